What follows belongs to an exercise in optimizing a design on an open flow for small area, a short achievable clock period and few clock cycles per item; a production flow would make more cautious choices. At most, simulation tests tie the RTL to the original design; equivalence was not proved. The runs stand in the order in which they began. Some may have run side by side, so a run need not build on the results above it, and the first need not be the original design. The series may have gaps, and a smaller design here may also do less where the tests do not look. For runs 2, 5 and 7, only the layout was checked, not whether the RTL still works.

$ cat design/flow/design.v
module pqce_hyb_enc (
    input  wire        clk,
    input  wire        rst,
    input  wire        cmd_valid,
    output wire        cmd_ready,
    input  wire [5:0]  cmd_bw,          
    input  wire [15:0] cmd_count,       
    input  wire        in_valid,
    input  wire [31:0] in_data,
    output wire        in_ready,
    output wire        out_valid,
    output wire [7:0]  out_data,
    input  wire        out_ready,
    output wire        done,
    output wire        done_fault,      
    output wire [19:0] done_len         
);
    localparam integer MAX_BP = 64;
    localparam [3:0] S_IDLE  = 4'd0,
                     S_GET   = 4'd1,
                     S_STEP  = 4'd2,
                     S_APPEND= 4'd3,
                     S_END   = 4'd4,
                     S_BPH   = 4'd5,
                     S_BPP   = 4'd6,
                     S_RLEH  = 4'd7,
                     S_RLEP  = 4'd8,
                     S_DONE  = 4'd9;
    reg [3:0]  state;
    reg [3:0]  ret;           
    reg [5:0]  bw;
    reg [15:0] n_total;
    reg [15:0] idx;           
    reg [15:0] fetched;       
    reg [31:0] cur;           
    reg [31:0] nxt;           
    reg [31:0] prv;           
    reg [15:0] repeats;
    reg [6:0]  run_len;
    reg [31:0] run_buf [0:MAX_BP-1];
    reg [39:0] acc;
    reg [5:0]  acc_bits;
    reg [6:0]  ld_idx;        
    reg [8:0]  bytes_left;
    reg [16:0] vi;            
    reg [31:0] rle_val;
    reg [2:0]  rle_left;
    reg        fault;
    reg [19:0] out_cnt;
    wire [32:0] wmask33 = (33'd1 << bw) - 33'd1;
    wire [31:0] wmask   = wmask33[31:0];
    wire [5:0]  rle_nb6 = (bw + 6'd7) >> 3;
    wire [6:0]  groups7 = (run_len + 7'd7) >> 3;
    wire [3:0]  groups  = groups7[3:0];
    wire        has_nxt = (idx + 16'd1 < n_total);
    wire        open_rep = (repeats == 16'd0) && (run_len[2:0] == 3'd0) && has_nxt && (cur == nxt);
    wire        cont_rep = (repeats != 16'd0) && (cur == prv);
    wire [31:0] ld_val  = (ld_idx < run_len) ? (run_buf[ld_idx[5:0]] & wmask) : 32'd0;
    assign cmd_ready = (state == S_IDLE);
    assign in_ready  = (state == S_GET) && (fetched < n_total);
    wire   take      = in_ready && in_valid;
    reg        ov;
    reg [7:0]  od;
    always @(*) begin
        ov = 1'b0;
        od = 8'd0;
        case (state)
            S_BPH:  begin ov = 1'b1; od = {3'd0, groups, 1'b1}; end
            S_BPP:  begin ov = (bytes_left != 9'd0) && (acc_bits >= 6'd8); od = acc[7:0]; end
            S_RLEH: begin ov = 1'b1; od = {(vi >= 17'd128), vi[6:0]}; end
            S_RLEP: begin ov = (rle_left != 3'd0); od = rle_val[7:0]; end
            default: ;
        endcase
    end
    assign out_valid = ov;
    assign out_data  = od;
    wire   give      = out_valid && out_ready;
    assign done       = (state == S_DONE);
    assign done_fault = fault;
    assign done_len   = out_cnt;
    always @(posedge clk) begin
        if (rst) begin
            state <= S_IDLE;
        end else begin
            if (give)
                out_cnt <= out_cnt + 20'd1;
            case (state)
            S_IDLE: begin
                if (cmd_valid) begin
                    bw       <= cmd_bw;
                    n_total  <= cmd_count;
                    idx      <= 16'd0;
                    fetched  <= 16'd0;
                    repeats  <= 16'd0;
                    run_len  <= 7'd0;
                    out_cnt  <= 20'd0;
                    fault    <= 1'b0;
                    if (cmd_bw > 6'd32) begin
                        fault <= 1'b1;
                        state <= S_DONE;
                    end else if (cmd_count == 16'd0) begin
                        state <= S_DONE;
                    end else begin
                        state <= S_GET;
                    end
                end
            end
            S_GET: begin
                if (fetched == 16'd0) begin
                    if (take) begin
                        cur     <= in_data;
                        fetched <= 16'd1;
                    end
                end else if (fetched < n_total && fetched == idx + 16'd1) begin
                    if (take) begin
                        nxt     <= in_data;
                        fetched <= fetched + 16'd1;
                        state   <= S_STEP;
                    end
                end else begin
                    state <= S_STEP;
                end
            end
            S_STEP: begin
                if (open_rep) begin
                    if (run_len != 7'd0) begin
                        ret   <= S_STEP;
                        state <= S_BPH;
                    end else begin
                        repeats <= 16'd1;
                        prv     <= cur;
                        cur     <= nxt;
                        idx     <= idx + 16'd1;
                        state   <= has_nxt ? S_GET : S_END;
                    end
                end else if (cont_rep) begin
                    repeats <= repeats + 16'd1;
                    prv     <= cur;
                    cur     <= nxt;
                    idx     <= idx + 16'd1;
                    state   <= has_nxt ? S_GET : S_END;
                end else if (repeats != 16'd0) begin
                    vi       <= {repeats, 1'b0};
                    rle_val  <= prv;
                    rle_left <= rle_nb6[2:0];
                    repeats  <= 16'd0;
                    ret      <= S_APPEND;
                    state    <= S_RLEH;
                end else begin
                    state <= S_APPEND;
                end
            end
            S_APPEND: begin
                if (run_len == MAX_BP[6:0]) begin
                    ret   <= S_APPEND;
                    state <= S_BPH;
                end else begin
                    run_buf[run_len[5:0]] <= cur;
                    run_len <= run_len + 7'd1;
                    prv     <= cur;
                    cur     <= nxt;
                    idx     <= idx + 16'd1;
                    state   <= has_nxt ? S_GET : S_END;
                end
            end
            S_END: begin
                if (repeats != 16'd0) begin
                    vi       <= {repeats, 1'b0};
                    rle_val  <= prv;
                    rle_left <= rle_nb6[2:0];
                    repeats  <= 16'd0;
                    ret      <= S_END;
                    state    <= S_RLEH;
                end else if (run_len != 7'd0) begin
                    ret   <= S_END;
                    state <= S_BPH;
                end else begin
                    state <= S_DONE;
                end
            end
            S_BPH: begin
                if (give) begin
                    acc        <= 40'd0;
                    acc_bits   <= 6'd0;
                    ld_idx     <= 7'd0;
                    bytes_left <= groups * bw;
                    state      <= S_BPP;
                end
            end
            S_BPP: begin
                if (bytes_left == 9'd0) begin
                    run_len <= 7'd0;
                    state   <= ret;
                end else if (acc_bits >= 6'd8) begin
                    if (give) begin
                        acc        <= acc >> 8;
                        acc_bits   <= acc_bits - 6'd8;
                        bytes_left <= bytes_left - 9'd1;
                    end
                end else begin
                    acc      <= acc | ({8'd0, ld_val} << acc_bits);
                    acc_bits <= acc_bits + bw;
                    ld_idx   <= ld_idx + 7'd1;
                end
            end
            S_RLEH: begin
                if (give) begin
                    vi <= vi >> 7;
                    if (vi < 17'd128)
                        state <= S_RLEP;
                end
            end
            S_RLEP: begin
                if (rle_left == 3'd0) begin
                    state <= ret;
                end else if (give) begin
                    rle_val  <= rle_val >> 8;
                    rle_left <= rle_left - 3'd1;
                end
            end
            S_DONE: begin
                state <= S_IDLE;
            end
            default: state <= S_IDLE;
            endcase
        end
    end
endmodule
$ cat design/flow/run.sh
#!/bin/bash
# synth_recipe.tcl (not shown) runs the flow's synth.tcl, then flattens the netlist and writes it again
# the make line also repeats each setting of config.mk as NAME=value (left out here)
make -C /OpenROAD-flow-scripts/flow DESIGN_CONFIG=/design/flow/config.mk WORK_HOME=/design/flow/orfs CLKGATE_MAP_FILE= SYNTH_SCRIPT=/design/flow/synth_recipe.tcl finish
$ cat design/flow/config.mk
export PLATFORM = sky130hd
export DESIGN_NAME = pqce_hyb_enc
export DESIGN_NICKNAME = pqce_hyb_enc
export VERILOG_FILES = /design/flow/design.v
export SDC_FILE = /design/flow/constraint.sdc
export NUM_CORES = 4
export LEC_CHECK = 0
export CAP_MARGIN = 20
export CORE_MARGIN = 2
export CORE_UTILIZATION = 40
export SLEW_MARGIN = 20
$ cat design/flow/constraint.sdc
create_clock -name core_clock -period 8.0 [get_ports {clk}]
set_input_delay 1.6000 -clock core_clock [delete_from_list [all_inputs] [get_ports {clk}]]
set_output_delay 1.6000 -clock core_clock [all_outputs]
set_load 0.01 [all_outputs]
==> run_summary.xml, run 1 <==
<?xml version="1.0" encoding="UTF-8"?>
<metrics>
  <group name="timing">
    <metric name="post_route_clock_period_utilization" unit="%">72.23</metric>
    <metric name="timing.clock.skew" unit="ns">0.07980</metric>
    <metric name="worst_slew_pin_slew" unit="ns">1.281</metric>
    <metric name="hold_viol" unit="">0</metric>
    <metric name="finalWorstPathRequiredPeriod" unit="ns">5.778</metric>
    <metric name="grt_setup_unrepaired" unit="">no</metric>
    <metric name="achievable-frequency" unit="GHz">0.1731</metric>
    <metric name="slew_headroom" unit="%">14.36</metric>
    <metric name="drv_slew" unit="">0</metric>
    <metric name="fin_setup_tns" unit="ns">0</metric>
    <metric name="setup-violations-final" unit="">0</metric>
  </group>
  <group name="place">
    <metric name="place.detailed.instances" unit="">8787</metric>
    <metric name="port_buffers" unit="">91</metric>
    <metric name="gp_routability_congestion" unit="">0.9849</metric>
    <metric name="hpwlAfterDp" unit="mm">192.0</metric>
    <metric name="place_area" unit="µm²">104100</metric>
  </group>
  <group name="clock_network">
    <metric name="cts.hold.buffers_added" unit="">0</metric>
    <metric name="cts-resized-gates" unit="">0</metric>
    <metric name="clkTransAtPathRegs" unit="ns">0.06</metric>
    <metric name="cts-root-to-sink-buffers" unit="">3</metric>
    <metric name="clk_root_buffer_cell" unit="">sky130_fd_sc_hd__clkbuf_16</metric>
    <metric name="clkLatencyLatePin" unit="ns">0.89</metric>
    <metric name="postCtsSetupRepairBufs" unit="">0</metric>
    <metric name="cts_htree_levels" unit="">4</metric>
    <metric name="cts.sink_count" unit="">2369</metric>
    <metric name="tritoncts_buffers" unit="">236</metric>
    <metric name="tritoncts" unit="">done</metric>
  </group>
  <group name="route">
    <metric name="detail_route.first_pass.iterations" unit="">7</metric>
    <metric name="wl_per_cell" unit="µm">33.18</metric>
    <metric name="detail_route.wirelength" unit="mm">306.7</metric>
    <metric name="routed-via-count" unit="">56310</metric>
    <metric name="routed_antenna_nets" unit="">0</metric>
    <metric name="viasPerCell" unit="">6.090</metric>
    <metric name="drcViolationCount" unit="">0</metric>
    <metric name="drtIter0Drc" unit="">8910</metric>
  </group>
  <group name="floorplan">
    <metric name="chipWidth" unit="µm">500.4</metric>
    <metric name="start_util" unit="%">40.15</metric>
    <metric name="dieHeight" unit="µm">500.4</metric>
    <metric name="num_io_pins" unit="">92</metric>
    <metric name="dieArea" unit="µm²">250400</metric>
    <metric name="coreArea" unit="µm²">245500</metric>
    <metric name="cell_row_count" unit="">182</metric>
  </group>
  <group name="worst_setup_path">
    <metric name="required" unit="ns">6.40</metric>
    <metric name="cpPeakStageDelay" unit="ns">0.70</metric>
    <metric name="criticalPathCategory" unit="">flop to output port</metric>
    <metric name="path_cells" unit="">clkinv_1 -&gt; a21o_1 -&gt; or3_1 -&gt; xnor2_1 -&gt; nand2_1 -&gt; nand2_1 -&gt; clkdlybuf4s50_1</metric>
    <metric name="crit_slowest_cell" unit="">sky130_fd_sc_hd__edfxtp_1</metric>
    <metric name="cpMostUsedCell" unit="">sky130_fd_sc_hd__nand2_1</metric>
    <metric name="critical_path_launch_point_type" unit="">flop</metric>
    <metric name="end_kind" unit="">output port</metric>
    <metric name="crit_path_max_fanout" unit="">7</metric>
    <metric name="r2r_setup_slack" unit="ns">2.47</metric>
    <metric name="critPathArrivalTime" unit="ns">4.18</metric>
  </group>
  <group name="synth">
    <metric name="synth_warnings" unit="">1</metric>
    <metric name="synth_edf_count" unit="">2359</metric>
    <metric name="seq_total_area_yosys" unit="%">72.07</metric>
    <metric name="synth_top_flop_cell" unit="">sky130_fd_sc_hd__edfxtp_1</metric>
    <metric name="synth_seq_cells" unit="">2369</metric>
    <metric name="post_synth_instance_area" unit="µm²">98570</metric>
    <metric name="syn_nets" unit="">5665</metric>
    <metric name="synth_async_sr_flop_share" unit="%">0</metric>
    <metric name="ys_types" unit="">101</metric>
    <metric name="post_synth_inst_count" unit="">5529</metric>
    <metric name="synthesis.area_per_instance" unit="µm²">17.83</metric>
  </group>
  <group name="finish">
    <metric name="layout.nets" unit="">5942</metric>
    <metric name="drive_gt1_share" unit="%">20.04</metric>
    <metric name="layoutNonFillerInstCount" unit="">9245</metric>
    <metric name="area_growth_syn_to_layout" unit="%">13.79</metric>
    <metric name="post-route-cell-area" unit="µm²">112200</metric>
  </group>
  <group name="global_route">
    <metric name="grt_remaining_overflow" unit="">0</metric>
    <metric name="grt_max_degree" unit="">71</metric>
    <metric name="via_count_of_the_first_global_routing_pass" unit="">54240</metric>
    <metric name="antenna_found_initial" unit="">28</metric>
    <metric name="grt_util_all_layers" unit="%">24.17</metric>
    <metric name="grt_first_pass_wirelength" unit="mm">428.8</metric>
  </group>
  <group name="job">
    <metric name="drv_cap" unit="">0</metric>
  </group>
  <group name="run_status">
    <metric name="outcome" unit="">no timing/DRC/antenna violations</metric>
  </group>
  <group name="hold_path">
    <metric name="worstHoldPathType" unit="">flop to flop</metric>
  </group>
</metrics>
## final timing paths
kind | endpoint | cells after the start | start
setup / recovery | out_data[4] | 7 | run_len[3]
hold / removal | rle_val[12] | 2 | rle_val[20]
setup reg to reg | run_buf[58][0] | 7 | state[2]
hold reg to reg | rle_val[12] | 2 | rle_val[20]
## routing by layer
| metal | share of wire (%) | GRT usage [%] | vias up |
|---|---|---|---|
| met5 | 0.088 | 0.5016 | - |
| met4 | 3.5 | 7.676 | 16 |
| met3 | 11 | 5.604 | 511 |
| met2 | 45 | 36.00 | 3189 |
| met1 | 41 | 35.10 | 29690 |
| li1 | - | - | 22900 |
## state kept, by name (all words and copies together), names as in the netlist, 16 cells and up, named ones only
| signal | cells |
|---|---|
| out_cnt | 20 |
| idx | 16 |
| fetched | 16 |
| cur | 32 |
| prv | 32 |
| n_total | 16 |
| acc | 40 |
| rle_val | 32 |
| repeats | 16 |
| nxt | 32 |
| vi | 17 |
| run_buf | 2048 |
## worst max-delay path: cells and delay by family, from the launching register on
family	cells	cell delay [ns]
AND/OR/NAND/NOR	3	0.72
flip-flops	1	0.70
AO/OA/AOI/OAI	1	0.27
buffers and inverters	2	0.95
XOR/XNOR	1	0.65
## layout make-up
| cell class | count | area (µm²) |
|---|---|---|
| fillers | 20900 | 133300 |
| flip-flops and latches | 2369 | 71060 |
| multi-input cells | 2775 | 25850 |
| clock buffers | 279 | 6107 |
| well taps | 3220 | 4029 |
| repair buffers | 335 | 2865 |
| clock inverters | 172 | 1901 |
| inverters | 89 | 336.6 |
| diodes | 6 | 15.01 |
## logic make-up after synthesis
group,Yosys count,synth area share (%)
xor gates and xnor gates,167,1.555
AOI/OAI and AO/OA,714,4.963
and+or+nand+nor,1081,5.146
muxes,736,12.88
DFF,2369,72.07
buffers and inverters,385,2.341
adders and majority gates,77,1.046
## synthesized netlist by cell type, drive strengths merged (68+ instances only)
cell type,n,area (µm²)
nand2,373,1400
nor4,69,450.4
mux4,417,9425
inv,82,307.8
clkbuf,123,461.7
a22oi,89,668.1
o21ai,143,715.7
mux2i,257,2572
xor2,111,972.2
nor2,285,1072
ha,68,850.8
buf,173,1511
a21oi,141,709.4
edfxtp,2359,70840
nand3,78,390.4
## per-stage QoR
step	utilization, %	setup slack (ns)	hold slack, ns
2_1_floorplan	-	1.066	0.4963
3_3_place_gp	42.40	2.090	0.5058
3_5_place_dp	42.42	2.591	0.5100
4_1_cts	45.68	2.109	0.5009
5_1_grt	45.69	1.844	0.5512
6_report	45.69	2.222	0.5182
## placed cells by master (no fill, tap or decap), types with 35 or more instances in the layout
cell type,count
sky130_fd_sc_hd__buf_4,233
sky130_fd_sc_hd__mux2i_1,257
sky130_fd_sc_hd__nand2_1,373
sky130_fd_sc_hd__xnor2_1,51
sky130_fd_sc_hd__xor2_1,111
sky130_fd_sc_hd__a31oi_1,39
sky130_fd_sc_hd__clkdlybuf4s50_1,91
sky130_fd_sc_hd__nand4_1,35
sky130_fd_sc_hd__mux2_2,62
sky130_fd_sc_hd__nor2_4,62
sky130_fd_sc_hd__inv_1,79
sky130_fd_sc_hd__o21ai_0,124
sky130_fd_sc_hd__clkbuf_16,236
sky130_fd_sc_hd__a22oi_1,89
sky130_fd_sc_hd__nor4_1,60
sky130_fd_sc_hd__nand3_1,78
sky130_fd_sc_hd__a21oi_1,140
sky130_fd_sc_hd__clkbuf_1,39
sky130_fd_sc_hd__nor2_1,218
sky130_fd_sc_hd__mux4_2,408
sky130_fd_sc_hd__clkinv_2,48
sky130_fd_sc_hd__edfxtp_1,2359
sky130_fd_sc_hd__nor3_1,48
sky130_fd_sc_hd__ha_1,68
sky130_fd_sc_hd__clkinv_1,62
Testbench counts, summed over its fixed seeds: cycles 200,985, items 53,034.
Power of run 1 is not shown: the default activity estimate is doubtful for this run.
==> run 2, diff against run 1 <==
==> design/flow/design.v (replaced) <==
module pqce_hyb_enc (
    input  wire        clk,
    input  wire        rst,
    input  wire        cmd_valid,
    output wire        cmd_ready,
    input  wire [5:0]  cmd_bw,          
    input  wire [15:0] cmd_count,       
    input  wire        in_valid,
    input  wire [31:0] in_data,
    output wire        in_ready,
    output wire        out_valid,
    output wire [7:0]  out_data,
    input  wire        out_ready,
    output wire        done,
    output wire        done_fault,      
    output wire [19:0] done_len         
);
    reg        running;       
    reg        cready;
    reg        done_r;
    reg [5:0]  bw;
    reg [15:0] rem;           
    reg        all_taken;
    reg        ended;
    reg        fault;
    reg [19:0] out_cnt;
    reg [31:0] sval, nval, cval;
    reg        sv, nv, cv;
    reg        seq, neq, ceq;
    reg        irdy;
    reg        rep_active;
    reg [15:0] repeats;
    reg [31:0] rle_val;
    reg [6:0]  run_len;
    reg [30:0] acc;
    reg [4:0]  abits;
    reg [6:0]  wptr, rptr;
    reg [31:0] mem [0:63];
    reg        we_r;
    reg [5:0]  wa_r;
    reg [31:0] wd_r;
    reg        slot_full;
    reg        slot_rle;
    reg [3:0]  slot_g;
    reg [6:0]  slot_end;
    localparam [2:0] R_IDLE = 3'd0, R_BPP = 3'd1, R_RH1 = 3'd2, R_RH2 = 3'd3, R_RV = 3'd4;
    reg [2:0]  rph;
    reg        act_rle;
    reg [6:0]  aend;
    reg [8:0]  bcnt;
    reg [1:0]  sel;
    reg        ov;
    reg [7:0]  od;
    wire [31:0] wmask;
    genvar gi;
    generate
        for (gi = 0; gi < 32; gi = gi + 1) begin : g_mask
            assign wmask[gi] = (bw > gi);
        end
    endgenerate
    wire [2:0] rle_nb = bw[5:3] + {2'd0, (bw[2:0] != 3'd0)};
    wire rle_busy  = (slot_full && slot_rle) || (rph != R_IDLE && act_rle);
    wire space     = !((wptr[6] != rptr[6]) && (wptr[5:0] == rptr[5:0]));
    wire [5:0] abw   = {1'b0, abits} + bw;
    wire       wfull = abw[5];                       
    wire [31:0] xval = cval & wmask;
    wire [62:0] comb = {32'd0, acc} | ({31'd0, xval} << abits);
    wire       has_part = (abits != 5'd0);
    wire can_step  = cv && (nv || all_taken);
    wire open_rep  = !rep_active && (run_len[2:0] == 3'd0) && nv && neq;
    wire cont_rep  = rep_active && ceq;
    wire app       = !open_rep && !cont_rep;
    wire run_nz    = (run_len != 7'd0);
    wire st_ok     = open_rep ? (!rle_busy && (!run_nz || (!slot_full && (!has_part || space))))
                   : cont_rep ? 1'b1
                   : ((!rep_active || !slot_full) && (!wfull || space) &&
                      (run_len != 7'd63 || !slot_full));
    wire step      = can_step && st_ok;
    wire do_end    = running && !ended && !cv && !nv && !sv && all_taken;
    wire end_ok    = rep_active ? !slot_full
                   : run_nz ? (!slot_full && (!has_part || space)) : 1'b1;
    wire end_go    = do_end && end_ok;
    wire take      = irdy && in_valid;
    wire move      = nv && (!cv || step);
    wire n_load    = !nv || move;
    wire n_from_s  = sv && n_load;
    wire n_from_in = !sv && take && n_load;
    wire s_load    = !sv && take && !n_load;
    wire adv       = !ov || out_ready;
    wire give      = ov && out_ready;
    wire [6:0] g7     = (run_len + 7'd7) >> 3;
    wire [8:0] pbytes = slot_g * bw;
    wire accept    = cready && cmd_valid;
    wire cmd_bad   = (cmd_bw > 6'd32);
    wire cmd_go    = !cmd_bad && (cmd_count != 16'd0);
    assign cmd_ready  = cready;
    assign in_ready   = irdy;
    assign done       = done_r;
    assign done_fault = fault;
    assign done_len   = out_cnt;
    assign out_valid  = ov;
    assign out_data   = od;
    wire drained = !slot_full && (rph == R_IDLE) && (!ov || out_ready);
    wire finish  = running && ended && drained;
    wire running_n   = accept ? cmd_go : (running && !finish);
    wire all_taken_n = accept ? (cmd_count == 16'd0) : (take ? (rem == 16'd1) : all_taken);
    wire sv_n        = accept ? 1'b0 : (sv ? !n_load : s_load);
    reg        we;
    reg [31:0] wdata;
    always @(*) begin
        we    = 1'b0;
        wdata = comb[31:0];
        if (step) begin
            if (open_rep) begin
                we    = run_nz && has_part;
                wdata = {1'b0, acc};
            end else if (app) begin
                we = wfull;
            end
        end else if (end_go) begin
            we    = !rep_active && run_nz && has_part;
            wdata = {1'b0, acc};
        end
    end
    always @(posedge clk) begin
        wd_r <= wdata;
        wa_r <= wptr[5:0];
        if (we_r)
            mem[wa_r] <= wd_r;
    end
    wire [31:0] rword = mem[rptr[5:0]];
    wire [7:0]  rbyte = rword[{sel, 3'd0} +: 8];
    always @(posedge clk) begin
        if (rst) begin
            running   <= 1'b0;
            cready    <= 1'b1;
            done_r    <= 1'b0;
            irdy      <= 1'b0;
            sv        <= 1'b0;
            nv        <= 1'b0;
            cv        <= 1'b0;
            slot_full <= 1'b0;
            rph       <= R_IDLE;
            ov        <= 1'b0;
            we_r      <= 1'b0;
            wptr      <= 7'd0;
            rptr      <= 7'd0;
            sel       <= 2'd0;
        end else begin
            we_r    <= we;
            running <= running_n;
            irdy    <= running_n && !all_taken_n && !sv_n;
            all_taken <= all_taken_n;
            sv      <= sv_n;
            done_r <= 1'b0;
            if (accept) begin
                bw         <= cmd_bw;
                rem        <= cmd_count;
                ended      <= 1'b0;
                out_cnt    <= 20'd0;
                rep_active <= 1'b0;
                run_len    <= 7'd0;
                acc        <= 31'd0;
                abits      <= 5'd0;
                fault      <= cmd_bad;
                cready     <= !cmd_go;
                done_r     <= !cmd_go;
            end else if (finish) begin
                cready <= 1'b1;
                done_r <= 1'b1;
            end
            if (give)
                out_cnt <= out_cnt + 20'd1;
            if (take)
                rem <= rem - 16'd1;
            if (s_load) begin
                sval <= in_data;
                seq  <= (in_data == nval);
            end
            if (n_from_s) begin
                nval <= sval;
                neq  <= seq;
            end else if (n_from_in) begin
                nval <= in_data;
                neq  <= (in_data == nval);
            end
            if (move) begin
                cval <= nval;
                ceq  <= neq;
            end
            if (accept)
                nv <= 1'b0;
            else if (n_from_s || n_from_in)
                nv <= 1'b1;
            else if (move)
                nv <= 1'b0;
            if (accept)
                cv <= 1'b0;
            else if (move)
                cv <= 1'b1;
            else if (step)
                cv <= 1'b0;
            if (step) begin
                if (open_rep) begin
                    if (run_nz) begin
                        acc     <= 31'd0;
                        abits   <= 5'd0;
                        run_len <= 7'd0;
                        if (has_part)
                            wptr <= wptr + 7'd1;
                    end
                    rep_active <= 1'b1;
                    repeats    <= 16'd1;
                    rle_val    <= cval;
                end else if (cont_rep) begin
                    repeats <= repeats + 16'd1;
                end else begin
                    rep_active <= 1'b0;
                    abits <= abw[4:0];
                    if (wfull) begin
                        acc  <= comb[62:32];
                        wptr <= wptr + 7'd1;
                    end else begin
                        acc  <= comb[30:0];
                    end
                    run_len <= (run_len == 7'd63) ? 7'd0 : run_len + 7'd1;
                end
            end else if (end_go) begin
                ended <= 1'b1;
                if (!rep_active && run_nz && has_part)
                    wptr <= wptr + 7'd1;
            end
            if (step && open_rep && run_nz) begin
                slot_full <= 1'b1;
                slot_rle  <= 1'b0;
                slot_g    <= run_len[6:3];
                slot_end  <= wptr + {6'd0, has_part};
            end else if (step && app && rep_active) begin
                slot_full <= 1'b1;
                slot_rle  <= 1'b1;
            end else if (step && app && run_len == 7'd63) begin
                slot_full <= 1'b1;
                slot_rle  <= 1'b0;
                slot_g    <= 4'd8;
                slot_end  <= wptr + {6'd0, wfull};
            end else if (end_go && rep_active) begin
                slot_full <= 1'b1;
                slot_rle  <= 1'b1;
            end else if (end_go && run_nz) begin
                slot_full <= 1'b1;
                slot_rle  <= 1'b0;
                slot_g    <= g7[3:0];
                slot_end  <= wptr + {6'd0, has_part};
            end else if (adv && rph == R_IDLE && slot_full) begin
                slot_full <= 1'b0;
            end
            if (adv) begin
                ov <= 1'b0;
                case (rph)
                R_IDLE: begin
                    if (slot_full) begin
                        ov      <= 1'b1;
                        act_rle <= slot_rle;
                        aend    <= slot_end;
                        sel     <= 2'd0;
                        if (!slot_rle) begin
                            od   <= {3'd0, slot_g, 1'b1};
                            bcnt <= pbytes;
                            rph  <= (pbytes != 9'd0) ? R_BPP : R_IDLE;
                        end else begin
                            od  <= {(repeats >= 16'd64), repeats[5:0], 1'b0};
                            rph <= (repeats >= 16'd64) ? R_RH1 :
                                   (rle_nb != 3'd0)     ? R_RV  : R_IDLE;
                        end
                    end
                end
                R_RH1: begin
                    ov  <= 1'b1;
                    od  <= {(repeats >= 16'd8192), repeats[12:6]};
                    rph <= (repeats >= 16'd8192) ? R_RH2 :
                           (rle_nb != 3'd0)       ? R_RV  : R_IDLE;
                end
                R_RH2: begin
                    ov  <= 1'b1;
                    od  <= {5'd0, repeats[15:13]};
                    rph <= (rle_nb != 3'd0) ? R_RV : R_IDLE;
                end
                R_RV: begin
                    ov  <= 1'b1;
                    od  <= rle_val[{sel, 3'd0} +: 8];
                    sel <= sel + 2'd1;
                    if ({1'b0, sel} + 3'd1 == rle_nb) begin
                        rph <= R_IDLE;
                        sel <= 2'd0;
                    end
                end
                R_BPP: begin
                    ov   <= 1'b1;
                    od   <= (rptr != aend) ? rbyte : 8'd0;
                    sel  <= sel + 2'd1;
                    bcnt <= bcnt - 9'd1;
                    if (sel == 2'd3 && rptr != aend)
                        rptr <= rptr + 7'd1;
                    if (bcnt == 9'd1) begin
                        rph  <= R_IDLE;
                        rptr <= aend;
                        sel  <= 2'd0;
                    end
                end
                default: rph <= R_IDLE;
                endcase
            end
        end
    end
endmodule
==> run_summary.xml, run 2 <==
<?xml version="1.0" encoding="UTF-8"?>
<metrics>
  <group name="run_status">
    <metric name="outcome" unit="">no timing/DRC/antenna violations</metric>
  </group>
  <group name="route">
    <metric name="detail_route.first_pass.iterations" unit="">6</metric>
    <metric name="highest-signal-layer" unit="">met5</metric>
    <metric name="wirelength_met1" unit="mm">109.4</metric>
    <metric name="routed-via-count" unit="">51550</metric>
    <metric name="wl_per_cell" unit="µm">30.45</metric>
    <metric name="routed_antenna_nets" unit="">0</metric>
    <metric name="viasPerCell" unit="">5.957</metric>
    <metric name="dr_wl_met2" unit="mm">121.9</metric>
    <metric name="detail_route.wirelength" unit="mm">263.5</metric>
    <metric name="drtIter0Drc" unit="">6710</metric>
    <metric name="met3WireLength" unit="mm">23.76</metric>
    <metric name="drcViolationCount" unit="">0</metric>
  </group>
  <group name="timing">
    <metric name="final.hold.worst_slack" unit="ns">0.4197</metric>
    <metric name="fin_setup_tns" unit="ns">0</metric>
    <metric name="achievable-frequency" unit="GHz">0.2080</metric>
    <metric name="setup-violations-final" unit="">0</metric>
    <metric name="post_route_clock_period_utilization" unit="%">60.10</metric>
    <metric name="hold_viol" unit="">0</metric>
    <metric name="grt_setup_unrepaired" unit="">no</metric>
    <metric name="slew_headroom" unit="%">16.01</metric>
    <metric name="drv_slew" unit="">0</metric>
    <metric name="finalWorstPathRequiredPeriod" unit="ns">4.808</metric>
    <metric name="timing.clock.skew" unit="ns">0.07011</metric>
    <metric name="worst_slew_pin_slew" unit="ns">1.260</metric>
  </group>
  <group name="floorplan">
    <metric name="chipWidth" unit="µm">495.7</metric>
    <metric name="coreArea" unit="µm²">240500</metric>
    <metric name="dieArea" unit="µm²">245700</metric>
    <metric name="num_io_pins" unit="">92</metric>
    <metric name="start_util" unit="%">40.21</metric>
    <metric name="cell_row_count" unit="">180</metric>
    <metric name="dieHeight" unit="µm">495.7</metric>
  </group>
  <group name="clock_network">
    <metric name="cts-resized-gates" unit="">0</metric>
    <metric name="tritoncts" unit="">done</metric>
    <metric name="clkLatencyLatePin" unit="ns">0.89</metric>
    <metric name="cts.hold.buffers_added" unit="">0</metric>
    <metric name="cts-root-to-sink-buffers" unit="">3</metric>
    <metric name="clk_root_buffer_cell" unit="">sky130_fd_sc_hd__clkbuf_16</metric>
    <metric name="postCtsSetupRepairBufs" unit="">0</metric>
    <metric name="tritoncts_buffers" unit="">237</metric>
    <metric name="clkTransAtPathRegs" unit="ns">0.06</metric>
    <metric name="cts.sink_count" unit="">2394</metric>
    <metric name="cts_htree_levels" unit="">4</metric>
  </group>
  <group name="worst_setup_path">
    <metric name="critical_path_launch_point_type" unit="">flop</metric>
    <metric name="end_kind" unit="">flop</metric>
    <metric name="required" unit="ns">8.59</metric>
    <metric name="criticalPathCategory" unit="">flop to flop</metric>
    <metric name="crit_path_max_fanout" unit="">32</metric>
    <metric name="critPathArrivalTime" unit="ns">5.39</metric>
  </group>
  <group name="job">
    <metric name="drv_cap" unit="">0</metric>
  </group>
  <group name="finish">
    <metric name="final_cell_mix" unit="">sky130_fd_sc_hd__edfxtp_1 (2321), sky130_fd_sc_hd__mux4_2 (546), sky130_fd_sc_hd__clkbuf_16 (237)</metric>
    <metric name="largest_register_ff_count" unit="">2048</metric>
    <metric name="layout.cells.most_common" unit="">sky130_fd_sc_hd__edfxtp_1</metric>
    <metric name="multi_input_area" unit="µm²">24750</metric>
    <metric name="area_growth_syn_to_layout" unit="%">13.85</metric>
    <metric name="layout.nets" unit="">5362</metric>
    <metric name="drive_gt1_share" unit="%">23.52</metric>
    <metric name="seq_area" unit="µm²">71220</metric>
    <metric name="final_core_util" unit="%">45.78</metric>
    <metric name="nFillCells" unit="">20310</metric>
  </group>
  <group name="global_route">
    <metric name="grt_remaining_overflow" unit="">0</metric>
    <metric name="grt_util_all_layers" unit="%">21.30</metric>
    <metric name="antenna_found_initial" unit="">19</metric>
    <metric name="via_count_of_the_first_global_routing_pass" unit="">51140</metric>
    <metric name="grt_max_degree" unit="">97</metric>
    <metric name="grt_first_pass_wirelength" unit="mm">376.1</metric>
  </group>
  <group name="synth">
    <metric name="ys_types" unit="">92</metric>
    <metric name="yosysMostFrequentCell" unit="">sky130_fd_sc_hd__edfxtp_1</metric>
    <metric name="post_synth_instance_area" unit="µm²">96720</metric>
    <metric name="syn_nets" unit="">5148</metric>
    <metric name="synth_warnings" unit="">1</metric>
    <metric name="synth_common_cells" unit="">sky130_fd_sc_hd__edfxtp_1 (2321), sky130_fd_sc_hd__mux4_2 (546), sky130_fd_sc_hd__nor2_1 (199), sky130_fd_sc_hd__nand2_1 (192), sky130_fd_sc_hd__clkbuf_1 (168)</metric>
    <metric name="post_synth_inst_count" unit="">5044</metric>
    <metric name="synth_edf_count" unit="">2321</metric>
    <metric name="synth_async_sr_flop_share" unit="%">0</metric>
    <metric name="synthesis.area_per_instance" unit="µm²">19.18</metric>
    <metric name="synth_area_leader_cell" unit="">sky130_fd_sc_hd__edfxtp_1</metric>
    <metric name="seq_total_area_yosys" unit="%">73.57</metric>
    <metric name="synth_top_flop_cell" unit="">sky130_fd_sc_hd__edfxtp_1</metric>
    <metric name="synth.top_cell.area_share" unit="%">72.06</metric>
    <metric name="synth_seq_cells" unit="">2394</metric>
    <metric name="synth_top_cells_by_area" unit="">sky130_fd_sc_hd__edfxtp_1 (72%), sky130_fd_sc_hd__mux4_2 (13%), sky130_fd_sc_hd__dfxtp_1 (1.5%)</metric>
  </group>
  <group name="place">
    <metric name="port_buffers" unit="">91</metric>
    <metric name="hpwlAfterDp" unit="mm">152.6</metric>
    <metric name="gp_routability_congestion" unit="">0.8779</metric>
  </group>
  <group name="hold_path">
    <metric name="worstHoldPathType" unit="">flop to flop</metric>
  </group>
</metrics>
## run 2: cell count changes after synthesis, sizes merged, moves of 26 or more
cell    delta
a22oi     +28
buf       -57
clkbuf    +45
dfxtp     +63
edfxtp    -38
ha        -32
inv       -28
mux2i    -159
mux4     +131
nand2    -181
nor2      -85
nor4      -37
o21ai     -26
xor2      -35
## run 2: worst max-delay path, stage by stage (launching register included)
cell and delay [ns]:
sky130_fd_sc_hd__edfxtp_1 1.05, sky130_fd_sc_hd__ha_1 0.43, sky130_fd_sc_hd__o21a_1 0.21, sky130_fd_sc_hd__and3_1 0.17, sky130_fd_sc_hd__nor3_2 0.63, sky130_fd_sc_hd__inv_2 0.21
sky130_fd_sc_hd__a21boi_1 0.60, sky130_fd_sc_hd__a211oi_1 0.19, sky130_fd_sc_hd__nand2b_1 0.55, sky130_fd_sc_hd__a221o_1 0.51
## run 2: kinds of logic after synthesis
logic type      count (synthesis)  share of synthesized area (%)
compound gates                703                          5.048
xor+xnor                      111                          1.005
fa+ha+maj                      45                         0.6520
buf+inv                       340                          1.471
flops                        2394                          73.57
mux                           709                          14.52
simple gates                  742                          3.737
## run 2: path summary, 6_finish.rpt
| check | to | start | slack (ns) | cells after the start |
|---|---|---|---|---|
| worst max-delay path | acc[15] | abits[2] | 3.19 | 9 |
| worst min-delay path | aend[0] | slot_end[0] | 0.42 | 0 |
| worst min register to register | aend[0] | slot_end[0] | 0.42 | 0 |
| worst max register to register | acc[15] | abits[2] | 3.19 | 9 |
## run 2: per-layer routing
layer,vias up,GRT usage (%)
met5,-,0
met2,2478,32.92
met4,12,6.387
li1,21340,-
met3,450,4.313
met1,27280,30.58
## run 2: through the flow
stage | worst slack (ns) | instances | cell area (µm²)
6_report | 3.192 | 8654 | 110100
4_1_cts | 3.298 | 8648 | 110100
2_1_floorplan | 1.569 | 5044 | 96720
5_1_grt | 2.909 | 8648 | 110100
3_5_place_dp | 3.253 | 8204 | 102400
3_3_place_gp | 3.399 | 8204 | 102400
## run 2: layout make-up
type	instances	share of cell area, %
well taps	3185	3.619
clock inverters	146	1.297
repair buffers	259	2.070
flip-flops and latches	2394	64.68
inverters	56	0.1909
clock buffers	298	5.649
multi-input cells	2310	22.48
diodes	6	0.01364
Power of run 2 is not shown: the default activity estimate is doubtful for this run.
==> run 3, diff against run 2 <==
--- a/design/flow/design.v
+++ b/design/flow/design.v
@@ -34,6 +34,8 @@
     reg [6:0]  run_len;
     reg [30:0] acc;
     reg [4:0]  abits;
+    reg [5:0]  abw;           
+    reg        space;         
     reg [6:0]  wptr, rptr;
     reg [31:0] mem [0:63];
     reg        we_r;
@@ -60,8 +62,6 @@
     endgenerate
     wire [2:0] rle_nb = bw[5:3] + {2'd0, (bw[2:0] != 3'd0)};
     wire rle_busy  = (slot_full && slot_rle) || (rph != R_IDLE && act_rle);
-    wire space     = !((wptr[6] != rptr[6]) && (wptr[5:0] == rptr[5:0]));
-    wire [5:0] abw   = {1'b0, abits} + bw;
     wire       wfull = abw[5];                       
     wire [31:0] xval = cval & wmask;
     wire [62:0] comb = {32'd0, acc} | ({31'd0, xval} << abits);
@@ -105,6 +105,23 @@
     wire running_n   = accept ? cmd_go : (running && !finish);
     wire all_taken_n = accept ? (cmd_count == 16'd0) : (take ? (rem == 16'd1) : all_taken);
     wire sv_n        = accept ? 1'b0 : (sv ? !n_load : s_load);
+    reg [6:0] wptr_n, rptr_n;
+    always @(*) begin
+        wptr_n = wptr;
+        if (step && open_rep && run_nz && has_part)
+            wptr_n = wptr + 7'd1;
+        else if (step && app && wfull)
+            wptr_n = wptr + 7'd1;
+        else if (!step && end_go && !rep_active && run_nz && has_part)
+            wptr_n = wptr + 7'd1;
+        rptr_n = rptr;
+        if (adv && rph == R_BPP) begin
+            if (bcnt == 9'd1)
+                rptr_n = aend;
+            else if (sel == 2'd3 && rptr != aend)
+                rptr_n = rptr + 7'd1;
+        end
+    end
     reg        we;
     reg [31:0] wdata;
     always @(*) begin
@@ -145,9 +162,13 @@
             we_r      <= 1'b0;
             wptr      <= 7'd0;
             rptr      <= 7'd0;
+            space     <= 1'b1;
             sel       <= 2'd0;
         end else begin
             we_r    <= we;
+            wptr    <= wptr_n;
+            rptr    <= rptr_n;
+            space   <= !((wptr_n[6] != rptr_n[6]) && (wptr_n[5:0] == rptr_n[5:0]));
             running <= running_n;
             irdy    <= running_n && !all_taken_n && !sv_n;
             all_taken <= all_taken_n;
@@ -162,6 +183,7 @@
                 run_len    <= 7'd0;
                 acc        <= 31'd0;
                 abits      <= 5'd0;
+                abw        <= cmd_bw;
                 fault      <= cmd_bad;
                 cready     <= !cmd_go;
                 done_r     <= !cmd_go;
@@ -205,9 +227,8 @@
                     if (run_nz) begin
                         acc     <= 31'd0;
                         abits   <= 5'd0;
+                        abw     <= bw;
                         run_len <= 7'd0;
-                        if (has_part)
-                            wptr <= wptr + 7'd1;
                     end
                     rep_active <= 1'b1;
                     repeats    <= 16'd1;
@@ -217,9 +238,9 @@
                 end else begin
                     rep_active <= 1'b0;
                     abits <= abw[4:0];
+                    abw   <= {1'b0, abw[4:0]} + bw;
                     if (wfull) begin
                         acc  <= comb[62:32];
-                        wptr <= wptr + 7'd1;
                     end else begin
                         acc  <= comb[30:0];
                     end
@@ -227,8 +248,6 @@
                 end
             end else if (end_go) begin
                 ended <= 1'b1;
-                if (!rep_active && run_nz && has_part)
-                    wptr <= wptr + 7'd1;
             end
             if (step && open_rep && run_nz) begin
                 slot_full <= 1'b1;
@@ -299,11 +318,8 @@
                     od   <= (rptr != aend) ? rbyte : 8'd0;
                     sel  <= sel + 2'd1;
                     bcnt <= bcnt - 9'd1;
-                    if (sel == 2'd3 && rptr != aend)
-                        rptr <= rptr + 7'd1;
                     if (bcnt == 9'd1) begin
                         rph  <= R_IDLE;
-                        rptr <= aend;
                         sel  <= 2'd0;
                     end
                 end
--- a/design/flow/config.mk
+++ b/design/flow/config.mk
@@ -8,4 +8,5 @@
 export CAP_MARGIN = 20
 export CORE_MARGIN = 2
 export CORE_UTILIZATION = 40
+export SETUP_SLACK_MARGIN = 4.5
 export SLEW_MARGIN = 20
==> run_summary.xml, run 3 <==
<?xml version="1.0" encoding="UTF-8"?>
<metrics>
  <group name="run_status">
    <metric name="outcome" unit="">no timing/DRC/antenna violations</metric>
  </group>
  <group name="global_route">
    <metric name="via_count_of_the_first_global_routing_pass" unit="">50570</metric>
    <metric name="grt_max_degree" unit="">80</metric>
    <metric name="grt_remaining_overflow" unit="">0</metric>
    <metric name="antenna_found_initial" unit="">19</metric>
    <metric name="grt_util_all_layers" unit="%">20.97</metric>
    <metric name="grt_first_pass_wirelength" unit="mm">374.0</metric>
  </group>
  <group name="finish">
    <metric name="layout.nets" unit="">5349</metric>
    <metric name="nFillCells" unit="">20250</metric>
    <metric name="drive_gt1_share" unit="%">27.92</metric>
    <metric name="largest_register_ff_count" unit="">2048</metric>
    <metric name="final_cell_mix" unit="">sky130_fd_sc_hd__edfxtp_1 (2327), sky130_fd_sc_hd__mux4_2 (670), sky130_fd_sc_hd__clkbuf_16 (238)</metric>
    <metric name="final_core_util" unit="%">46.32</metric>
    <metric name="area_growth_syn_to_layout" unit="%">15.24</metric>
    <metric name="layout.cells.most_common" unit="">sky130_fd_sc_hd__edfxtp_1</metric>
  </group>
  <group name="floorplan">
    <metric name="chipWidth" unit="µm">498.4</metric>
    <metric name="num_io_pins" unit="">92</metric>
    <metric name="dieArea" unit="µm²">248400</metric>
    <metric name="cell_row_count" unit="">181</metric>
    <metric name="dieHeight" unit="µm">498.4</metric>
    <metric name="coreArea" unit="µm²">243200</metric>
    <metric name="start_util" unit="%">40.19</metric>
  </group>
  <group name="synth">
    <metric name="synth_xor_xnor_area_share" unit="%">1.039</metric>
    <metric name="synthesis.area_per_instance" unit="µm²">19.80</metric>
    <metric name="synth.area.mux_share" unit="%">16.78</metric>
    <metric name="combinational_family_with_the_most_area_after_synthesis" unit="">multiplexers</metric>
    <metric name="seq_total_area_yosys" unit="%">72.87</metric>
    <metric name="synth_seq_cells" unit="">2395</metric>
    <metric name="synth_warnings" unit="">1</metric>
    <metric name="yosysMostFrequentCell" unit="">sky130_fd_sc_hd__edfxtp_1</metric>
    <metric name="post_synth_instance_area" unit="µm²">97760</metric>
    <metric name="synth_common_cells" unit="">sky130_fd_sc_hd__edfxtp_1 (2327), sky130_fd_sc_hd__mux4_2 (670), sky130_fd_sc_hd__nor2_1 (236), sky130_fd_sc_hd__nand2_1 (190), sky130_fd_sc_hd__clkbuf_1 (151)</metric>
    <metric name="synth_top_flop_cell" unit="">sky130_fd_sc_hd__edfxtp_1</metric>
    <metric name="syn_nets" unit="">5040</metric>
    <metric name="post_synth_inst_count" unit="">4936</metric>
    <metric name="synth_area_leader_cell" unit="">sky130_fd_sc_hd__edfxtp_1</metric>
    <metric name="synth.top_cell.area_share" unit="%">71.48</metric>
    <metric name="synth_edf_count" unit="">2327</metric>
    <metric name="yosys.area_share.adder" unit="%">0.6451</metric>
    <metric name="synth_async_sr_flop_share" unit="%">0</metric>
    <metric name="synth_simple_gate_area_share" unit="%">3.447</metric>
    <metric name="synth_compound_area_share" unit="%">3.695</metric>
    <metric name="ys_types" unit="">88</metric>
    <metric name="synth_top_cells_by_area" unit="">sky130_fd_sc_hd__edfxtp_1 (71%), sky130_fd_sc_hd__mux4_2 (15%), sky130_fd_sc_hd__dfxtp_1 (1.4%)</metric>
  </group>
  <group name="place">
    <metric name="port_buffers" unit="">91</metric>
    <metric name="gp_routability_congestion" unit="">0.8877</metric>
    <metric name="hpwlAfterDp" unit="mm">145.6</metric>
  </group>
  <group name="worst_setup_path">
    <metric name="crit_path_max_fanout" unit="">38</metric>
    <metric name="critical_path_launch_point_type" unit="">flop</metric>
    <metric name="cpMostUsedCell" unit="">sky130_fd_sc_hd__mux4_2</metric>
    <metric name="critPathArrivalTime" unit="ns">4.14</metric>
    <metric name="rr_worst_depth" unit="">9</metric>
    <metric name="end_kind" unit="">flop</metric>
    <metric name="setup.worst_path.start" unit="">rptr[0]</metric>
    <metric name="crit_end" unit="">od[3]</metric>
    <metric name="path_cells" unit="">buf_12 -&gt; buf_16 -&gt; mux4_2 -&gt; mux4_2 -&gt; mux2i_1 -&gt; nor2_1 -&gt; a21oi_1 -&gt; a41oi_1 -&gt; a31o_1</metric>
    <metric name="crit_slowest_cell" unit="">sky130_fd_sc_hd__mux4_2</metric>
    <metric name="criticalPathCategory" unit="">flop to flop</metric>
    <metric name="regToRegStartpoint" unit="">rptr[0]</metric>
    <metric name="cpPeakStageDelay" unit="ns">0.56</metric>
    <metric name="r2r_setup_slack" unit="ns">4.51</metric>
    <metric name="required" unit="ns">8.64</metric>
    <metric name="r2r-end" unit="">od[3]</metric>
  </group>
  <group name="clock_network">
    <metric name="cts_htree_levels" unit="">4</metric>
    <metric name="tritoncts" unit="">done</metric>
    <metric name="clkTransAtPathRegs" unit="ns">0.06</metric>
    <metric name="cts-root-to-sink-buffers" unit="">3</metric>
    <metric name="cts.sink_count" unit="">2395</metric>
    <metric name="clk_root_buffer_cell" unit="">sky130_fd_sc_hd__clkbuf_16</metric>
    <metric name="clkLatencyLatePin" unit="ns">0.91</metric>
    <metric name="tritoncts_buffers" unit="">232</metric>
  </group>
  <group name="route">
    <metric name="wirelength_met1" unit="mm">109.3</metric>
    <metric name="drcViolationCount" unit="">0</metric>
    <metric name="detail_route.wirelength" unit="mm">265.3</metric>
    <metric name="met3WireLength" unit="mm">21.94</metric>
    <metric name="dr_wl_met2" unit="mm">126.9</metric>
    <metric name="detail_route.first_pass.iterations" unit="">6</metric>
    <metric name="wl_per_cell" unit="µm">30.65</metric>
    <metric name="routed_antenna_nets" unit="">0</metric>
    <metric name="routed-via-count" unit="">51290</metric>
    <metric name="viasPerCell" unit="">5.926</metric>
    <metric name="drtIter0Drc" unit="">6923</metric>
    <metric name="highest-signal-layer" unit="">met5</metric>
  </group>
  <group name="timing">
    <metric name="hold_viol" unit="">0</metric>
    <metric name="setup-violations-final" unit="">0</metric>
    <metric name="slew_headroom" unit="%">22.03</metric>
    <metric name="grt_setup_unrepaired" unit="">yes</metric>
    <metric name="achievable-frequency" unit="GHz">0.2864</metric>
    <metric name="post_route_clock_period_utilization" unit="%">43.64</metric>
    <metric name="timing.clock.skew" unit="ns">0.07009</metric>
    <metric name="finalWorstPathRequiredPeriod" unit="ns">3.491</metric>
    <metric name="worst_slew_pin_slew" unit="ns">1.167</metric>
    <metric name="fin_setup_tns" unit="ns">0</metric>
    <metric name="drv_slew" unit="">0</metric>
  </group>
  <group name="job">
    <metric name="drv_cap" unit="">0</metric>
  </group>
  <group name="hold_path">
    <metric name="worstHoldPathType" unit="">flop to flop</metric>
  </group>
</metrics>
run 3: cell types whose count changed after synthesis, sizes merged, moves of 15 or more:
cell,delta
clkbuf,-17
a221oi,-27
mux2i,-30
nor2b,-16
nor2,+38
a22oi,-102
mux4,+122
a22o,-22
buf,+15
xnor2,+16
run 3: final cells by class:
cell class / count / area, µm² / area share, %
timing repair buffer: 356 / 3643 / 3.234
multi-input combinational: 2209 / 25840 / 22.94
inverter: 50 / 196.4 / 0.1744
clock buffer: 285 / 6076 / 5.393
sequential: 2395 / 71300 / 63.29
timing repair inverter: 1 / 7.507 / 0.006664
clock inverter: 152 / 1567 / 1.391
antenna: 6 / 15.01 / 0.01333
tap: 3202 / 4006 / 3.556
run 3: worst max-delay path, delay by kind of cell (launching register included):
family	cells	cell delay (ns)
compound gates	3	0.58
buf+inv	2	0.49
flops	1	0.37
mux	3	1.54
simple gates	1	0.17
run 3: worst min path at each step:
stage / startpoint / end / cells after the start
after CTS: slot_end[4] / aend[4] / 0
final: slot_end[4] / aend[4] / 0
after floorplan: wptr[2] / wa_r[2] / 0
after global placement: slot_end[4] / aend[4] / 0
after global routing: slot_end[6] / aend[6] / 0
after detailed placement: slot_end[4] / aend[4] / 0
run 3: per-layer routing:
metal | global-route usage, % | up-vias
met3 | 3.468 | 342
li1 | - | 21120
met1 | 29.65 | 27510
met2 | 33.80 | 2320
met4 | 5.681 | 4
met5 | 0 | -
run 3: timing repair:
item / in CTS / in global routing
endpoints found under the hold margin: 0 / 0
resized for setup: 79 / 54
setup buffers: 36 / 52
endpoints found under the setup margin: 200 / 112
hold buffers: 0 / 0
gates cloned: 10 / 6
pin swaps: 1 / 12
run 3: cells by family (layout without fill, tap and decap cells):
family,count (synthesis),after routing
compound gates,543,543
xor+xnor,116,116
buf+inv,332,844
mux,794,794
flops,2395,2395
simple gates,711,711
other cells,0,6
fa+ha+maj,45,45
run 3: through the flow:
step / cell area [µm²] / cells / hold slack (ns) / worst slack (ns)
after global placement: 103400 / 8109 / 0.4072 / 3.563
after floorplan: 97870 / 4936 / 0.3290 / 4.482
final: 112700 / 8656 / 0.4176 / 4.509
after detailed placement: 103400 / 8109 / 0.4045 / 3.572
after global routing: 112600 / 8652 / 0.4324 / 4.388
after CTS: 111900 / 8592 / 0.4190 / 4.256
Testbench counts for the RTL of run 3, summed over its fixed seeds: cycles 75,318, items 53,034.
Power of run 3 is not shown: the default activity estimate is doubtful for this run.
==> run 4, diff against run 3 <==
--- a/design/flow/config.mk
+++ b/design/flow/config.mk
@@ -8,5 +8,7 @@
 export CAP_MARGIN = 20
 export CORE_MARGIN = 2
 export CORE_UTILIZATION = 40
+export CTS_CLUSTER_DIAMETER = 120
+export CTS_CLUSTER_SIZE = 20
 export SETUP_SLACK_MARGIN = 4.5
 export SLEW_MARGIN = 20
==> run_summary.xml, run 4 <==
<?xml version="1.0" encoding="UTF-8"?>
<metrics>
  <group name="synth">
    <metric name="syn_nets" unit="">5040</metric>
    <metric name="yosysMostFrequentCell" unit="">sky130_fd_sc_hd__edfxtp_1</metric>
    <metric name="synth_common_cells" unit="">sky130_fd_sc_hd__edfxtp_1 (2327), sky130_fd_sc_hd__mux4_2 (670), sky130_fd_sc_hd__nor2_1 (236), sky130_fd_sc_hd__nand2_1 (190), sky130_fd_sc_hd__clkbuf_1 (151)</metric>
    <metric name="synth_seq_cells" unit="">2395</metric>
    <metric name="post_synth_inst_count" unit="">4936</metric>
    <metric name="synth_area_leader_cell" unit="">sky130_fd_sc_hd__edfxtp_1</metric>
    <metric name="synth_warnings" unit="">1</metric>
    <metric name="synth.top_cell.area_share" unit="%">71.48</metric>
    <metric name="ys_types" unit="">88</metric>
    <metric name="synth_xor_xnor_area_share" unit="%">1.039</metric>
    <metric name="seq_total_area_yosys" unit="%">72.87</metric>
    <metric name="yosys.area_share.adder" unit="%">0.6451</metric>
    <metric name="synth_top_cells_by_area" unit="">sky130_fd_sc_hd__edfxtp_1 (71%), sky130_fd_sc_hd__mux4_2 (15%), sky130_fd_sc_hd__dfxtp_1 (1.4%)</metric>
    <metric name="synth_top_flop_cell" unit="">sky130_fd_sc_hd__edfxtp_1</metric>
    <metric name="synth_simple_gate_area_share" unit="%">3.447</metric>
    <metric name="synth_edf_count" unit="">2327</metric>
    <metric name="synth_compound_area_share" unit="%">3.695</metric>
    <metric name="post_synth_instance_area" unit="µm²">97760</metric>
    <metric name="synthesis.area_per_instance" unit="µm²">19.80</metric>
    <metric name="combinational_family_with_the_most_area_after_synthesis" unit="">multiplexers</metric>
    <metric name="synth_async_sr_flop_share" unit="%">0</metric>
    <metric name="synth.area.mux_share" unit="%">16.78</metric>
  </group>
  <group name="floorplan">
    <metric name="dieArea" unit="µm²">248400</metric>
    <metric name="coreArea" unit="µm²">243200</metric>
    <metric name="num_io_pins" unit="">92</metric>
    <metric name="start_util" unit="%">40.19</metric>
    <metric name="dieHeight" unit="µm">498.4</metric>
    <metric name="chipWidth" unit="µm">498.4</metric>
    <metric name="cell_row_count" unit="">181</metric>
  </group>
  <group name="route">
    <metric name="wl_per_cell" unit="µm">31.36</metric>
    <metric name="drcViolationCount" unit="">0</metric>
    <metric name="viasPerCell" unit="">6.013</metric>
    <metric name="drtIter0Drc" unit="">7125</metric>
    <metric name="highest-signal-layer" unit="">met5</metric>
    <metric name="routed-via-count" unit="">50520</metric>
    <metric name="routed_antenna_nets" unit="">0</metric>
    <metric name="met3WireLength" unit="mm">21.20</metric>
    <metric name="dr_wl_met2" unit="mm">126.2</metric>
    <metric name="wirelength_met1" unit="mm">109.1</metric>
    <metric name="detail_route.wirelength" unit="mm">263.5</metric>
    <metric name="detail_route.first_pass.iterations" unit="">9</metric>
  </group>
  <group name="finish">
    <metric name="largest_register_ff_count" unit="">2048</metric>
    <metric name="final_core_util" unit="%">44.77</metric>
    <metric name="area_growth_syn_to_layout" unit="%">11.40</metric>
    <metric name="final_cell_mix" unit="">sky130_fd_sc_hd__edfxtp_1 (2327), sky130_fd_sc_hd__mux4_2 (670), sky130_fd_sc_hd__buf_4 (191)</metric>
    <metric name="multi_input_area" unit="µm²">25830</metric>
    <metric name="seq_area" unit="µm²">71300</metric>
    <metric name="layout.cells.most_common" unit="">sky130_fd_sc_hd__edfxtp_1</metric>
    <metric name="drive_gt1_share" unit="%">25.39</metric>
    <metric name="layout.nets" unit="">5241</metric>
    <metric name="nFillCells" unit="">20540</metric>
  </group>
  <group name="timing">
    <metric name="finalWorstPathRequiredPeriod" unit="ns">3.515</metric>
    <metric name="achievable-frequency" unit="GHz">0.2845</metric>
    <metric name="hold_viol" unit="">0</metric>
    <metric name="fin_setup_tns" unit="ns">0</metric>
    <metric name="post_route_clock_period_utilization" unit="%">43.93</metric>
    <metric name="drv_slew" unit="">0</metric>
    <metric name="grt_setup_unrepaired" unit="">yes</metric>
    <metric name="timing.clock.skew" unit="ns">0.04778</metric>
    <metric name="final.hold.worst_slack" unit="ns">0.4235</metric>
    <metric name="worst_slew_pin_slew" unit="ns">1.257</metric>
    <metric name="slew_headroom" unit="%">16.00</metric>
    <metric name="setup-violations-final" unit="">0</metric>
  </group>
  <group name="clock_network">
    <metric name="tritoncts_buffers" unit="">138</metric>
    <metric name="clkLatencyLatePin" unit="ns">0.85</metric>
    <metric name="cts-root-to-sink-buffers" unit="">3</metric>
    <metric name="clk_root_buffer_cell" unit="">sky130_fd_sc_hd__clkbuf_16</metric>
    <metric name="cts_htree_levels" unit="">4</metric>
    <metric name="tritoncts" unit="">done</metric>
    <metric name="clkTransAtPathRegs" unit="ns">0.08</metric>
    <metric name="cts.sink_count" unit="">2395</metric>
  </group>
  <group name="job">
    <metric name="drv_cap" unit="">0</metric>
  </group>
  <group name="place">
    <metric name="port_buffers" unit="">91</metric>
    <metric name="gp_routability_congestion" unit="">0.8877</metric>
    <metric name="hpwlAfterDp" unit="mm">145.6</metric>
  </group>
  <group name="global_route">
    <metric name="grt_max_degree" unit="">80</metric>
    <metric name="antenna_found_initial" unit="">25</metric>
    <metric name="grt_util_all_layers" unit="%">20.81</metric>
    <metric name="grt_remaining_overflow" unit="">0</metric>
    <metric name="via_count_of_the_first_global_routing_pass" unit="">49470</metric>
    <metric name="grt_first_pass_wirelength" unit="mm">370.8</metric>
  </group>
  <group name="worst_setup_path">
    <metric name="crit_slowest_cell" unit="">sky130_fd_sc_hd__buf_4</metric>
    <metric name="criticalPathCategory" unit="">flop to flop</metric>
    <metric name="required" unit="ns">8.58</metric>
    <metric name="cp_num_buf_inv" unit="">1</metric>
    <metric name="path_cells" unit="">buf_4 -&gt; mux4_2 -&gt; mux2i_1 -&gt; nor2_1 -&gt; a21oi_1 -&gt; a41oi_1 -&gt; a31o_1</metric>
    <metric name="cpPeakStageDelay" unit="ns">0.75</metric>
    <metric name="crit_family" unit="">multiplexers</metric>
    <metric name="end_kind" unit="">flop</metric>
    <metric name="crit_path_max_fanout" unit="">35</metric>
    <metric name="critPathArrivalTime" unit="ns">4.09</metric>
    <metric name="critical_path_launch_point_type" unit="">flop</metric>
  </group>
  <group name="hold_path">
    <metric name="worstHoldPathType" unit="">flop to flop</metric>
  </group>
  <group name="run_status">
    <metric name="outcome" unit="">no timing/DRC/antenna violations</metric>
  </group>
</metrics>
==> run 4: cell counts after synthesis <==
Identical to the previous run, type by type.
==> run 4: cell families after synthesis <==
family | Yosys count
AO/OA/AOI/OAI | 543
buffers and inverters | 332
flip-flops | 2395
multiplexers | 794
adder cells (fa/ha/maj) | 45
AND/OR/NAND/NOR | 711
XOR/XNOR | 116
==> run 4: final cells by class <==
type                       instances  area share, %
sequential                      2395          65.48
multi-input combinational       2209          23.72
tap                             3202          3.679
clock buffer                     178          3.396
timing repair buffer             342          3.277
clock inverter                    16         0.2401
inverter                          50         0.1804
antenna                            8        0.01838
timing repair inverter             1       0.006894
==> run 4: repair_timing <==
item	in CTS	in global routing
gates cloned	10	5
setup buffers	36	39
endpoints found under the setup margin	190	112
resized for setup	57	52
hold buffers	0	0
pin swaps	2	9
==> run 4: layer usage <==
layer | track usage, % | vias to the layer above
met5 | 0 | -
met4 | 5.527 | 4
met3 | 3.177 | 302
met2 | 33.51 | 2244
met1 | 29.69 | 27230
li1 | - | 20740
==> run 4: final timing paths <==
| kind | startpoint | cells past startpoint | slack (ns) | to |
|---|---|---|---|---|
| max | rptr[2] | 7 | 4.49 | od[3] |
| min | slot_end[4] | 0 | 0.42 | aend[4] |
| max reg2reg | rptr[2] | 7 | 4.49 | od[3] |
| min reg2reg | slot_end[4] | 0 | 0.42 | aend[4] |
==> run 4: per-stage QoR <==
stage	std cells	cell area (µm²)	setup WS, ns
floorplan	4936	97870	4.482
global placement	8109	103400	3.563
detailed placement	8109	103400	3.572
CTS	8349	108200	4.305
global route	8395	108900	4.390
finish	8401	108900	4.485
Power of run 4 is not shown: the default activity estimate is doubtful for this run.
==> run 5, diff against run 4 <==
==> design/flow/design.v (replaced) <==
module pqce_hyb_enc (
    input  wire        clk,
    input  wire        rst,
    input  wire        cmd_valid,
    output wire        cmd_ready,
    input  wire [5:0]  cmd_bw,          
    input  wire [15:0] cmd_count,       
    input  wire        in_valid,
    input  wire [31:0] in_data,
    output wire        in_ready,
    output wire        out_valid,
    output wire [7:0]  out_data,
    input  wire        out_ready,
    output wire        done,
    output wire        done_fault,      
    output wire [19:0] done_len         
);
    reg        running;       
    reg        cready;
    reg        done_r;
    reg [5:0]  bw;
    reg [15:0] rem;           
    reg        all_taken;
    reg        ended;
    reg        fault;
    reg [19:0] out_cnt;
    reg [31:0] sval, cval;
    reg        sv, cv;
    reg        seq, ceq;
    reg        irdy;
    reg        rep_active;
    reg        rfirst;        
    reg [15:0] repeats;
    reg [6:0]  run_len;
    reg [30:0] acc;
    reg [4:0]  abits;
    reg [5:0]  abw;           
    reg [6:0]  wptr, rptr;
    reg        space;         
    reg [6:0]  occ;           
    reg        r8z, rnz, r63, hp;    
    reg [31:0] mem [0:63];
    reg        we_r;
    reg [5:0]  wa_r;
    reg [31:0] wd_r;
    localparam integer QD = 4;
    localparam integer QB = 2;
    reg [QB:0] qh, qt;
    reg        q_rle [0:QD-1];
    reg [3:0]  q_g   [0:QD-1];
    reg [6:0]  q_end [0:QD-1];
    reg [15:0] q_cnt [0:QD-1];
    localparam [2:0] R_IDLE = 3'd0, R_BPP = 3'd1, R_RH1 = 3'd2, R_RH2 = 3'd3, R_RV = 3'd4;
    reg [2:0]  rph;
    reg [8:0]  bcnt;
    reg [1:0]  sel;
    reg        ov;
    reg [7:0]  od;
    wire [31:0] wmask;
    genvar gi;
    generate
        for (gi = 0; gi < 32; gi = gi + 1) begin : g_mask
            assign wmask[gi] = (bw > gi);
        end
    endgenerate
    wire [2:0] rle_nb = bw[5:3] + {2'd0, (bw[2:0] != 3'd0)};
    wire       q_full  = (qh[QB] != qt[QB]) && (qh[QB-1:0] == qt[QB-1:0]);
    wire       q_empty = (qh == qt);
    wire       h_rle = q_rle[qh[QB-1:0]];
    wire [3:0] h_g   = q_g[qh[QB-1:0]];
    wire [6:0] h_end = q_end[qh[QB-1:0]];
    wire [15:0] h_cnt = q_cnt[qh[QB-1:0]];
    wire       wfull = abw[5];                       
    wire [31:0] xval = cval & wmask;
    wire [62:0] comb = {32'd0, acc} | ({31'd0, xval} << abits);
    wire       has_part = hp;
    wire       run_nz   = rnz;
    wire take      = irdy && in_valid;
    wire nv        = sv || take;
    wire in_eq     = (in_data == cval);
    wire neq       = sv ? seq : in_eq;
    wire can_step  = cv && (nv || all_taken);
    wire open_rep  = !rep_active && r8z && nv && neq;
    wire cont_rep  = rep_active && ceq;
    wire app       = !open_rep && !cont_rep;
    wire st_ok     = open_rep ? (!run_nz || (!q_full && (!has_part || space)))
                   : cont_rep ? (!rfirst || space)
                   : ((!rep_active || !q_full) && (!wfull || space) && (!r63 || !q_full));
    wire step      = can_step && st_ok;
    wire do_end    = running && !ended && !cv && !sv && all_taken;
    wire end_ok    = rep_active ? !q_full
                   : run_nz ? (!q_full && (!has_part || space)) : 1'b1;
    wire end_go    = do_end && end_ok;
    wire c_from_s  = sv && step;
    wire c_from_in = !sv && take && (!cv || step);
    wire s_load    = !sv && take && cv && !step;
    wire adv       = !ov || out_ready;
    wire give      = ov && out_ready;
    wire [6:0] g7     = (run_len + 7'd7) >> 3;
    wire [8:0] pbytes = h_g * bw;
    wire accept    = cready && cmd_valid;
    wire cmd_bad   = (cmd_bw > 6'd32);
    wire cmd_go    = !cmd_bad && (cmd_count != 16'd0);
    assign cmd_ready  = cready;
    assign in_ready   = irdy;
    assign done       = done_r;
    assign done_fault = fault;
    assign done_len   = out_cnt;
    assign out_valid  = ov;
    assign out_data   = od;
    wire drained = q_empty && (!ov || out_ready);
    wire finish  = running && ended && drained;
    wire running_n   = accept ? cmd_go : (running && !finish);
    wire all_taken_n = accept ? (cmd_count == 16'd0) : (take ? (rem == 16'd1) : all_taken);
    wire sv_n        = accept ? 1'b0 : (sv ? !step : s_load);
    reg        we;
    reg [31:0] wdata;
    reg        push, push_rle;
    reg [3:0]  push_g;
    reg [6:0]  push_end;
    always @(*) begin
        we       = 1'b0;
        wdata    = comb[31:0];
        push     = 1'b0;
        push_rle = 1'b0;
        push_g   = g7[3:0];
        push_end = wptr + {6'd0, has_part};
        if (step) begin
            if (open_rep) begin
                we     = run_nz && has_part;
                wdata  = {1'b0, acc};
                push   = run_nz;
                push_g = run_len[6:3];
            end else if (cont_rep) begin
                we     = rfirst;
                wdata  = cval;
            end else begin
                we     = wfull;
                if (rep_active) begin
                    push     = 1'b1;
                    push_rle = 1'b1;
                    push_end = wptr;
                end else if (r63) begin
                    push     = 1'b1;
                    push_g   = 4'd8;
                    push_end = wptr + {6'd0, wfull};
                end
            end
        end else if (end_go) begin
            we    = !rep_active && run_nz && has_part;
            wdata = {1'b0, acc};
            if (rep_active) begin
                push     = 1'b1;
                push_rle = 1'b1;
                push_end = wptr;
            end else begin
                push     = run_nz;
            end
        end
    end
    reg        ov_n, pop;
    reg [7:0]  od_n;
    reg [2:0]  rph_n;
    reg [8:0]  bcnt_n;
    reg [1:0]  sel_n;
    reg [6:0]  rptr_n;
    reg  [63:0] roh;
    reg  [31:0] rword;
    integer ri;
    always @(*) begin
        rword = 32'd0;
        for (ri = 0; ri < 64; ri = ri + 1)
            rword = rword | (mem[ri] & {32{roh[ri]}});
    end
    wire [7:0]  rbyte = rword[{sel, 3'd0} +: 8];
    wire        rdata = (rptr != h_end);
    always @(*) begin
        ov_n   = ov && !out_ready;
        od_n   = od;
        rph_n  = rph;
        bcnt_n = bcnt;
        sel_n  = sel;
        pop    = 1'b0;
        if (adv) begin
            case (rph)
            R_IDLE: begin
                if (!q_empty) begin
                    ov_n  = 1'b1;
                    sel_n = 2'd0;
                    if (!h_rle) begin
                        od_n   = {3'd0, h_g, 1'b1};
                        bcnt_n = pbytes;
                        if (bw != 6'd0)
                            rph_n = R_BPP;
                        else
                            pop = 1'b1;
                    end else begin
                        od_n = {(h_cnt >= 16'd64), h_cnt[5:0], 1'b0};
                        if (h_cnt >= 16'd64)
                            rph_n = R_RH1;
                        else if (rle_nb != 3'd0)
                            rph_n = R_RV;
                        else
                            pop = 1'b1;
                    end
                end
            end
            R_RH1: begin
                ov_n = 1'b1;
                od_n = {(h_cnt >= 16'd8192), h_cnt[12:6]};
                if (h_cnt >= 16'd8192)
                    rph_n = R_RH2;
                else if (rle_nb != 3'd0)
                    rph_n = R_RV;
                else begin
                    rph_n = R_IDLE;
                    pop   = 1'b1;
                end
            end
            R_RH2: begin
                ov_n = 1'b1;
                od_n = {5'd0, h_cnt[15:13]};
                if (rle_nb != 3'd0)
                    rph_n = R_RV;
                else begin
                    rph_n = R_IDLE;
                    pop   = 1'b1;
                end
            end
            R_RV: begin
                ov_n  = 1'b1;
                od_n  = rbyte;
                sel_n = sel + 2'd1;
                if ({1'b0, sel} + 3'd1 == rle_nb) begin
                    rph_n = R_IDLE;
                    sel_n = 2'd0;
                    pop   = 1'b1;
                end
            end
            R_BPP: begin
                ov_n   = 1'b1;
                od_n   = rdata ? rbyte : 8'd0;
                sel_n  = sel + 2'd1;
                bcnt_n = bcnt - 9'd1;
                if (bcnt == 9'd1) begin
                    rph_n = R_IDLE;
                    sel_n = 2'd0;
                    pop   = 1'b1;
                end
            end
            default: rph_n = R_IDLE;
            endcase
        end
    end
    wire [6:0] wptr_n = wptr + {6'd0, we};
    wire rinc = adv && rdata && (pop || (rph == R_BPP && sel == 2'd3));
    always @(*) rptr_n = rptr + {6'd0, rinc};
    wire [63:0] roh_n = rinc ? {roh[62:0], roh[63]} : roh;
    wire full_n = (occ == 7'd64 && (we == rinc)) || (occ == 7'd63 && we && !rinc);
    always @(posedge clk) begin
        wd_r <= wdata;
        wa_r <= wptr[5:0];
        if (we_r)
            mem[wa_r] <= wd_r;
        if (push) begin
            q_rle[qt[QB-1:0]] <= push_rle;
            q_g[qt[QB-1:0]]   <= push_g;
            q_end[qt[QB-1:0]] <= push_end;
            q_cnt[qt[QB-1:0]] <= repeats;
        end
    end
    always @(posedge clk) begin
        if (rst) begin
            running   <= 1'b0;
            cready    <= 1'b1;
            done_r    <= 1'b0;
            irdy      <= 1'b0;
            sv        <= 1'b0;
            cv        <= 1'b0;
            qh        <= {(QB+1){1'b0}};
            qt        <= {(QB+1){1'b0}};
            rph       <= R_IDLE;
            ov        <= 1'b0;
            sel       <= 2'd0;
            we_r      <= 1'b0;
            wptr      <= 7'd0;
            rptr      <= 7'd0;
            roh       <= 64'd1;
            space     <= 1'b1;
            occ       <= 7'd0;
        end else begin
            we_r      <= we;
            wptr      <= wptr_n;
            rptr      <= rptr_n;
            roh       <= roh_n;
            space     <= !full_n;
            occ       <= occ + {6'd0, we} - {6'd0, rinc};
            running   <= running_n;
            irdy      <= running_n && !all_taken_n && !sv_n;
            all_taken <= all_taken_n;
            sv        <= sv_n;
            ov        <= ov_n;
            od        <= od_n;
            rph       <= rph_n;
            bcnt      <= bcnt_n;
            sel       <= sel_n;
            if (push)
                qt <= qt + 1'b1;
            if (pop)
                qh <= qh + 1'b1;
            done_r <= 1'b0;
            if (accept) begin
                bw         <= cmd_bw;
                rem        <= cmd_count;
                ended      <= 1'b0;
                out_cnt    <= 20'd0;
                rep_active <= 1'b0;
                run_len    <= 7'd0;
                r8z        <= 1'b1;
                rnz        <= 1'b0;
                r63        <= 1'b0;
                hp         <= 1'b0;
                acc        <= 31'd0;
                abits      <= 5'd0;
                abw        <= cmd_bw;
                fault      <= cmd_bad;
                cready     <= !cmd_go;
                done_r     <= !cmd_go;
            end else if (finish) begin
                cready <= 1'b1;
                done_r <= 1'b1;
            end
            if (give)
                out_cnt <= out_cnt + 20'd1;
            if (take)
                rem <= rem - 16'd1;
            if (s_load) begin
                sval <= in_data;
                seq  <= in_eq;
            end
            if (c_from_s) begin
                cval <= sval;
                ceq  <= seq;
            end else if (c_from_in) begin
                cval <= in_data;
                ceq  <= in_eq;
            end
            if (accept)
                cv <= 1'b0;
            else if (c_from_s || c_from_in)
                cv <= 1'b1;
            else if (step)
                cv <= 1'b0;
            if (step) begin
                if (open_rep) begin
                    if (run_nz) begin
                        acc     <= 31'd0;
                        abits   <= 5'd0;
                        hp      <= 1'b0;
                        abw     <= bw;
                        run_len <= 7'd0;
                        r8z     <= 1'b1;
                        rnz     <= 1'b0;
                        r63     <= 1'b0;
                    end
                    rep_active <= 1'b1;
                    rfirst     <= 1'b1;
                    repeats    <= 16'd1;
                end else if (cont_rep) begin
                    rfirst  <= 1'b0;
                    repeats <= repeats + 16'd1;
                end else begin
                    rep_active <= 1'b0;
                    abits <= abw[4:0];
                    hp    <= (abw[4:0] != 5'd0);
                    r8z   <= r63 || (run_len[2:0] == 3'd7);
                    rnz   <= !r63;
                    r63   <= (run_len == 7'd62);
                    abw   <= {1'b0, abw[4:0]} + bw;
                    if (wfull)
                        acc <= comb[62:32];
                    else
                        acc <= comb[30:0];
                    run_len <= r63 ? 7'd0 : run_len + 7'd1;
                end
            end else if (end_go) begin
                ended <= 1'b1;
            end
        end
    end
endmodule
--- a/design/flow/config.mk
+++ b/design/flow/config.mk
@@ -7,8 +7,8 @@
 export LEC_CHECK = 0
 export CAP_MARGIN = 20
 export CORE_MARGIN = 2
-export CORE_UTILIZATION = 40
-export CTS_CLUSTER_DIAMETER = 120
-export CTS_CLUSTER_SIZE = 20
+export CORE_UTILIZATION = 55
+export CTS_CLUSTER_DIAMETER = 100
+export CTS_CLUSTER_SIZE = 24
 export SETUP_SLACK_MARGIN = 4.5
 export SLEW_MARGIN = 20
==> run_summary.xml, run 5 <==
<?xml version="1.0" encoding="UTF-8"?>
<metrics>
  <group name="synth">
    <metric name="synth_simple_gate_area_share" unit="%">5.758</metric>
    <metric name="post_synth_inst_count" unit="">6055</metric>
    <metric name="synth.top_cell.area_share" unit="%">72.36</metric>
    <metric name="synth_xor_xnor_area_share" unit="%">1.222</metric>
    <metric name="post_synth_instance_area" unit="µm²">97890</metric>
    <metric name="syn_nets" unit="">6178</metric>
    <metric name="combinational_family_with_the_most_area_after_synthesis" unit="">compound AO/OA/AOI/OAI gates</metric>
    <metric name="synth_area_leader_cell" unit="">sky130_fd_sc_hd__edfxtp_1</metric>
    <metric name="synth_edf_count" unit="">2359</metric>
    <metric name="synth.area.mux_share" unit="%">2.606</metric>
    <metric name="ys_types" unit="">103</metric>
    <metric name="yosys.area_share.adder" unit="%">0.8947</metric>
    <metric name="seq_total_area_yosys" unit="%">75.33</metric>
    <metric name="synth_compound_area_share" unit="%">12.12</metric>
    <metric name="synth_warnings" unit="">1</metric>
    <metric name="synth_async_sr_flop_share" unit="%">0</metric>
    <metric name="yosysMostFrequentCell" unit="">sky130_fd_sc_hd__edfxtp_1</metric>
    <metric name="synth_top_cells_by_area" unit="">sky130_fd_sc_hd__edfxtp_1 (72%), sky130_fd_sc_hd__a22oi_1 (3.5%), sky130_fd_sc_hd__dfxtp_1 (3.0%)</metric>
    <metric name="synth_top_flop_cell" unit="">sky130_fd_sc_hd__edfxtp_1</metric>
    <metric name="synthesis.area_per_instance" unit="µm²">16.17</metric>
    <metric name="synth_common_cells" unit="">sky130_fd_sc_hd__edfxtp_1 (2359), sky130_fd_sc_hd__a22oi_1 (457), sky130_fd_sc_hd__nor2_1 (332), sky130_fd_sc_hd__clkbuf_1 (299), sky130_fd_sc_hd__a221oi_1 (277)</metric>
    <metric name="synth_seq_cells" unit="">2504</metric>
  </group>
  <group name="finish">
    <metric name="layout.nets" unit="">6377</metric>
    <metric name="layout.cells.most_common" unit="">sky130_fd_sc_hd__edfxtp_1</metric>
    <metric name="largest_register_ff_count" unit="">2048</metric>
    <metric name="seq_area" unit="µm²">73930</metric>
    <metric name="area_growth_syn_to_layout" unit="%">12.23</metric>
    <metric name="post-route-cell-area" unit="µm²">109900</metric>
    <metric name="multi_input_area" unit="µm²">24320</metric>
    <metric name="final_cell_mix" unit="">sky130_fd_sc_hd__edfxtp_1 (2359), sky130_fd_sc_hd__a22oi_1 (456), sky130_fd_sc_hd__a221oi_1 (270), sky130_fd_sc_hd__buf_4 (270), sky130_fd_sc_hd__a22o_1 (268)</metric>
    <metric name="drive_gt1_share" unit="%">16.76</metric>
    <metric name="nFillCells" unit="">12970</metric>
  </group>
  <group name="route">
    <metric name="viasPerCell" unit="">7.671</metric>
    <metric name="wl_per_cell" unit="µm">46.58</metric>
    <metric name="routed-via-count" unit="">66650</metric>
    <metric name="detail_route.first_pass.iterations" unit="">9</metric>
    <metric name="routed_antenna_nets" unit="">0</metric>
    <metric name="drtIter0Drc" unit="">13470</metric>
    <metric name="detail_route.wirelength" unit="mm">404.8</metric>
    <metric name="drcViolationCount" unit="">0</metric>
  </group>
  <group name="clock_network">
    <metric name="clkLatencyLatePin" unit="ns">0.84</metric>
    <metric name="cts_htree_levels" unit="">3</metric>
    <metric name="cts-root-to-sink-buffers" unit="">3</metric>
    <metric name="clkTransAtPathRegs" unit="ns">0.10</metric>
    <metric name="clk_root_buffer_cell" unit="">sky130_fd_sc_hd__clkbuf_16</metric>
    <metric name="tritoncts_buffers" unit="">116</metric>
    <metric name="cts.sink_count" unit="">2504</metric>
    <metric name="tritoncts" unit="">done</metric>
  </group>
  <group name="global_route">
    <metric name="antenna_found_initial" unit="">12</metric>
    <metric name="grt_first_pass_wirelength" unit="mm">537.1</metric>
    <metric name="via_count_of_the_first_global_routing_pass" unit="">61510</metric>
    <metric name="grt_remaining_overflow" unit="">0</metric>
    <metric name="grt_max_degree" unit="">69</metric>
    <metric name="grt_util_all_layers" unit="%">44.16</metric>
  </group>
  <group name="floorplan">
    <metric name="num_io_pins" unit="">92</metric>
    <metric name="start_util" unit="%">55.46</metric>
    <metric name="chipWidth" unit="µm">425.9</metric>
    <metric name="dieHeight" unit="µm">425.9</metric>
    <metric name="cell_row_count" unit="">154</metric>
    <metric name="dieArea" unit="µm²">181400</metric>
    <metric name="coreArea" unit="µm²">176500</metric>
  </group>
  <group name="worst_setup_path">
    <metric name="criticalPathCategory" unit="">input pin to flop</metric>
    <metric name="end_kind" unit="">flop</metric>
    <metric name="required" unit="ns">8.76</metric>
    <metric name="path_cells" unit="">buf_8 -&gt; xor2_2 -&gt; nor4_2 -&gt; nand4_1 -&gt; buf_6 -&gt; o31a_1 -&gt; clkinv_4 -&gt; nand2b_4 -&gt; nand2_4 -&gt; a31oi_4 -&gt; ha_4 -&gt; inv_2 -&gt; ha_4 -&gt; inv_2 -&gt; fa_2 -&gt; inv_2 -&gt; a21oi_2 -&gt; o21bai_1 -&gt; a21oi_1 -&gt; nor2_1 -&gt; or3_1 -&gt; a21oi_1</metric>
    <metric name="cpPeakStageDelay" unit="ns">0.37</metric>
    <metric name="crit_path_max_fanout" unit="">2</metric>
    <metric name="critPathArrivalTime" unit="ns">4.91</metric>
    <metric name="cpMostUsedCell" unit="">sky130_fd_sc_hd__inv_2</metric>
    <metric name="critical_path_launch_point_type" unit="">input pin</metric>
    <metric name="crit_slowest_cell" unit="">sky130_fd_sc_hd__o31a_1</metric>
  </group>
  <group name="timing">
    <metric name="achievable-frequency" unit="GHz">0.2411</metric>
    <metric name="worst_slew_pin_slew" unit="ns">1.274</metric>
    <metric name="drv_slew" unit="">0</metric>
    <metric name="setup-violations-final" unit="">0</metric>
    <metric name="hold_viol" unit="">0</metric>
    <metric name="fin_setup_tns" unit="ns">0</metric>
    <metric name="grt_setup_unrepaired" unit="">yes</metric>
    <metric name="post_route_clock_period_utilization" unit="%">51.85</metric>
    <metric name="timing.clock.skew" unit="ns">0.05084</metric>
    <metric name="finalWorstPathRequiredPeriod" unit="ns">4.148</metric>
    <metric name="slew_headroom" unit="%">15.04</metric>
  </group>
  <group name="run_status">
    <metric name="outcome" unit="">no timing/DRC/antenna violations</metric>
  </group>
  <group name="place">
    <metric name="place_area" unit="µm²">102700</metric>
    <metric name="gp_routability_congestion" unit="">0.9360</metric>
    <metric name="hpwlAfterDp" unit="mm">223.1</metric>
    <metric name="port_buffers" unit="">91</metric>
  </group>
  <group name="hold_path">
    <metric name="worstHoldPathType" unit="">flop to flop</metric>
  </group>
  <group name="job">
    <metric name="drv_cap" unit="">0</metric>
  </group>
</metrics>
-- run 5: cell types whose count changed in the layout (fill, tap and decap cells not counted), sizes merged, moves of 44 or more --
cell	change
a221oi	+273
a22o	+254
a22oi	+443
buf	+164
dfxtp	+77
mux2i	+44
mux4	-628
nand3	+74
nand4	+155
nor2	+96
-- run 5: what timing repair did --
| item | CTS | global route |
|---|---|---|
| hold buffers | 0 | 0 |
| pin swaps | 58 | 81 |
| endpoints found under the setup margin | 507 | 477 |
| cloned | 19 | 9 |
| gates resized for setup | 349 | 173 |
| hold endpoints to repair | 0 | 0 |
| setup buffers | 93 | 41 |
-- run 5: worst paths after layout --
| check | from | endpoint | slack, ns | depth (start not counted) |
|---|---|---|---|---|
| setup / recovery | in_data[9] | occ[6] | 3.85 | 22 |
| hold / removal | wptr[5] | wa_r[5] | 0.44 | 0 |
| setup reg to reg | bw[1] | occ[6] | 3.90 | 21 |
| hold reg to reg | wptr[5] | wa_r[5] | 0.44 | 0 |
-- run 5: cell families after synthesis --
family          count (synthesis)
flops                        2504
compound gates               1531
simple gates                 1141
buf+inv                       483
mux                           197
xor+xnor                      135
fa+ha+maj                      64
-- run 5: layer usage --
layer	part of all wire, %	track usage, %
met1	33	57.96
met2	44	66.20
met3	15	11.83
met4	7.9	26.91
met5	0.078	0
-- run 5: per-stage QoR --
| stage | hold WS [ns] | utilization, % | setup WS (ns) | cells |
|---|---|---|---|---|
| after floorplan | 0.3290 | - | 3.391 | 6055 |
| after global placement | 0.4084 | 58.17 | 1.562 | 8310 |
| after detailed placement | 0.4108 | 58.20 | 1.549 | 8313 |
| after CTS | 0.4262 | 61.50 | 3.916 | 8632 |
| after global routing | 0.4710 | 62.24 | 3.710 | 8684 |
| final | 0.4448 | 62.24 | 3.852 | 8689 |
-- run 5: final cells by class --
class,count,area share [%]
multi-input combinational,3078,22.14
tap,2340,2.665
timing repair buffer,484,4.519
clock inverter,10,0.1196
clock buffer,197,2.996
antenna,6,0.01367
sequential,2504,67.30
inverter,70,0.2471
-- run 5: critical path, delay by kind of cell --
family / cells / cell delay (ns)
buf+inv: 6 / 0.49
xor+xnor: 1 / 0.17
fa+ha+maj: 3 / 0.65
compound gates: 6 / 0.93
simple gates: 6 / 1.08
Power of run 5 is not shown: the default activity estimate is doubtful for this run.
==> run 6, diff against run 5 <==
==> design/flow/design.v: back to that of run 3 <==
--- a/design/flow/config.mk
+++ b/design/flow/config.mk
@@ -7,7 +7,7 @@
 export LEC_CHECK = 0
 export CAP_MARGIN = 20
 export CORE_MARGIN = 2
-export CORE_UTILIZATION = 55
+export CORE_UTILIZATION = 40
 export CTS_CLUSTER_DIAMETER = 100
 export CTS_CLUSTER_SIZE = 24
 export SETUP_SLACK_MARGIN = 4.5
==> run_summary.xml, run 6 <==
<?xml version="1.0" encoding="UTF-8"?>
<metrics>
  <group name="worst_setup_path">
    <metric name="crit_path_max_fanout" unit="">54</metric>
    <metric name="required" unit="ns">8.57</metric>
    <metric name="end_kind" unit="">flop</metric>
    <metric name="regToRegStartpoint" unit="">rptr[3]</metric>
    <metric name="r2r_setup_slack" unit="ns">4.51</metric>
    <metric name="critical_path_launch_point_type" unit="">flop</metric>
    <metric name="crit_family" unit="">multiplexers</metric>
    <metric name="critPathArrivalTime" unit="ns">4.06</metric>
    <metric name="cpPeakStageDelay" unit="ns">0.77</metric>
    <metric name="criticalPathCategory" unit="">flop to flop</metric>
    <metric name="path_cells" unit="">buf_16 -&gt; mux4_2 -&gt; mux2i_1 -&gt; nor2_1 -&gt; a21oi_1 -&gt; a41oi_1 -&gt; a31o_1</metric>
    <metric name="crit_slowest_cell" unit="">sky130_fd_sc_hd__dfxtp_4</metric>
    <metric name="rr_worst_depth" unit="">7</metric>
    <metric name="cp_num_buf_inv" unit="">1</metric>
    <metric name="r2r-end" unit="">od[3]</metric>
  </group>
  <group name="place">
    <metric name="dp_worst_setup_slack" unit="ns">3.572</metric>
    <metric name="port_buffers" unit="">91</metric>
    <metric name="gp_routability_congestion" unit="">0.8877</metric>
    <metric name="place.detailed.instances" unit="">8109</metric>
    <metric name="hpwlAfterDp" unit="mm">145.6</metric>
  </group>
  <group name="timing">
    <metric name="slew_headroom" unit="%">19.62</metric>
    <metric name="finalWorstPathRequiredPeriod" unit="ns">3.493</metric>
    <metric name="fin_setup_tns" unit="ns">0</metric>
    <metric name="grt_setup_unrepaired" unit="">yes</metric>
    <metric name="worst_slack" unit="ns">4.507</metric>
    <metric name="achievable-frequency" unit="GHz">0.2863</metric>
    <metric name="hold_viol" unit="">0</metric>
    <metric name="post_route_clock_period_utilization" unit="%">43.67</metric>
    <metric name="drv_slew" unit="">0</metric>
    <metric name="worst_slew_pin_slew" unit="ns">1.203</metric>
    <metric name="timing.clock.skew" unit="ns">0.07452</metric>
    <metric name="setup-violations-final" unit="">0</metric>
  </group>
  <group name="route">
    <metric name="wl_per_cell" unit="µm">31.39</metric>
    <metric name="drtIter0Drc" unit="">6784</metric>
    <metric name="viasPerCell" unit="">5.984</metric>
    <metric name="routed-via-count" unit="">50010</metric>
    <metric name="dr_wl_met2" unit="mm">125.2</metric>
    <metric name="detail_route.first_pass.iterations" unit="">10</metric>
    <metric name="met3WireLength" unit="mm">21.31</metric>
    <metric name="wirelength_met1" unit="mm">108.8</metric>
    <metric name="detail_route.wirelength" unit="mm">262.3</metric>
    <metric name="highest-signal-layer" unit="">met5</metric>
    <metric name="drcViolationCount" unit="">0</metric>
    <metric name="routed_antenna_nets" unit="">0</metric>
  </group>
  <group name="clock_network">
    <metric name="tritoncts_buffers" unit="">111</metric>
    <metric name="cts.sink_count" unit="">2395</metric>
    <metric name="tritoncts" unit="">done</metric>
    <metric name="clk_root_buffer_cell" unit="">sky130_fd_sc_hd__clkbuf_16</metric>
    <metric name="cts-root-to-sink-buffers" unit="">3</metric>
    <metric name="clkTransAtPathRegs" unit="ns">0.10</metric>
    <metric name="cts_htree_levels" unit="">3</metric>
    <metric name="clkLatencyLatePin" unit="ns">0.83</metric>
  </group>
  <group name="finish">
    <metric name="multi_input_area" unit="µm²">25840</metric>
    <metric name="layout.cells.most_common" unit="">sky130_fd_sc_hd__edfxtp_1</metric>
    <metric name="layoutNonFillerInstCount" unit="">8357</metric>
    <metric name="drive_gt1_share" unit="%">24.98</metric>
    <metric name="area_growth_syn_to_layout" unit="%">10.52</metric>
    <metric name="final_cell_mix" unit="">sky130_fd_sc_hd__edfxtp_1 (2327), sky130_fd_sc_hd__mux4_2 (670), sky130_fd_sc_hd__nand2_1 (187)</metric>
    <metric name="seq_area" unit="µm²">71310</metric>
    <metric name="nFillCells" unit="">20610</metric>
    <metric name="largest_register_ff_count" unit="">2048</metric>
    <metric name="layout.nets" unit="">5209</metric>
  </group>
  <group name="synth">
    <metric name="post_synth_instance_area" unit="µm²">97760</metric>
    <metric name="ys_types" unit="">88</metric>
    <metric name="synthesis.area_per_instance" unit="µm²">19.80</metric>
    <metric name="synth_edf_count" unit="">2327</metric>
    <metric name="synth_area_leader_cell" unit="">sky130_fd_sc_hd__edfxtp_1</metric>
    <metric name="synth_async_sr_flop_share" unit="%">0</metric>
    <metric name="synth_top_flop_cell" unit="">sky130_fd_sc_hd__edfxtp_1</metric>
    <metric name="yosysMostFrequentCell" unit="">sky130_fd_sc_hd__edfxtp_1</metric>
    <metric name="synth.top_cell.area_share" unit="%">71.48</metric>
    <metric name="seq_total_area_yosys" unit="%">72.87</metric>
    <metric name="synth_common_cells" unit="">sky130_fd_sc_hd__edfxtp_1 (2327), sky130_fd_sc_hd__mux4_2 (670), sky130_fd_sc_hd__nor2_1 (236), sky130_fd_sc_hd__nand2_1 (190), sky130_fd_sc_hd__clkbuf_1 (151)</metric>
    <metric name="synth_seq_cells" unit="">2395</metric>
    <metric name="syn_nets" unit="">5040</metric>
    <metric name="synth_top_cells_by_area" unit="">sky130_fd_sc_hd__edfxtp_1 (71%), sky130_fd_sc_hd__mux4_2 (15%), sky130_fd_sc_hd__dfxtp_1 (1.4%)</metric>
    <metric name="synth_warnings" unit="">1</metric>
    <metric name="post_synth_inst_count" unit="">4936</metric>
  </group>
  <group name="floorplan">
    <metric name="start_util" unit="%">40.19</metric>
    <metric name="num_io_pins" unit="">92</metric>
    <metric name="coreArea" unit="µm²">243200</metric>
    <metric name="dieArea" unit="µm²">248400</metric>
    <metric name="dieHeight" unit="µm">498.4</metric>
    <metric name="cell_row_count" unit="">181</metric>
    <metric name="chipWidth" unit="µm">498.4</metric>
  </group>
  <group name="global_route">
    <metric name="grt_remaining_overflow" unit="">0</metric>
    <metric name="grt_first_pass_wirelength" unit="mm">369.4</metric>
    <metric name="antenna_found_initial" unit="">21</metric>
    <metric name="via_count_of_the_first_global_routing_pass" unit="">49280</metric>
    <metric name="grt_max_degree" unit="">80</metric>
    <metric name="grt_util_all_layers" unit="%">20.65</metric>
  </group>
  <group name="hold_path">
    <metric name="hold_path_end" unit="">aend[6]</metric>
    <metric name="worstHoldPathType" unit="">flop to flop</metric>
    <metric name="hold_depth" unit="">0</metric>
    <metric name="holdCritStartpoint" unit="">slot_end[6]</metric>
  </group>
  <group name="run_status">
    <metric name="outcome" unit="">no timing/DRC/antenna violations</metric>
  </group>
  <group name="job">
    <metric name="drv_cap" unit="">0</metric>
  </group>
</metrics>
[run 6: kinds of logic (layout without fill, tap and decap cells)]
| kind of cell | after synthesis | in the layout | synth area share, % |
|---|---|---|---|
| buffers and inverters | 332 | 548 | 1.523 |
| and+or+nand+nor | 711 | 711 | 3.447 |
| DFF | 2395 | 2395 | 72.87 |
| adders and majority gates | 45 | 45 | 0.6451 |
| AOI/OAI and AO/OA | 543 | 543 | 3.695 |
| other | 0 | 3 | 0 |
| xor gates and xnor gates | 116 | 116 | 1.039 |
| muxes | 794 | 794 | 16.78 |
[run 6: worst max path at each step]
stage	startpoint	endpoint	slack, ns	cells after the start
3_5_place_dp	rptr[0]	od[3]	3.57	9
2_1_floorplan	bw[3]	rph[0]	4.48	18
5_1_grt	bw[3]	rph[0]	4.38	16
4_1_cts	rptr[0]	od[3]	4.30	10
6_report	rptr[3]	od[3]	4.51	7
3_3_place_gp	rptr[0]	od[3]	3.56	9
[run 6: metal layers]
| metal | vias up | track usage, % |
|---|---|---|
| met1 | 26960 | 29.49 |
| met3 | 278 | 3.054 |
| met2 | 2154 | 33.30 |
| met4 | 8 | 5.501 |
| met5 | - | 0 |
| li1 | 20610 | - |
[run 6: worst register-to-register path: cells and delay by family, from the launching register on]
family	cells	cell delay [ns]
buffers and inverters	1	0.47
AOI/OAI and AO/OA	3	0.57
and+or+nand+nor	1	0.18
DFF	1	0.77
muxes	2	1.27
[run 6: area by class of cell]
cell class,instances,area share (%)
flip-flops and latches,2395,66.00
multi-input cells,2209,23.92
well taps,3202,3.708
repair buffers,337,3.290
clock buffers,148,2.719
inverters,50,0.1818
clock inverters,12,0.1737
repair inverters,1,0.006948
diodes,3,0.006948
[run 6: through the flow]
stage | hold WS [ns] | util, % | area (µm²)
after floorplan | 0.3290 | - | 97870
after global placement | 0.4072 | 42.50 | 103400
after detailed placement | 0.4045 | 42.50 | 103400
after CTS | 0.4203 | 44.14 | 107400
after global routing | 0.4241 | 44.42 | 108000
final | 0.4242 | 44.42 | 108000
[run 6: timing repair]
action	in CTS	in global routing
gates resized for setup	59	56
hold buffers	0	0
gates cloned	10	6
setup buffers	34	35
endpoints found under the setup margin	186	115
pin swaps	2	7
Testbench counts for the RTL of run 6, summed over its fixed seeds: cycles 75,318, items 53,034.
Power of run 6 is not shown: the default activity estimate is doubtful for this run.
==> run 7, diff against run 6 <==
==> design/flow/design.v (replaced) <==
module pqce_hyb_enc (
    input  wire        clk,
    input  wire        rst,
    input  wire        cmd_valid,
    output wire        cmd_ready,
    input  wire [5:0]  cmd_bw,          
    input  wire [15:0] cmd_count,       
    input  wire        in_valid,
    input  wire [31:0] in_data,
    output wire        in_ready,
    output wire        out_valid,
    output wire [7:0]  out_data,
    input  wire        out_ready,
    output wire        done,
    output wire        done_fault,      
    output wire [19:0] done_len         
);
    reg        running;       
    reg        cready;
    reg        done_r;
    reg [5:0]  bw;
    reg [15:0] rem;           
    reg        all_taken;
    reg        ended;
    reg        fault;
    reg [19:0] out_cnt;
    reg [31:0] sval, nval, cval;
    reg        sv, nv, cv;
    reg        seq, neq, ceq;
    reg        irdy;
    reg        rep_active;
    reg        rfirst;        
    reg [15:0] repeats;
    reg [6:0]  run_len;
    reg [30:0] acc;
    reg [4:0]  abits;
    reg [5:0]  abw;           
    reg [6:0]  wptr, rptr;
    reg        space;         
    reg [6:0]  occ;           
    reg        r8z, rnz, r63, hp;    
    reg [31:0] mem [0:63];
    reg        we_r;
    reg [5:0]  wa_r;
    reg [31:0] wd_r;
    localparam integer QD = 4;
    localparam integer QB = 2;
    reg [QB:0] qh, qt;
    reg        q_rle [0:QD-1];
    reg [3:0]  q_g   [0:QD-1];
    reg [6:0]  q_end [0:QD-1];
    reg [15:0] q_cnt [0:QD-1];
    localparam [2:0] R_IDLE = 3'd0, R_BPP = 3'd1, R_RH1 = 3'd2, R_RH2 = 3'd3, R_RV = 3'd4;
    reg [2:0]  rph;
    reg [8:0]  bcnt;
    reg [1:0]  sel;
    reg        ov;
    reg [7:0]  od;
    wire [31:0] wmask;
    genvar gi;
    generate
        for (gi = 0; gi < 32; gi = gi + 1) begin : g_mask
            assign wmask[gi] = (bw > gi);
        end
    endgenerate
    reg  [2:0] rle_nb;        
    wire       q_full  = (qh[QB] != qt[QB]) && (qh[QB-1:0] == qt[QB-1:0]);
    wire       q_empty = (qh == qt);
    wire       h_rle = q_rle[qh[QB-1:0]];
    wire [3:0] h_g   = q_g[qh[QB-1:0]];
    wire [6:0] h_end = q_end[qh[QB-1:0]];
    wire [15:0] h_cnt = q_cnt[qh[QB-1:0]];
    wire       wfull = abw[5];                       
    wire [31:0] xval = cval & wmask;
    wire [62:0] comb = {32'd0, acc} | ({31'd0, xval} << abits);
    wire       has_part = hp;
    wire       run_nz   = rnz;
    wire can_step  = cv && (nv || all_taken);
    wire open_rep  = !rep_active && r8z && nv && neq;
    wire cont_rep  = rep_active && ceq;
    wire app       = !open_rep && !cont_rep;
    wire st_ok     = open_rep ? (!run_nz || (!q_full && (!has_part || space)))
                   : cont_rep ? (!rfirst || space)
                   : ((!rep_active || !q_full) && (!wfull || space) && (!r63 || !q_full));
    wire step      = can_step && st_ok;
    wire do_end    = running && !ended && !cv && !nv && !sv && all_taken;
    wire end_ok    = rep_active ? !q_full
                   : run_nz ? (!q_full && (!has_part || space)) : 1'b1;
    wire end_go    = do_end && end_ok;
    wire take      = irdy && in_valid;
    wire move      = nv && (!cv || step);
    wire n_load    = !nv || move;
    wire n_from_s  = sv && n_load;
    wire n_from_in = !sv && take && n_load;
    wire s_load    = !sv && take && !n_load;
    wire in_eq     = (in_data == nval);
    wire adv       = !ov || out_ready;
    wire give      = ov && out_ready;
    wire [6:0] g7     = (run_len + 7'd7) >> 3;
    wire [8:0] pbytes = h_g * bw;
    wire accept    = cready && cmd_valid;
    wire cmd_bad   = (cmd_bw > 6'd32);
    wire cmd_go    = !cmd_bad && (cmd_count != 16'd0);
    assign cmd_ready  = cready;
    assign in_ready   = irdy;
    assign done       = done_r;
    assign done_fault = fault;
    assign done_len   = out_cnt;
    assign out_valid  = ov;
    assign out_data   = od;
    wire drained = q_empty && (!ov || out_ready);
    wire finish  = running && ended && drained;
    wire running_n   = accept ? cmd_go : (running && !finish);
    wire all_taken_n = accept ? (cmd_count == 16'd0) : (take ? (rem == 16'd1) : all_taken);
    wire sv_n        = accept ? 1'b0 : (sv ? !n_load : s_load);
    wire [6:0] wptr_up = wptr + 7'd1;
    reg        we;
    reg [31:0] wdata;
    reg        push, push_rle;
    reg [3:0]  push_g;
    reg [6:0]  push_end;
    always @(*) begin
        we       = 1'b0;
        wdata    = comb[31:0];
        push     = 1'b0;
        push_rle = 1'b0;
        push_g   = g7[3:0];
        push_end = has_part ? wptr_up : wptr;
        if (step) begin
            if (open_rep) begin
                we     = run_nz && has_part;
                wdata  = {1'b0, acc};
                push   = run_nz;
                push_g = run_len[6:3];
            end else if (cont_rep) begin
                we     = rfirst;
                wdata  = cval;
            end else begin
                we     = wfull;
                if (rep_active) begin
                    push     = 1'b1;
                    push_rle = 1'b1;
                    push_end = wptr;
                end else if (r63) begin
                    push     = 1'b1;
                    push_g   = 4'd8;
                    push_end = wfull ? wptr_up : wptr;
                end
            end
        end else if (end_go) begin
            we    = !rep_active && run_nz && has_part;
            wdata = {1'b0, acc};
            if (rep_active) begin
                push     = 1'b1;
                push_rle = 1'b1;
                push_end = wptr;
            end else begin
                push     = run_nz;
            end
        end
    end
    reg        ov_n, pop;
    reg [7:0]  od_n;
    reg [2:0]  rph_n;
    reg [8:0]  bcnt_n;
    reg [1:0]  sel_n;
    reg [6:0]  rptr_n;
    reg  [63:0] roh;
    reg  [31:0] rword;
    integer ri;
    always @(*) begin
        rword = 32'd0;
        for (ri = 0; ri < 64; ri = ri + 1)
            rword = rword | (mem[ri] & {32{roh[ri]}});
    end
    wire [7:0]  rbyte = rword[{sel, 3'd0} +: 8];
    wire        rdata = (rptr != h_end);
    always @(*) begin
        ov_n   = ov && !out_ready;
        od_n   = od;
        rph_n  = rph;
        bcnt_n = bcnt;
        sel_n  = sel;
        pop    = 1'b0;
        if (adv) begin
            case (rph)
            R_IDLE: begin
                if (!q_empty) begin
                    ov_n  = 1'b1;
                    sel_n = 2'd0;
                    if (!h_rle) begin
                        od_n   = {3'd0, h_g, 1'b1};
                        bcnt_n = pbytes;
                        if (bw != 6'd0)
                            rph_n = R_BPP;
                        else
                            pop = 1'b1;
                    end else begin
                        od_n = {(h_cnt >= 16'd64), h_cnt[5:0], 1'b0};
                        if (h_cnt >= 16'd64)
                            rph_n = R_RH1;
                        else if (rle_nb != 3'd0)
                            rph_n = R_RV;
                        else
                            pop = 1'b1;
                    end
                end
            end
            R_RH1: begin
                ov_n = 1'b1;
                od_n = {(h_cnt >= 16'd8192), h_cnt[12:6]};
                if (h_cnt >= 16'd8192)
                    rph_n = R_RH2;
                else if (rle_nb != 3'd0)
                    rph_n = R_RV;
                else begin
                    rph_n = R_IDLE;
                    pop   = 1'b1;
                end
            end
            R_RH2: begin
                ov_n = 1'b1;
                od_n = {5'd0, h_cnt[15:13]};
                if (rle_nb != 3'd0)
                    rph_n = R_RV;
                else begin
                    rph_n = R_IDLE;
                    pop   = 1'b1;
                end
            end
            R_RV: begin
                ov_n  = 1'b1;
                od_n  = rbyte;
                sel_n = sel + 2'd1;
                if ({1'b0, sel} + 3'd1 == rle_nb) begin
                    rph_n = R_IDLE;
                    sel_n = 2'd0;
                    pop   = 1'b1;
                end
            end
            R_BPP: begin
                ov_n   = 1'b1;
                od_n   = rdata ? rbyte : 8'd0;
                sel_n  = sel + 2'd1;
                bcnt_n = bcnt - 9'd1;
                if (bcnt == 9'd1) begin
                    rph_n = R_IDLE;
                    sel_n = 2'd0;
                    pop   = 1'b1;
                end
            end
            default: rph_n = R_IDLE;
            endcase
        end
    end
    wire [6:0] wptr_n = we ? wptr_up : wptr;
    wire rinc = adv && rdata && (pop || (rph == R_BPP && sel == 2'd3));
    always @(*) rptr_n = rptr + {6'd0, rinc};
    wire [63:0] roh_n = rinc ? {roh[62:0], roh[63]} : roh;
    wire [6:0] occ_up = occ + 7'd1;
    wire [6:0] occ_dn = occ - 7'd1;
    wire full_n = (occ == 7'd64 && (we == rinc)) || (occ == 7'd63 && we && !rinc);
    always @(posedge clk) begin
        wd_r <= wdata;
        wa_r <= wptr[5:0];
        if (we_r)
            mem[wa_r] <= wd_r;
        if (push) begin
            q_rle[qt[QB-1:0]] <= push_rle;
            q_g[qt[QB-1:0]]   <= push_g;
            q_end[qt[QB-1:0]] <= push_end;
            q_cnt[qt[QB-1:0]] <= repeats;
        end
    end
    always @(posedge clk) begin
        if (rst) begin
            running   <= 1'b0;
            cready    <= 1'b1;
            done_r    <= 1'b0;
            irdy      <= 1'b0;
            sv        <= 1'b0;
            cv        <= 1'b0;
            nv        <= 1'b0;
            qh        <= {(QB+1){1'b0}};
            qt        <= {(QB+1){1'b0}};
            rph       <= R_IDLE;
            ov        <= 1'b0;
            sel       <= 2'd0;
            we_r      <= 1'b0;
            wptr      <= 7'd0;
            rptr      <= 7'd0;
            roh       <= 64'd1;
            space     <= 1'b1;
            occ       <= 7'd0;
        end else begin
            we_r      <= we;
            wptr      <= wptr_n;
            rptr      <= rptr_n;
            roh       <= roh_n;
            space     <= !full_n;
            occ       <= we ? (rinc ? occ : occ_up) : (rinc ? occ_dn : occ);
            running   <= running_n;
            irdy      <= running_n && !all_taken_n && !sv_n;
            all_taken <= all_taken_n;
            sv        <= sv_n;
            ov        <= ov_n;
            od        <= od_n;
            rph       <= rph_n;
            bcnt      <= bcnt_n;
            sel       <= sel_n;
            if (push)
                qt <= qt + 1'b1;
            if (pop)
                qh <= qh + 1'b1;
            done_r <= 1'b0;
            if (accept) begin
                bw         <= cmd_bw;
                rle_nb     <= cmd_bw[5:3] + {2'd0, (cmd_bw[2:0] != 3'd0)};
                rem        <= cmd_count;
                ended      <= 1'b0;
                out_cnt    <= 20'd0;
                rep_active <= 1'b0;
                run_len    <= 7'd0;
                r8z        <= 1'b1;
                rnz        <= 1'b0;
                r63        <= 1'b0;
                hp         <= 1'b0;
                acc        <= 31'd0;
                abits      <= 5'd0;
                abw        <= cmd_bw;
                fault      <= cmd_bad;
                cready     <= !cmd_go;
                done_r     <= !cmd_go;
            end else if (finish) begin
                cready <= 1'b1;
                done_r <= 1'b1;
            end
            if (give)
                out_cnt <= out_cnt + 20'd1;
            if (take)
                rem <= rem - 16'd1;
            if (s_load) begin
                sval <= in_data;
                seq  <= in_eq;
            end
            if (n_from_s) begin
                nval <= sval;
                neq  <= seq;
            end else if (n_from_in) begin
                nval <= in_data;
                neq  <= in_eq;
            end
            if (move) begin
                cval <= nval;
                ceq  <= neq;
            end
            if (accept)
                nv <= 1'b0;
            else if (n_from_s || n_from_in)
                nv <= 1'b1;
            else if (move)
                nv <= 1'b0;
            if (accept)
                cv <= 1'b0;
            else if (move)
                cv <= 1'b1;
            else if (step)
                cv <= 1'b0;
            if (step) begin
                if (open_rep) begin
                    if (run_nz) begin
                        acc     <= 31'd0;
                        abits   <= 5'd0;
                        hp      <= 1'b0;
                        abw     <= bw;
                        run_len <= 7'd0;
                        r8z     <= 1'b1;
                        rnz     <= 1'b0;
                        r63     <= 1'b0;
                    end
                    rep_active <= 1'b1;
                    rfirst     <= 1'b1;
                    repeats    <= 16'd1;
                end else if (cont_rep) begin
                    rfirst  <= 1'b0;
                    repeats <= repeats + 16'd1;
                end else begin
                    rep_active <= 1'b0;
                    abits <= abw[4:0];
                    hp    <= (abw[4:0] != 5'd0);
                    r8z   <= r63 || (run_len[2:0] == 3'd7);
                    rnz   <= !r63;
                    r63   <= (run_len == 7'd62);
                    abw   <= {1'b0, abw[4:0]} + bw;
                    if (wfull)
                        acc <= comb[62:32];
                    else
                        acc <= comb[30:0];
                    run_len <= r63 ? 7'd0 : run_len + 7'd1;
                end
            end else if (end_go) begin
                ended <= 1'b1;
            end
        end
    end
endmodule
==> run_summary.xml, run 7 <==
<?xml version="1.0" encoding="UTF-8"?>
<metrics>
  <group name="place">
    <metric name="gp_routability_congestion" unit="">0.8931</metric>
    <metric name="port_buffers" unit="">91</metric>
    <metric name="hpwlAfterDp" unit="mm">217.3</metric>
    <metric name="place.detailed.instances" unit="">9250</metric>
  </group>
  <group name="synth">
    <metric name="synth_edf_count" unit="">2395</metric>
    <metric name="post_synth_inst_count" unit="">6113</metric>
    <metric name="synth.top_cell.area_share" unit="%">72.90</metric>
    <metric name="seq_total_area_yosys" unit="%">75.86</metric>
    <metric name="synth_top_flop_cell" unit="">sky130_fd_sc_hd__edfxtp_1</metric>
    <metric name="synth_seq_cells" unit="">2541</metric>
    <metric name="syn_nets" unit="">6225</metric>
    <metric name="post_synth_instance_area" unit="µm²">98650</metric>
    <metric name="synth_warnings" unit="">1</metric>
    <metric name="ys_types" unit="">83</metric>
    <metric name="yosysMostFrequentCell" unit="">sky130_fd_sc_hd__edfxtp_1</metric>
    <metric name="synth_common_cells" unit="">sky130_fd_sc_hd__edfxtp_1 (2395), sky130_fd_sc_hd__a22oi_1 (461), sky130_fd_sc_hd__clkbuf_1 (347), sky130_fd_sc_hd__nor2_1 (338)</metric>
    <metric name="synthesis.area_per_instance" unit="µm²">16.14</metric>
    <metric name="synth_area_leader_cell" unit="">sky130_fd_sc_hd__edfxtp_1</metric>
    <metric name="synth_async_sr_flop_share" unit="%">0</metric>
    <metric name="synth_top_cells_by_area" unit="">sky130_fd_sc_hd__edfxtp_1 (73%), sky130_fd_sc_hd__a22oi_1 (3.5%), sky130_fd_sc_hd__dfxtp_1 (3.0%)</metric>
  </group>
  <group name="clock_network">
    <metric name="cts_htree_levels" unit="">3</metric>
    <metric name="clkLatencyLatePin" unit="ns">0.87</metric>
    <metric name="clkTransAtPathRegs" unit="ns">0.11</metric>
    <metric name="tritoncts_buffers" unit="">117</metric>
    <metric name="cts.sink_count" unit="">2541</metric>
    <metric name="cts.hold.buffers_added" unit="">0</metric>
    <metric name="clk_root_buffer_cell" unit="">sky130_fd_sc_hd__clkbuf_16</metric>
    <metric name="cts-root-to-sink-buffers" unit="">3</metric>
    <metric name="tritoncts" unit="">done</metric>
  </group>
  <group name="timing">
    <metric name="achievable-frequency" unit="GHz">0.2693</metric>
    <metric name="worst_slew_pin_slew" unit="ns">1.289</metric>
    <metric name="drv_slew" unit="">0</metric>
    <metric name="finalWorstPathRequiredPeriod" unit="ns">3.713</metric>
    <metric name="timing.clock.skew" unit="ns">0.1014</metric>
    <metric name="final.hold.worst_slack" unit="ns">0.4697</metric>
    <metric name="post_route_clock_period_utilization" unit="%">46.42</metric>
    <metric name="grt_setup_unrepaired" unit="">yes</metric>
    <metric name="slew_headroom" unit="%">14.05</metric>
    <metric name="setup-violations-final" unit="">0</metric>
    <metric name="hold_viol" unit="">0</metric>
    <metric name="fin_setup_tns" unit="ns">0</metric>
  </group>
  <group name="worst_setup_path">
    <metric name="critical_path_launch_point_type" unit="">flop</metric>
    <metric name="end_kind" unit="">flop</metric>
    <metric name="crit_path_max_fanout" unit="">20</metric>
    <metric name="critPathArrivalTime" unit="ns">4.27</metric>
    <metric name="r2r_setup_slack" unit="ns">4.29</metric>
    <metric name="criticalPathCategory" unit="">flop to flop</metric>
    <metric name="required" unit="ns">8.56</metric>
  </group>
  <group name="finish">
    <metric name="layoutNonFillerInstCount" unit="">9552</metric>
    <metric name="final_cell_mix" unit="">sky130_fd_sc_hd__edfxtp_1 (2395), sky130_fd_sc_hd__a22oi_1 (460), sky130_fd_sc_hd__nor2_1 (272)</metric>
    <metric name="seq_area" unit="µm²">75040</metric>
    <metric name="final_core_util" unit="%">44.72</metric>
    <metric name="area_growth_syn_to_layout" unit="%">11.27</metric>
    <metric name="nFillCells" unit="">21400</metric>
    <metric name="multi_input_area" unit="µm²">23130</metric>
    <metric name="largest_register_ff_count" unit="">2048</metric>
    <metric name="layout.nets" unit="">6329</metric>
    <metric name="drive_gt1_share" unit="%">12.10</metric>
    <metric name="layout.cells.most_common" unit="">sky130_fd_sc_hd__edfxtp_1</metric>
  </group>
  <group name="floorplan">
    <metric name="dieHeight" unit="µm">500.6</metric>
    <metric name="num_io_pins" unit="">92</metric>
    <metric name="coreArea" unit="µm²">245500</metric>
    <metric name="dieArea" unit="µm²">250600</metric>
    <metric name="chipWidth" unit="µm">500.6</metric>
    <metric name="cell_row_count" unit="">182</metric>
    <metric name="start_util" unit="%">40.19</metric>
  </group>
  <group name="route">
    <metric name="routed-via-count" unit="">66190</metric>
    <metric name="met3WireLength" unit="mm">60.96</metric>
    <metric name="wl_per_cell" unit="µm">41.45</metric>
    <metric name="drtIter0Drc" unit="">13990</metric>
    <metric name="routed_antenna_nets" unit="">0</metric>
    <metric name="wirelength_met1" unit="mm">137.8</metric>
    <metric name="dr_wl_met2" unit="mm">172.1</metric>
    <metric name="detail_route.wirelength" unit="mm">396.0</metric>
    <metric name="drcViolationCount" unit="">0</metric>
    <metric name="detail_route.first_pass.iterations" unit="">7</metric>
    <metric name="highest-signal-layer" unit="">met5</metric>
    <metric name="viasPerCell" unit="">6.929</metric>
  </group>
  <group name="global_route">
    <metric name="via_count_of_the_first_global_routing_pass" unit="">60690</metric>
    <metric name="grt_util_all_layers" unit="%">30.75</metric>
    <metric name="antenna_found_initial" unit="">17</metric>
    <metric name="grt_max_degree" unit="">65</metric>
    <metric name="grt_first_pass_wirelength" unit="mm">527.8</metric>
    <metric name="grt_remaining_overflow" unit="">0</metric>
  </group>
  <group name="job">
    <metric name="drv_cap" unit="">0</metric>
  </group>
  <group name="run_status">
    <metric name="outcome" unit="">no timing/DRC/antenna violations</metric>
  </group>
  <group name="hold_path">
    <metric name="worstHoldPathType" unit="">flop to flop</metric>
  </group>
</metrics>
-- run 7: per-stage QoR --
stage	setup WS [ns]	area, µm²
after global placement	3.170	104500
after CTS	4.373	109100
after floorplan	4.145	98770
final	4.287	109800
after global routing	4.236	109700
after detailed placement	3.153	104600
-- run 7: area by class of cell --
type / instances / area share, %
Timing Repair Buffer: 397 / 3.443
Sequential cell: 2541 / 68.36
Inverter: 59 / 0.2439
Clock buffer: 211 / 3.008
Clock inverter: 11 / 0.1676
Tap cell: 3220 / 3.670
Timing Repair inverter: 2 / 0.01254
Antenna cell: 12 / 0.02736
Multi-Input combinational cell: 3099 / 21.07
-- run 7: timing repair --
action	in CTS	in global routing
setup buffers	33	22
gates cloned	8	5
setup endpoints to repair	511	191
gates resized for setup	114	75
pin swaps	16	17
-- run 7: worst max-delay path, stage by stage, from the launching register on --
cell and delay (ns):
sky130_fd_sc_hd__dfxtp_2 0.75, sky130_fd_sc_hd__buf_4 0.61, sky130_fd_sc_hd__buf_4 0.37, sky130_fd_sc_hd__a22oi_1 0.14, sky130_fd_sc_hd__nand4_1 0.27, sky130_fd_sc_hd__nor3_2 0.10
sky130_fd_sc_hd__a21oi_1 0.32, sky130_fd_sc_hd__mux2i_1 0.19, sky130_fd_sc_hd__buf_4 0.23, sky130_fd_sc_hd__o221ai_1 0.39
-- run 7: cells by family (layout without fill, tap and decap cells) --
kind of cell / count (synthesis) / after routing / synth area share, %
DFF: 2541 / 2541 / 75.86
AOI/OAI and AO/OA: 1573 / 1573 / 12.16
and+or+nand+nor: 1128 / 1128 / 5.507
buffers and inverters: 473 / 680 / 1.852
muxes: 208 / 208 / 2.651
xor gates and xnor gates: 137 / 137 / 1.224
adders and majority gates: 53 / 53 / 0.7483
other: 0 / 12 / 0
-- run 7: layer usage --
metal / up-vias / GRT usage, %
met2: 5949 / 46.10
met3: 1266 / 8.867
met5: - / 0.07718
met4: 14 / 15.25
li1: 25030 / -
met1: 33930 / 40.91
-- run 7: path summary, 6_finish.rpt --
kind	startpoint	end	cells past startpoint
setup reg to reg	roh[6]	od[4]	9
hold reg to reg	wptr[0]	wa_r[0]	0
hold / removal	wptr[0]	wa_r[0]	0
setup / recovery	roh[6]	od[4]	9
Power of run 7 is not shown: the default activity estimate is doubtful for this run.
==> run 8, diff against run 7 <==
==> design/flow/design.v: back to that of run 3 <==
--- a/design/flow/config.mk
+++ b/design/flow/config.mk
@@ -10,5 +10,5 @@
 export CORE_UTILIZATION = 40
 export CTS_CLUSTER_DIAMETER = 100
 export CTS_CLUSTER_SIZE = 24
-export SETUP_SLACK_MARGIN = 4.5
+export SETUP_SLACK_MARGIN = 4.3
 export SLEW_MARGIN = 20
==> run_summary.xml, run 8 <==
<?xml version="1.0" encoding="UTF-8"?>
<metrics>
  <group name="synth">
    <metric name="synth_area_leader_cell" unit="">sky130_fd_sc_hd__edfxtp_1</metric>
    <metric name="yosys.area_share.adder" unit="%">0.6451</metric>
    <metric name="synth_async_sr_flop_share" unit="%">0</metric>
    <metric name="synth_warnings" unit="">1</metric>
    <metric name="synth_top_cells_by_area" unit="">sky130_fd_sc_hd__edfxtp_1 (71%), sky130_fd_sc_hd__mux4_2 (15%), sky130_fd_sc_hd__dfxtp_1 (1.4%)</metric>
    <metric name="post_synth_instance_area" unit="µm²">97760</metric>
    <metric name="ys_types" unit="">88</metric>
    <metric name="synth_common_cells" unit="">sky130_fd_sc_hd__edfxtp_1 (2327), sky130_fd_sc_hd__mux4_2 (670), sky130_fd_sc_hd__nor2_1 (236), sky130_fd_sc_hd__nand2_1 (190), sky130_fd_sc_hd__clkbuf_1 (151)</metric>
    <metric name="synth_xor_xnor_area_share" unit="%">1.039</metric>
    <metric name="synth.area.mux_share" unit="%">16.78</metric>
    <metric name="synth_compound_area_share" unit="%">3.695</metric>
    <metric name="synth_edf_count" unit="">2327</metric>
    <metric name="synth_seq_cells" unit="">2395</metric>
    <metric name="post_synth_inst_count" unit="">4936</metric>
    <metric name="syn_nets" unit="">5040</metric>
    <metric name="synth_simple_gate_area_share" unit="%">3.447</metric>
    <metric name="synthesis.area_per_instance" unit="µm²">19.80</metric>
    <metric name="seq_total_area_yosys" unit="%">72.87</metric>
    <metric name="synth.top_cell.area_share" unit="%">71.48</metric>
    <metric name="combinational_family_with_the_most_area_after_synthesis" unit="">multiplexers</metric>
    <metric name="yosysMostFrequentCell" unit="">sky130_fd_sc_hd__edfxtp_1</metric>
    <metric name="synth_top_flop_cell" unit="">sky130_fd_sc_hd__edfxtp_1</metric>
  </group>
  <group name="timing">
    <metric name="slew_headroom" unit="%">25.94</metric>
    <metric name="grt_setup_unrepaired" unit="">yes</metric>
    <metric name="worst_slack" unit="ns">4.250</metric>
    <metric name="post_route_clock_period_utilization" unit="%">46.87</metric>
    <metric name="worst_slew_pin_slew" unit="ns">1.111</metric>
    <metric name="drv_slew" unit="">0</metric>
    <metric name="finalWorstPathRequiredPeriod" unit="ns">3.750</metric>
    <metric name="achievable-frequency" unit="GHz">0.2667</metric>
    <metric name="timing.clock.skew" unit="ns">0.06336</metric>
    <metric name="fin_setup_tns" unit="ns">0</metric>
    <metric name="hold_viol" unit="">0</metric>
    <metric name="setup-violations-final" unit="">0</metric>
  </group>
  <group name="worst_setup_path">
    <metric name="cp_num_buf_inv" unit="">1</metric>
    <metric name="crit_slowest_cell" unit="">sky130_fd_sc_hd__dfxtp_4</metric>
    <metric name="rr_worst_depth" unit="">8</metric>
    <metric name="r2r-end" unit="">od[0]</metric>
    <metric name="regToRegStartpoint" unit="">rptr[1]</metric>
    <metric name="r2r_setup_slack" unit="ns">4.25</metric>
    <metric name="crit_path_max_fanout" unit="">108</metric>
    <metric name="end_kind" unit="">flop</metric>
    <metric name="critical_path_launch_point_type" unit="">flop</metric>
    <metric name="crit_family" unit="">compound AO/OA/AOI/OAI gates</metric>
    <metric name="criticalPathCategory" unit="">flop to flop</metric>
    <metric name="path_cells" unit="">buf_16 -&gt; mux4_2 -&gt; mux4_2 -&gt; a22o_1 -&gt; a221oi_1 -&gt; o211ai_1 -&gt; o21ai_1 -&gt; o211ai_1</metric>
    <metric name="cpPeakStageDelay" unit="ns">0.67</metric>
    <metric name="required" unit="ns">8.50</metric>
    <metric name="critPathArrivalTime" unit="ns">4.25</metric>
  </group>
  <group name="floorplan">
    <metric name="coreArea" unit="µm²">243200</metric>
    <metric name="dieHeight" unit="µm">498.4</metric>
    <metric name="chipWidth" unit="µm">498.4</metric>
    <metric name="start_util" unit="%">40.19</metric>
    <metric name="cell_row_count" unit="">181</metric>
    <metric name="dieArea" unit="µm²">248400</metric>
    <metric name="num_io_pins" unit="">92</metric>
  </group>
  <group name="place">
    <metric name="gp_routability_congestion" unit="">0.8842</metric>
    <metric name="place_area" unit="µm²">103300</metric>
    <metric name="place.detailed.instances" unit="">8110</metric>
    <metric name="dp_worst_setup_slack" unit="ns">3.391</metric>
    <metric name="port_buffers" unit="">91</metric>
    <metric name="hpwlAfterDp" unit="mm">146.8</metric>
  </group>
  <group name="clock_network">
    <metric name="cts.hold.buffers_added" unit="">0</metric>
    <metric name="cts_htree_levels" unit="">3</metric>
    <metric name="clkLatencyLatePin" unit="ns">0.81</metric>
    <metric name="tritoncts_buffers" unit="">111</metric>
    <metric name="cts.sink_count" unit="">2395</metric>
    <metric name="cts-root-to-sink-buffers" unit="">3</metric>
    <metric name="clkTransAtPathRegs" unit="ns">0.10</metric>
    <metric name="clk_root_buffer_cell" unit="">sky130_fd_sc_hd__clkbuf_16</metric>
    <metric name="tritoncts" unit="">done</metric>
  </group>
  <group name="global_route">
    <metric name="grt_util_all_layers" unit="%">20.59</metric>
    <metric name="gr-usage-met3" unit="%">2.694</metric>
    <metric name="grt_remaining_overflow" unit="">0</metric>
    <metric name="grtUsageMet1" unit="%">29.77</metric>
    <metric name="via_count_of_the_first_global_routing_pass" unit="">49380</metric>
    <metric name="global_routing_usage_on_met2" unit="%">33.23</metric>
    <metric name="antenna_found_initial" unit="">18</metric>
    <metric name="grt_first_pass_wirelength" unit="mm">368.9</metric>
    <metric name="grt_busiest_layer" unit="">met2</metric>
    <metric name="grt_max_degree" unit="">115</metric>
  </group>
  <group name="route">
    <metric name="routed_antenna_nets" unit="">0</metric>
    <metric name="drcViolationCount" unit="">0</metric>
    <metric name="viasPerCell" unit="">6.012</metric>
    <metric name="detail_route.first_pass.iterations" unit="">7</metric>
    <metric name="routed-via-count" unit="">50010</metric>
    <metric name="wl_per_cell" unit="µm">31.41</metric>
    <metric name="drtIter0Drc" unit="">7020</metric>
    <metric name="detail_route.wirelength" unit="mm">261.3</metric>
  </group>
  <group name="hold_path">
    <metric name="hold_depth" unit="">0</metric>
    <metric name="holdCritStartpoint" unit="">wptr[4]</metric>
    <metric name="worstHoldPathType" unit="">flop to flop</metric>
    <metric name="hold_path_end" unit="">wa_r[4]</metric>
  </group>
  <group name="finish">
    <metric name="area_growth_syn_to_layout" unit="%">9.684</metric>
    <metric name="layout.nets" unit="">5156</metric>
    <metric name="layout.cells.most_common" unit="">sky130_fd_sc_hd__edfxtp_1</metric>
    <metric name="final_cell_mix" unit="">sky130_fd_sc_hd__edfxtp_1 (2327), sky130_fd_sc_hd__mux4_2 (670), sky130_fd_sc_hd__nand2_1 (189)</metric>
    <metric name="post-route-cell-area" unit="µm²">107200</metric>
    <metric name="largest_register_ff_count" unit="">2048</metric>
    <metric name="layoutNonFillerInstCount" unit="">8318</metric>
    <metric name="drive_gt1_share" unit="%">23.52</metric>
  </group>
  <group name="run_status">
    <metric name="outcome" unit="">no timing/DRC/antenna violations</metric>
  </group>
  <group name="job">
    <metric name="drv_cap" unit="">0</metric>
  </group>
</metrics>
[run 8: changes by cell type after synthesis, moves of 71 or more]
cell,change
sky130_fd_sc_hd__clkbuf_1,-196
sky130_fd_sc_hd__a221oi_1,-262
sky130_fd_sc_hd__nor2_1,-102
sky130_fd_sc_hd__nand4_1,-153
sky130_fd_sc_hd__a22o_1,-252
sky130_fd_sc_hd__mux4_2,+632
sky130_fd_sc_hd__nand3_1,-71
sky130_fd_sc_hd__dfxtp_1,-78
sky130_fd_sc_hd__buf_2,+72
sky130_fd_sc_hd__a22oi_1,-446
[run 8: through the flow]
step,hold WS (ns),utilization (%)
2_1_floorplan,0.3290,-
3_3_place_gp,0.4027,42.47
3_5_place_dp,0.4090,42.49
4_1_cts,0.4328,43.92
5_1_grt,0.4462,44.08
6_report,0.4294,44.08
[run 8: kinds of logic (layout without fill, tap and decap cells)]
logic type | count (synthesis) | count (layout)
flip-flops | 2395 | 2395
XOR/XNOR | 116 | 116
AO/OA/AOI/OAI | 543 | 543
buffers and inverters | 332 | 506
AND/OR/NAND/NOR | 711 | 711
multiplexers | 794 | 794
adder cells (fa/ha/maj) | 45 | 45
other | 0 | 6
[run 8: what timing repair did]
action / in CTS / in global routing
pin swaps: 1 / 6
resized for setup: 24 / 37
setup buffers: 17 / 7
endpoints found under the setup margin: 127 / 118
cloned: 1 / 6
[run 8: cell type report]
| type | count | area (µm²) |
|---|---|---|
| antenna | 6 | 15.01 |
| clock buffer | 159 | 2979 |
| clock inverter | 12 | 202.7 |
| fill | 20570 | 136000 |
| inverter | 50 | 195.2 |
| multi-input combinational | 2209 | 25690 |
| sequential | 2395 | 71300 |
| tap | 3202 | 4006 |
| timing repair buffer | 285 | 2825 |
[run 8: how the worst max path moves through the flow]
| stage | start | end | slack (ns) | cells after the start |
|---|---|---|---|---|
| after floorplan | bw[3] | rph[0] | 4.32 | 18 |
| after global placement | out_ready | od[4] | 3.35 | 4 |
| after detailed placement | rptr[0] | od[0] | 3.39 | 9 |
| after CTS | rptr[1] | od[0] | 4.23 | 8 |
| after global routing | rptr[0] | od[0] | 4.23 | 10 |
| final | rptr[1] | od[0] | 4.25 | 8 |
[run 8: metal layers]
layer	share of wire (%)	vias to the layer above	routed length, µm
met5	0	-	0
met4	2.3	0	5951
met3	7.6	273	19930
met2	48	2124	125500
met1	42	27080	109800
li1	-	20530	-
Testbench counts for the RTL of run 8, summed over its fixed seeds: cycles 75,318, items 53,034.
Power of run 8 is not shown: the default activity estimate is doubtful for this run.
==> run 9, diff against run 8 <==
--- a/design/flow/config.mk
+++ b/design/flow/config.mk
@@ -10,5 +10,5 @@
 export CORE_UTILIZATION = 40
 export CTS_CLUSTER_DIAMETER = 100
 export CTS_CLUSTER_SIZE = 24
-export SETUP_SLACK_MARGIN = 4.3
+export SETUP_SLACK_MARGIN = 4.7
 export SLEW_MARGIN = 20
==> run_summary.xml, run 9 <==
<?xml version="1.0" encoding="UTF-8"?>
<metrics>
  <group name="run_status">
    <metric name="outcome" unit="">no timing/DRC/antenna violations</metric>
  </group>
  <group name="job">
    <metric name="drv_cap" unit="">0</metric>
  </group>
  <group name="synth">
    <metric name="synth_edf_count" unit="">2327</metric>
    <metric name="seq_total_area_yosys" unit="%">72.87</metric>
    <metric name="synth_compound_area_share" unit="%">3.695</metric>
    <metric name="synth.top_cell.area_share" unit="%">71.48</metric>
    <metric name="synth_xor_xnor_area_share" unit="%">1.039</metric>
    <metric name="synth.area.mux_share" unit="%">16.78</metric>
    <metric name="synth_top_cells_by_area" unit="">sky130_fd_sc_hd__edfxtp_1 (71%), sky130_fd_sc_hd__mux4_2 (15%), sky130_fd_sc_hd__dfxtp_1 (1.4%)</metric>
    <metric name="yosys.area_share.adder" unit="%">0.6451</metric>
    <metric name="synth_top_flop_cell" unit="">sky130_fd_sc_hd__edfxtp_1</metric>
    <metric name="synth_async_sr_flop_share" unit="%">0</metric>
    <metric name="synthesis.area_per_instance" unit="µm²">19.80</metric>
    <metric name="ys_types" unit="">88</metric>
    <metric name="syn_nets" unit="">5040</metric>
    <metric name="post_synth_inst_count" unit="">4936</metric>
    <metric name="post_synth_instance_area" unit="µm²">97760</metric>
    <metric name="synth_common_cells" unit="">sky130_fd_sc_hd__edfxtp_1 (2327), sky130_fd_sc_hd__mux4_2 (670), sky130_fd_sc_hd__nor2_1 (236), sky130_fd_sc_hd__nand2_1 (190), sky130_fd_sc_hd__clkbuf_1 (151)</metric>
    <metric name="synth_warnings" unit="">1</metric>
    <metric name="combinational_family_with_the_most_area_after_synthesis" unit="">multiplexers</metric>
    <metric name="synth_area_leader_cell" unit="">sky130_fd_sc_hd__edfxtp_1</metric>
    <metric name="synth_simple_gate_area_share" unit="%">3.447</metric>
    <metric name="synth_seq_cells" unit="">2395</metric>
    <metric name="yosysMostFrequentCell" unit="">sky130_fd_sc_hd__edfxtp_1</metric>
  </group>
  <group name="floorplan">
    <metric name="cell_row_count" unit="">181</metric>
    <metric name="dieHeight" unit="µm">498.4</metric>
    <metric name="start_util" unit="%">40.19</metric>
    <metric name="chipWidth" unit="µm">498.4</metric>
    <metric name="coreArea" unit="µm²">243200</metric>
    <metric name="num_io_pins" unit="">92</metric>
    <metric name="dieArea" unit="µm²">248400</metric>
  </group>
  <group name="clock_network">
    <metric name="tritoncts" unit="">done</metric>
    <metric name="cts_htree_levels" unit="">3</metric>
    <metric name="clkLatencyLatePin" unit="ns">0.82</metric>
    <metric name="cts.sink_count" unit="">2395</metric>
    <metric name="tritoncts_buffers" unit="">112</metric>
    <metric name="cts-root-to-sink-buffers" unit="">3</metric>
    <metric name="clk_root_buffer_cell" unit="">sky130_fd_sc_hd__clkbuf_16</metric>
    <metric name="clkTransAtPathRegs" unit="ns">0.11</metric>
  </group>
  <group name="route">
    <metric name="drcViolationCount" unit="">0</metric>
    <metric name="viasPerCell" unit="">5.980</metric>
    <metric name="detail_route.wirelength" unit="mm">266.6</metric>
    <metric name="detail_route.first_pass.iterations" unit="">7</metric>
    <metric name="drtIter0Drc" unit="">6454</metric>
    <metric name="routed-via-count" unit="">50620</metric>
    <metric name="routed_antenna_nets" unit="">0</metric>
    <metric name="wl_per_cell" unit="µm">31.49</metric>
  </group>
  <group name="worst_setup_path">
    <metric name="cpPeakStageDelay" unit="ns">0.56</metric>
    <metric name="critPathArrivalTime" unit="ns">4.16</metric>
    <metric name="r2r-end" unit="">rph[0]</metric>
    <metric name="r2r_setup_slack" unit="ns">4.51</metric>
    <metric name="criticalPathCategory" unit="">flop to flop</metric>
    <metric name="end_kind" unit="">flop</metric>
    <metric name="crit_path_max_fanout" unit="">6</metric>
    <metric name="crit_slowest_cell" unit="">sky130_fd_sc_hd__edfxtp_1</metric>
    <metric name="critical_path_launch_point_type" unit="">flop</metric>
    <metric name="rr_worst_depth" unit="">15</metric>
    <metric name="crit_end" unit="">rph[0]</metric>
    <metric name="required" unit="ns">8.67</metric>
    <metric name="regToRegStartpoint" unit="">slot_g[1]</metric>
    <metric name="setup.worst_path.start" unit="">slot_g[1]</metric>
    <metric name="path_cells" unit="">and2_4 -&gt; fa_1 -&gt; inv_1 -&gt; fa_1 -&gt; inv_1 -&gt; ha_4 -&gt; a21oi_2 -&gt; nor2_1 -&gt; nor2_1 -&gt; o21bai_1 -&gt; a21oi_1 -&gt; xnor2_1 -&gt; nand3b_1 -&gt; o21a_1 -&gt; o31a_1</metric>
  </group>
  <group name="timing">
    <metric name="drv_slew" unit="">0</metric>
    <metric name="slew_headroom" unit="%">23.06</metric>
    <metric name="timing.clock.skew" unit="ns">0.06640</metric>
    <metric name="hold_viol" unit="">0</metric>
    <metric name="fin_setup_tns" unit="ns">0</metric>
    <metric name="post_route_clock_period_utilization" unit="%">43.60</metric>
    <metric name="grt_setup_unrepaired" unit="">yes</metric>
    <metric name="finalWorstPathRequiredPeriod" unit="ns">3.488</metric>
    <metric name="setup-violations-final" unit="">0</metric>
    <metric name="achievable-frequency" unit="GHz">0.2867</metric>
    <metric name="worst_slew_pin_slew" unit="ns">1.150</metric>
  </group>
  <group name="global_route">
    <metric name="grt_first_pass_wirelength" unit="mm">373.3</metric>
    <metric name="grt_max_degree" unit="">77</metric>
    <metric name="grt_util_all_layers" unit="%">20.93</metric>
    <metric name="antenna_found_initial" unit="">15</metric>
    <metric name="via_count_of_the_first_global_routing_pass" unit="">49390</metric>
    <metric name="grt_remaining_overflow" unit="">0</metric>
  </group>
  <group name="finish">
    <metric name="largest_register_ff_count" unit="">2048</metric>
    <metric name="area_growth_syn_to_layout" unit="%">12.48</metric>
    <metric name="layout.nets" unit="">5302</metric>
    <metric name="final_cell_mix" unit="">sky130_fd_sc_hd__edfxtp_1 (2327), sky130_fd_sc_hd__mux4_2 (670), sky130_fd_sc_hd__buf_4 (234)</metric>
    <metric name="drive_gt1_share" unit="%">27.53</metric>
    <metric name="layout.cells.most_common" unit="">sky130_fd_sc_hd__edfxtp_1</metric>
  </group>
  <group name="place">
    <metric name="hpwlAfterDp" unit="mm">143.5</metric>
    <metric name="gp_routability_congestion" unit="">0.9085</metric>
    <metric name="port_buffers" unit="">91</metric>
  </group>
  <group name="hold_path">
    <metric name="worstHoldPathType" unit="">flop to flop</metric>
  </group>
</metrics>
==> run 9: kinds of logic (layout without fill, tap and decap cells) <==
| family | Yosys count | in the layout |
|---|---|---|
| DFF | 2395 | 2395 |
| other | 0 | 4 |
| adders and majority gates | 45 | 45 |
| buffers and inverters | 332 | 656 |
| muxes | 794 | 794 |
| and+or+nand+nor | 711 | 711 |
| xor gates and xnor gates | 116 | 116 |
| AOI/OAI and AO/OA | 543 | 543 |
==> run 9: repair_timing <==
action | in CTS | in global routing
hold buffers | 0 | 0
pin swaps | 17 | 40
setup buffers | 93 | 48
resized for setup | 192 | 109
endpoints found under the setup margin | 271 | 161
cloned | 27 | 12
==> run 9: layout make-up <==
class	count	area, µm²
fill	20540	133300
sequential	2395	71310
multi-input combinational	2209	26290
timing repair buffer	429	4903
tap	3202	4006
clock buffer	162	3022
clock inverter	14	206.4
inverter	50	200.2
antenna	4	10.01
timing repair inverter	1	7.507
==> run 9: worst min path at each step <==
stage	from	endpoint	cells past startpoint
5_1_grt	slot_end[3]	aend[3]	0
6_report	slot_end[1]	aend[1]	0
3_5_place_dp	slot_end[1]	aend[1]	0
3_3_place_gp	slot_end[4]	aend[4]	0
2_1_floorplan	wptr[2]	wa_r[2]	0
4_1_cts	slot_end[1]	aend[1]	0
==> run 9: critical path, delay by kind of cell, from the launching register on <==
family / cells / cell delay, ns
XOR/XNOR: 1 / 0.16
AO/OA/AOI/OAI: 5 / 0.79
flip-flops: 1 / 0.56
buffers and inverters: 2 / 0.11
AND/OR/NAND/NOR: 4 / 0.54
adder cells (fa/ha/maj): 3 / 1.22
==> run 9: per-stage QoR <==
| stage | setup WS (ns) | cell area (µm²) | instances | utilization (%) | hold slack, ns |
|---|---|---|---|---|---|
| 3_3_place_gp | 3.466 | 103400 | 8106 | 42.49 | 0.4029 |
| 2_1_floorplan | 4.482 | 97910 | 4936 | - | 0.3290 |
| 5_1_grt | 4.287 | 110000 | 8463 | 45.21 | 0.4386 |
| 3_5_place_dp | 3.387 | 103400 | 8106 | 42.49 | 0.4063 |
| 6_report | 4.512 | 110000 | 8466 | 45.21 | 0.4116 |
| 4_1_cts | 4.509 | 108800 | 8402 | 44.75 | 0.4204 |
==> run 9: routing by layer <==
layer / part of all wire, % / wire, µm / GRT usage [%] / up-vias
met5: 0.010 / 27 / 0 / -
met4: 2.8 / 7438 / 5.604 / 4
met3: 7.2 / 19270 / 2.653 / 306
met2: 48 / 127300 / 33.45 / 2043
met1: 42 / 112500 / 30.44 / 27420
li1: - / - / - / 20850
Power of run 9 is not shown: the default activity estimate is doubtful for this run.

==> static timing again, ports no longer ideal <==
No port has a modelled driver above. Below, the same layouts with a new extraction and two added sets of constraints.
Step 1, drivers: a clkbuf_16 drives clk and a buf_2 each remaining input, both assumed.
Step 2 moves the port delays by t, midway between the first and last clock arrival at a register: inputs arrive t later, outputs are due t later. That takes back most of the time a late clock gives input paths.
Three values: no drivers, after step 1, after step 2; two values: the first two.
| run | t (ns) | setup WS [ns] | pins driven straight from the clock port |
|---|---|---|---|
| run 1 | 0.956 | 2.222 / 2.122 / 2.475 | 1 |
| run 2 | 0.945 | 3.192 / 3.192 / 3.192 | 1 |
| run 3 | 0.964 | 4.509 / 4.445 / 3.883 | 1 |
| run 4 | 0.916 | 4.485 / 4.464 / 3.894 | 1 |
| run 5 | 0.909 | 3.852 / 3.903 / 2.997 | 1 |
| run 6 | 0.892 | 4.507 / 4.462 / 3.904 | 1 |
| run 7 | 0.917 | 4.287 / 4.287 / 3.926 | 1 |
| run 8 | 0.865 | 4.250 / 4.233 / 3.990 | 1 |
| run 9 | 0.887 | 4.512 / 4.512 / 4.035 | 1 |
After both steps every run listed still meets setup and hold. For run 5, which loses most, drivers alone change the setup slack by +0.051 ns; drivers and shift together by -0.855 ns.
